From an optimization exercise on the open Yosys and OpenROAD flow, aimed at small area and a short achievable clock period; shortcuts taken in it are not production practice.
Function was checked by simulation only, so behaviour that the tests miss may differ from the original.
Order is by start time. A run may have started before the one above it ended, and the first run may already hold edits.
Not every run is shown, and edits may drop behaviour that the tests do not exercise.
No activity file was given, so power comes from the tool's default toggle rates.

`design/flow/design.v`:
```
module aux_rx_sync (
    input  wire        clk,
    input  wire        rst,           
    input  wire        arm,           
    input  wire [15:0] arm_t,
    input  wire        tick,          
    input  wire        rx_valid,      
    input  wire [7:0]  rx_data,
    output wire        rx_ready,
    output wire        rx_done,
    output wire [1:0]  rx_state,
    output wire [7:0]  cmd_status,
    output wire [8:0]  rx_cnt,
    output wire        rx_ovf,
    output wire        rx_prep,
    output wire [15:0] qrem,
    output wire [15:0] orem,
    output wire [7:0]  res_status,
    output wire [7:0]  res_src,
    output wire [7:0]  res_dst,
    output wire [7:0]  res_cmd,
    output wire [7:0]  res_len,
    output wire [7:0]  res_plen,
    input  wire        rd_sel,        
    input  wire [8:0]  rd_idx,
    output wire [7:0]  rd_byte
);
    localparam [15:0] Q_TICKS  = 16'd100;
    localparam [7:0]  SENTINEL = 8'h3B;
    localparam [8:0]  RX_CAP   = 9'd258;
    localparam [1:0] S_OFF = 2'd0, S_IDLE = 2'd1, S_COLL = 2'd2;
    localparam [7:0] ST_OK       = 8'h00;
    localparam [7:0] ST_SHORT    = 8'h01;
    localparam [7:0] ST_SIZE     = 8'h03;
    localparam [7:0] ST_CKSUM    = 8'h04;
    localparam [7:0] ST_NODATA   = 8'h06;
    localparam [7:0] ST_TIMEOUT  = 8'h07;
    localparam [7:0] ST_BADOPND  = 8'h0D;
    localparam [7:0] ST_BUSY     = 8'h0E;
    localparam [7:0] ST_NONE     = 8'hFF;
    reg [1:0]  state_q;
    reg [7:0]  cmd_status_q;
    reg [8:0]  cnt_q;
    reg        ovf_q;
    reg        prep_q;
    reg [15:0] qrem_q;
    reg [15:0] orem_q;
    reg [7:0]  sum_q;                  
    reg [7:0]  res_status_q;
    reg        res_ok_q;               
    reg [7:0]  rx_buf [0:257];         
    wire busy      = (state_q == S_IDLE) || (state_q == S_COLL);
    wire arm_ok    = arm && (arm_t != 16'd0) && !busy;
    wire take      = !arm && rx_valid && busy;
    wire do_tick   = !arm && !take && tick;
    wire store     = take && (cnt_q != RX_CAP);
    wire [15:0] qrem_dec = qrem_q - 16'd1;
    wire [15:0] orem_dec = orem_q - 16'd1;
    wire        q_last   = (qrem_q == 16'd1);
    wire        o_last   = (orem_q == 16'd1);
    wire tick_idle = do_tick && (state_q == S_IDLE);
    wire tick_coll = do_tick && (state_q == S_COLL);
    wire [7:0] b0     = rx_buf[0];
    wire [7:0] b1     = rx_buf[1];
    wire [7:0] b2     = rx_buf[2];
    wire [7:0] b3     = rx_buf[3];
    wire [7:0] b4     = rx_buf[4];
    wire       f_prep = (b0 != SENTINEL);
    wire [7:0] f_len  = f_prep ? b0 : b1;
    wire [9:0] cand_len  = {1'b0, cnt_q} + {9'd0, f_prep};
    wire [9:0] frame_len = {2'b00, f_len} + 10'd3;
    wire [7:0] ck_sum = f_prep ? sum_q : (sum_q - SENTINEL);
    reg [7:0] f_status;
    always @(*) begin
        if (ovf_q)
            f_status = ST_SIZE;
        else if (cand_len < 10'd6)
            f_status = ST_SHORT;
        else if (cand_len != frame_len)
            f_status = ST_SIZE;
        else if (ck_sum != 8'd0)
            f_status = ST_CKSUM;
        else
            f_status = ST_OK;
    end
    always @(posedge clk) begin
        if (store)
            rx_buf[cnt_q] <= rx_data;
    end
    always @(posedge clk) begin
        if (rst) begin
            state_q      <= S_OFF;
            cmd_status_q <= ST_NONE;
            cnt_q        <= 9'd0;
            ovf_q        <= 1'b0;
            prep_q       <= 1'b0;
            qrem_q       <= 16'd0;
            orem_q       <= 16'd0;
            sum_q        <= 8'd0;
            res_status_q <= ST_NONE;
            res_ok_q     <= 1'b0;
        end else begin
            if (arm) begin
                if (arm_t == 16'd0)
                    cmd_status_q <= ST_BADOPND;
                else if (busy)
                    cmd_status_q <= ST_BUSY;
                else
                    cmd_status_q <= ST_OK;
            end
            if (arm_ok) begin
                state_q      <= S_IDLE;
                cnt_q        <= 9'd0;
                ovf_q        <= 1'b0;
                prep_q       <= 1'b0;
                qrem_q       <= 16'd0;
                orem_q       <= arm_t;
                sum_q        <= 8'd0;
                res_status_q <= ST_NONE;
                res_ok_q     <= 1'b0;
            end
            if (take) begin
                state_q <= S_COLL;
                qrem_q  <= Q_TICKS;
                if (store) begin
                    cnt_q <= cnt_q + 9'd1;
                    sum_q <= sum_q + rx_data;
                end else begin
                    ovf_q <= 1'b1;
                end
            end
            if (tick_idle) begin
                orem_q <= orem_dec;
                if (o_last) begin
                    state_q      <= S_OFF;
                    res_status_q <= ST_NODATA;
                end
            end
            if (tick_coll) begin
                qrem_q <= qrem_dec;
                orem_q <= orem_dec;
                if (q_last) begin
                    state_q      <= S_OFF;
                    prep_q       <= f_prep;
                    res_status_q <= f_status;
                    res_ok_q     <= (f_status == ST_OK);
                end else if (o_last) begin
                    state_q      <= S_OFF;
                    res_status_q <= ST_TIMEOUT;
                end
            end
        end
    end
    assign rx_state   = state_q;
    assign rx_ready   = busy;
    assign rx_done    = (state_q == S_OFF) && (res_status_q != ST_NONE);
    assign cmd_status = cmd_status_q;
    assign rx_cnt     = cnt_q;
    assign rx_ovf     = ovf_q;
    assign rx_prep    = prep_q;
    assign qrem       = qrem_q;
    assign orem       = orem_q;
    wire [7:0] h_len = prep_q ? b0 : b1;
    wire [7:0] h_src = prep_q ? b1 : b2;
    wire [7:0] h_dst = prep_q ? b2 : b3;
    wire [7:0] h_cmd = prep_q ? b3 : b4;
    assign res_status = res_status_q;
    assign res_src    = res_ok_q ? h_src : 8'd0;
    assign res_dst    = res_ok_q ? h_dst : 8'd0;
    assign res_cmd    = res_ok_q ? h_cmd : 8'd0;
    assign res_len    = res_ok_q ? h_len : 8'd0;
    assign res_plen   = res_ok_q ? (h_len - 8'd3) : 8'd0;
    wire [8:0] pay_off = rd_idx + 9'd5 - {8'd0, prep_q};
    wire       pay_ok  = res_ok_q && (rd_idx < {1'b0, res_plen});
    wire [8:0] rd_off  = rd_sel ? pay_off : rd_idx;
    wire       rd_ok   = rd_sel ? pay_ok : (rd_idx < cnt_q);
    wire [7:0] rd_val  = rx_buf[rd_off];
    assign rd_byte = rd_ok ? rd_val : 8'd0;
endmodule
```
`design/flow/run.sh`:
```
#!/bin/bash
# synth_recipe.tcl (not shown) runs the flow's synth.tcl, then flattens the netlist and writes it again
# the make line also repeats each setting of config.mk as NAME=value (left out here)
make -C /OpenROAD-flow-scripts/flow DESIGN_CONFIG=/design/flow/config.mk WORK_HOME=/design/flow/orfs CLKGATE_MAP_FILE= SYNTH_SCRIPT=/design/flow/synth_recipe.tcl finish
```
`design/flow/config.mk`:
```
export PLATFORM = sky130hd
export DESIGN_NAME = aux_rx_sync
export DESIGN_NICKNAME = aux_rx_sync
export VERILOG_FILES = /design/flow/design.v
export SDC_FILE = /design/flow/constraint.sdc
export NUM_CORES = 4
export LEC_CHECK = 0
export CAP_MARGIN = 20
export CORE_MARGIN = 2
export CORE_UTILIZATION = 40
export PLACE_DENSITY = 0.6
export SLEW_MARGIN = 20
```
`design/flow/constraint.sdc`:
```
create_clock -name core_clock -period 10.0 [get_ports {clk}]
set_input_delay 2.0000 -clock core_clock [delete_from_list [all_inputs] [get_ports {clk}]]
set_output_delay 2.0000 -clock core_clock [all_outputs]
set_load 0.01 [all_outputs]
```
==> results of run 1 <==
## registers in the layout, indices dropped and copies added (netlist names)
name and flops:
cnt_q 9, state_q 2, qrem_q 16, rx_buf 2112, res_status_q 8, cmd_status_q 4, prep_q 1, ovf_q 1
sum_q 8, orem_q 16, res_ok_q 1
## layout make-up
type	instances	area, sq um
sequential	2178	64700
tap	2975	3720
inverter	49	184
timing repair buffer	367	3580
fill	19000	120000
clock buffer	253	5520
antenna	10	25.0
clock inverter	148	1410
multi-input combinational	2860	22300
## worst max-delay path: stages
cell	delay (ps)
clkdlybuf4s50_1	680
ha_1	240
ha_1	190
inv_1	60
ha_1	450
nor2_1	270
a22o_4	630
buf_12	350
buf_4	290
nand3_1	100
nand3_1	90
a21oi_1	100
o311ai_0	700
buf_4	240
a31oi_1	80
nor3_1	670
a311oi_1	160
clkdlybuf4s50_1	530
## power by group through the flow
stage / Sequential, mW / Clock, mW / Combinational, mW
4_1_cts: 10.0 / 8.09 / 1.86
3_3_place_gp: 10.2 / 0 / 1.84
5_1_grt: 10.0 / 8.46 / 1.96
3_5_place_dp: 10.2 / 0 / 1.85
6_report: 10.0 / 8.02 / 1.89
2_1_floorplan: 10.2 / 0 / 0.947
## kinds of logic (layout without fill, tap and decap cells)
| logic type | Yosys count | after routing | share of synthesized area, % |
|---|---|---|---|
| multiplexers | 624 | 624 | 10.9 |
| XOR/XNOR | 40 | 40 | 0.437 |
| AND/OR/NAND/NOR | 1430 | 1430 | 7.11 |
| buffers and inverters | 392 | 817 | 2.30 |
| other | 1 | 18 | 0.00422 |
| adder cells (fa/ha/maj) | 48 | 48 | 0.684 |
| flip-flops | 2178 | 2178 | 72.9 |
| AO/OA/AOI/OAI | 710 | 710 | 5.70 |
## worst paths after layout
path | startpoint | depth (start not counted) | to
worst min register to register | sum_q[4] | 2 | sum_q[4]
worst min-delay path | sum_q[4] | 2 | sum_q[4]
worst max register to register | state_q[1] | 9 | rx_buf[70][0]
worst max-delay path | rd_idx[0] | 18 | rd_byte[1]
## cell usage in the layout, fill, tap and decap left out, drive strengths merged, types with 9 or more instances in the layout
cell type | netlist | layout
o221ai | 18 | 18
a221oi | 127 | 127
o2111ai | 36 | 36
o311ai | 11 | 11
nor2b | 38 | 38
clkbuf | 133 | 257
dfxtp | 66 | 66
a211oi | 15 | 15
buf | 208 | 224
o22ai | 18 | 18
o211ai | 20 | 20
clkinv | 1 | 110
o21bai | 12 | 12
o21ai | 102 | 102
edfxtp | 2112 | 2112
a31oi | 43 | 43
nand3 | 262 | 262
and3 | 12 | 12
inv | 48 | 59
mux2i | 348 | 348
a2111oi | 12 | 12
nor3 | 68 | 68
nand4 | 39 | 39
mux4 | 273 | 273
nor2 | 386 | 386
bufinv | 0 | 19
a32oi | 33 | 33
ha | 47 | 47
a22oi | 58 | 58
clkinvlp | 0 | 9
diode | 0 | 10
clkdlybuf4s50 | 0 | 139
xnor2 | 30 | 30
a21oi | 141 | 141
or3 | 13 | 13
nor4 | 24 | 24
nand2 | 541 | 541
nand2b | 11 | 11
## routing by layer
layer	track usage, %	vias to the layer above
met2	36.0	2971
li1	-	22100
met5	0	-
met1	33.6	27500
met4	8.91	10
met3	5.26	484
==> impl_metrics.env, run 1 <==
export IMPL_fmax_mhz=101
export IMPL_switching_power_mw=4.87
export IMPL_worstHoldPathType="reg2reg"
export IMPL_path_clk_slew_ps=60
export IMPL_criticalPathCategory="in2out"
export IMPL_seq_area_frac_synth_pct=72.9
export IMPL_ant_nets=0
export IMPL_root_buffer="clkbuf_16"
export IMPL_crit_path_max_fanout=38
export IMPL_met3_length_um=27800
export IMPL_coreArea_sq_mm=0.221
export IMPL_cp_required_ps=8000
export IMPL_fin_crit_sh_pct=99.0
export IMPL_drv_cap=0
export IMPL_switching_share_pct=24.4
export IMPL_htree_levels=4
export IMPL_place_inst=8429
export IMPL_first_pass_iters=6
export IMPL_viasPerCell=6.00
export IMPL_reg2reg_slack_ps=5800
export IMPL_worst_slew_pin_slew_ps=1270
export IMPL_overflow=0
export IMPL_dr_first_iter_drc_count=7839
export IMPL_fp_dieH_um=475
export IMPL_vdd_ir_drop_max_v=0.000181
export IMPL_synth_cell_type_count=98
export IMPL_skew_ps=62.3
export IMPL_slew_viol_final=0
export IMPL_instances_no_fill=8840
export IMPL_die_area_sq_mm=0.226
export IMPL_power_density_mw_per_mm2=196
export IMPL_synth_top_area_cell="edfxtp_1"
export IMPL_cts_setup_buffers=0
export IMPL_p_comb_share_pct=9.5
export IMPL_io_buffers=149
export IMPL_finalHoldViolations=0
export IMPL_gp_congestion=0.899
export IMPL_dp_slack_ps=226
export IMPL_start_kind="primary input"
export IMPL_synth_ff_latch_count=2178
export IMPL_ys_flop_type="edfxtp_1"
export IMPL_dr_max_layer_used="met5"
export IMPL_finish_utilization_pct=45.8
export IMPL_holdWs_ps=507
export IMPL_grt_pass1_wl_um=385000
export IMPL_synth_edf_count=2112
export IMPL_rsz0062_at_grt="false"
export IMPL_fin_area_sq_mm=0.102
export IMPL_die_w_um=475
export IMPL_drive_above_1_share_pct=14.9
export IMPL_relSlewSlack_pct=15.2
export IMPL_yosys_area_top_type_share_pct=71.4
export IMPL_p_int_mw=15.1
export IMPL_cts_num_sinks=2178
export IMPL_cts_resized=0
export IMPL_fin_setup_tns_ps=0
export IMPL_yosysMostFrequentCell="edfxtp_1"
export IMPL_p_total_mw=19.9
export IMPL_cp_arrival_ps=7900
export IMPL_nets=5758
export IMPL_track_usage_pct=23.8
export IMPL_cts_buffer_depth=3
export IMPL_status="timing/DRC/antenna clean"
export IMPL_layout_area_overhead_vs_synth_pct=14.3
export IMPL_yosys_top_cells_area="edfxtp_1 (71%), mux4_2 (6.9%), mux2i_1 (3.9%)"
export IMPL_p_leak_nw=32.5
export IMPL_rows=173
export IMPL_route_met2_wl_um=123000
export IMPL_grt_pass1_vias=51200
export IMPL_netlist_area_sq_mm=0.0888
export IMPL_yosysWarnings=1
export IMPL_clkPwrFrac_pct=40.2
export IMPL_start_util_pct=40.1
export IMPL_finalSetupViolations=0
export IMPL_m1WireLength_um=110000
export IMPL_vias=53000
export IMPL_end_kind="output pin"
export IMPL_setup_slack_ps=95.8
export IMPL_drc=0
export IMPL_seqPwrFrac_pct=50.3
export IMPL_cts_hold_buffers=0
export IMPL_async_reset_ff_share_pct=0
export IMPL_dpl_cell_area_sq_mm=0.0946
export IMPL_clk_insertion_delay_late_ps=880
export IMPL_place_hpwl_um=169000
export IMPL_netlist_instances=5423
export IMPL_yosys_top_cells_count="edfxtp_1 (2112), nand2_1 (541), nor2_1 (386)"
export IMPL_grt_max_degree=160
export IMPL_cts_tree="built"
export IMPL_numCtsBuffers=215
export IMPL_grt_antenna_before_repair=15
export IMPL_wl_um=271000
export IMPL_syn_avg_cell_area_sq_um=16.4
export IMPL_wl_per_cell_um=30.7
export IMPL_ios=150
export IMPL_min_period_ps=9900
==> inputs of run 2 (changes only) <==
==> design/flow/design.v (replaced) <==
module aux_rx_sync (
    input  wire        clk,
    input  wire        rst,           
    input  wire        arm,           
    input  wire [15:0] arm_t,
    input  wire        tick,          
    input  wire        rx_valid,      
    input  wire [7:0]  rx_data,
    output wire        rx_ready,
    output wire        rx_done,
    output wire [1:0]  rx_state,
    output wire [7:0]  cmd_status,
    output wire [8:0]  rx_cnt,
    output wire        rx_ovf,
    output wire        rx_prep,
    output wire [15:0] qrem,
    output wire [15:0] orem,
    output wire [7:0]  res_status,
    output wire [7:0]  res_src,
    output wire [7:0]  res_dst,
    output wire [7:0]  res_cmd,
    output wire [7:0]  res_len,
    output wire [7:0]  res_plen,
    input  wire        rd_sel,        
    input  wire [8:0]  rd_idx,
    output wire [7:0]  rd_byte
);
    localparam [15:0] Q_TICKS  = 16'd100;
    localparam [7:0]  SENTINEL = 8'h3B;
    localparam [8:0]  RX_CAP   = 9'd258;
    localparam [1:0] S_OFF = 2'd0, S_IDLE = 2'd1, S_COLL = 2'd2;
    localparam [7:0] ST_OK       = 8'h00;
    localparam [7:0] ST_SHORT    = 8'h01;
    localparam [7:0] ST_SIZE     = 8'h03;
    localparam [7:0] ST_CKSUM    = 8'h04;
    localparam [7:0] ST_NODATA   = 8'h06;
    localparam [7:0] ST_TIMEOUT  = 8'h07;
    localparam [7:0] ST_BADOPND  = 8'h0D;
    localparam [7:0] ST_BUSY     = 8'h0E;
    localparam [7:0] ST_NONE     = 8'hFF;
    localparam [2:0] RC_NONE     = 3'd2;       
    reg [1:0]  state_q;
    reg [1:0]  cmd_q;                  
    reg [8:0]  cnt_q;
    reg        ovf_q;
    reg        prep_q;
    reg [6:0]  qrem_q;                 
    reg [15:0] orem_q;
    reg [7:0]  sum_q;                  
    reg [2:0]  res_code_q;             
    wire busy      = (state_q == S_IDLE) || (state_q == S_COLL);
    wire arm_ok    = arm && (arm_t != 16'd0) && !busy;
    wire take      = !arm && rx_valid && busy;
    wire do_tick   = !arm && !take && tick;
    wire store     = take && (cnt_q != RX_CAP);
    wire [6:0]  qrem_dec = qrem_q - 7'd1;
    wire [15:0] orem_dec = orem_q - 16'd1;
    wire        q_last   = (qrem_q == 7'd1);
    wire        o_last   = (orem_q == 16'd1);
    wire tick_idle = do_tick && (state_q == S_IDLE);
    wire tick_coll = do_tick && (state_q == S_COLL);
    wire [7:0] b0 = {col7[0], col6[0], col5[0], col4[0], col3[0], col2[0], col1[0], col0[0]};
    wire [7:0] b1 = {col7[1], col6[1], col5[1], col4[1], col3[1], col2[1], col1[1], col0[1]};
    wire [7:0] b2 = {col7[2], col6[2], col5[2], col4[2], col3[2], col2[2], col1[2], col0[2]};
    wire [7:0] b3 = {col7[3], col6[3], col5[3], col4[3], col3[3], col2[3], col1[3], col0[3]};
    wire [7:0] b4 = {col7[4], col6[4], col5[4], col4[4], col3[4], col2[4], col1[4], col0[4]};
    wire       f_prep = (b0 != SENTINEL);
    wire [7:0] f_len  = f_prep ? b0 : b1;
    wire [9:0] cand_len  = {1'b0, cnt_q} + {9'd0, f_prep};
    wire [9:0] frame_len = {2'b00, f_len} + 10'd3;
    wire [7:0] ck_sum = f_prep ? sum_q : (sum_q - SENTINEL);
    reg [7:0] f_status;
    always @(*) begin
        if (ovf_q)
            f_status = ST_SIZE;
        else if (cand_len < 10'd6)
            f_status = ST_SHORT;
        else if (cand_len != frame_len)
            f_status = ST_SIZE;
        else if (ck_sum != 8'd0)
            f_status = ST_CKSUM;
        else
            f_status = ST_OK;
    end
    reg [257:0] col0, col1, col2, col3, col4, col5, col6, col7;
    genvar b, k;
    generate
        for (k = 0; k < 258; k = k + 1) begin : g_wr
            always @(posedge clk)
                if (store && (cnt_q == k))
                    {col7[k], col6[k], col5[k], col4[k],
                     col3[k], col2[k], col1[k], col0[k]} <= rx_data;
        end
    endgenerate
    always @(posedge clk) begin
        if (rst) begin
            state_q      <= S_OFF;
            cmd_q        <= 2'd3;
            cnt_q        <= 9'd0;
            ovf_q        <= 1'b0;
            prep_q       <= 1'b0;
            qrem_q       <= 7'd0;
            orem_q       <= 16'd0;
            sum_q        <= 8'd0;
            res_code_q   <= RC_NONE;
        end else begin
            if (arm) begin
                if (arm_t == 16'd0)
                    cmd_q <= 2'd1;
                else if (busy)
                    cmd_q <= 2'd2;
                else
                    cmd_q <= 2'd0;
            end
            if (arm_ok) begin
                state_q      <= S_IDLE;
                cnt_q        <= 9'd0;
                ovf_q        <= 1'b0;
                prep_q       <= 1'b0;
                qrem_q       <= 7'd0;
                orem_q       <= arm_t;
                sum_q        <= 8'd0;
                res_code_q   <= RC_NONE;
            end
            if (take) begin
                state_q <= S_COLL;
                qrem_q  <= Q_TICKS[6:0];
                if (store) begin
                    cnt_q <= cnt_q + 9'd1;
                    sum_q <= sum_q + rx_data;
                end else begin
                    ovf_q <= 1'b1;
                end
            end
            if (tick_idle) begin
                orem_q <= orem_dec;
                if (o_last) begin
                    state_q      <= S_OFF;
                    res_code_q   <= ST_NODATA[2:0];
                end
            end
            if (tick_coll) begin
                qrem_q <= qrem_dec;
                orem_q <= orem_dec;
                if (q_last) begin
                    state_q      <= S_OFF;
                    prep_q       <= f_prep;
                    res_code_q   <= f_status[2:0];
                end else if (o_last) begin
                    state_q      <= S_OFF;
                    res_code_q   <= ST_TIMEOUT[2:0];
                end
            end
        end
    end
    assign rx_state   = state_q;
    assign rx_ready   = busy;
    assign rx_done    = (state_q == S_OFF) && (res_code_q != RC_NONE);
    assign cmd_status = (cmd_q == 2'd0) ? ST_OK : (cmd_q == 2'd1) ? ST_BADOPND :
                        (cmd_q == 2'd2) ? ST_BUSY : ST_NONE;
    assign rx_cnt     = cnt_q;
    assign rx_ovf     = ovf_q;
    assign rx_prep    = prep_q;
    assign qrem       = {9'd0, qrem_q};
    assign orem       = orem_q;
    wire res_ok = (res_code_q == 3'd0);
    wire [7:0] h_len = prep_q ? b0 : b1;
    wire [7:0] h_src = prep_q ? b1 : b2;
    wire [7:0] h_dst = prep_q ? b2 : b3;
    wire [7:0] h_cmd = prep_q ? b3 : b4;
    assign res_status = (res_code_q == RC_NONE) ? ST_NONE : {5'd0, res_code_q};
    assign res_src    = res_ok ? h_src : 8'd0;
    assign res_dst    = res_ok ? h_dst : 8'd0;
    assign res_cmd    = res_ok ? h_cmd : 8'd0;
    assign res_len    = res_ok ? h_len : 8'd0;
    assign res_plen   = res_ok ? (h_len - 8'd3) : 8'd0;
    wire [2:0] il = rd_idx[2:0];
    wire [2:0] im = rd_idx[5:3];
    wire [2:0] ih = rd_idx[8:6];
    wire       off5  = rd_sel && !prep_q;
    wire       off4  = rd_sel &&  prep_q;
    wire       c_lo  = (off5 && (il >= 3'd3)) || (off4 && il[2]);
    wire       c_mid = c_lo && (im == 3'd7);
    function lt9(input [8:0] a, input [8:0] bb);
        integer n;
        reg r;
        begin
            r = 1'b0;
            for (n = 0; n < 9; n = n + 1)
                r = (!a[n] && bb[n]) || (!(a[n] ^ bb[n]) && r);
            lt9 = r;
        end
    endfunction
    wire [7:0] dec_lo, dec_mid;
    wire [4:0] dec_hi;
    genvar j;
    generate
        for (j = 0; j < 8; j = j + 1) begin : g_dec
            assign dec_lo[j]  = off5 ? (il == ((j + 3) % 8)) :
                                off4 ? (il == ((j + 4) % 8)) : (il == j);
            assign dec_mid[j] = c_lo ? (im == ((j + 7) % 8)) : (im == j);
        end
        for (j = 0; j < 5; j = j + 1) begin : g_dec_hi
            assign dec_hi[j] = c_mid ? (ih == ((j + 7) % 8)) : (ih == j);
        end
    endgenerate
    wire [2063:0] colv = {col7, col6, col5, col4, col3, col2, col1, col0};
    wire [7:0]    rd_val;
    genvar g;
    generate
        for (b = 0; b < 8; b = b + 1) begin : g_rd
            wire [257:0] cb = colv[258*b +: 258];
            wire [39:0]  t1;           
            wire [4:0]   t2;           
            for (g = 0; g < 32; g = g + 1) begin : g_t1
                aux_rx_sel8 u_s1 (.d(cb[8*g +: 8]), .s(dec_lo), .y(t1[g]));
            end
            assign t1[32] = |(cb[257:256] & dec_lo[1:0]);
            assign t1[39:33] = 7'd0;
            for (g = 0; g < 5; g = g + 1) begin : g_t2
                aux_rx_sel8 u_s2 (.d(t1[8*g +: 8]), .s(dec_mid), .y(t2[g]));
            end
            assign rd_val[b] = |(t2 & dec_hi);
        end
    endgenerate
    wire       pay_ok  = res_ok && lt9(rd_idx, {1'b0, res_plen});
    wire       rd_ok   = rd_sel ? pay_ok : lt9(rd_idx, cnt_q);
    assign rd_byte = rd_ok ? rd_val : 8'd0;
endmodule
module aux_rx_sel8 (
    input  wire [7:0] d,
    input  wire [7:0] s,
    output wire       y
);
    assign y = |(d & s);
endmodule
--- a/design/flow/config.mk
+++ b/design/flow/config.mk
@@ -7,6 +7,13 @@
 export LEC_CHECK = 0
 export CAP_MARGIN = 20
 export CORE_MARGIN = 2
-export CORE_UTILIZATION = 40
-export PLACE_DENSITY = 0.6
+export CORE_UTILIZATION = 55
+export CTS_BUF_LIST = sky130_fd_sc_hd__clkbuf_16
+export CTS_CLUSTER_DIAMETER = 80
+export CTS_CLUSTER_SIZE = 30
+export PLACE_DENSITY = 0.7
+export SETUP_SLACK_MARGIN = 4.5
 export SLEW_MARGIN = 20
+export SYNTH_HIERARCHICAL = 1
+export SYNTH_MINIMUM_KEEP_SIZE = 0
+export TNS_END_PERCENT = 5
==> run 2 against run 1 <==
  * Largest cell class unchanged
  * Via count fell by 7.8%
  * Clock skew fell by 27 ps
  * Sequential power barely moved
  * Maximum frequency rose by 35%
  * Still clean on timing, DRC and antenna
==> impl_metrics.env, run 2 <==
export IMPL_reg2reg_to="col2[155]"
export IMPL_grt_pass1_vias=46500
export IMPL_path_clk_slew_ps=100
export IMPL_start_kind="primary input"
export IMPL_track_usage_pct=30.7
export IMPL_slew_viol_final=0
export IMPL_place_inst=6744
export IMPL_layout_area_overhead_vs_synth_pct=12.7
export IMPL_p_leak_nw=26.7
export IMPL_first_pass_iters=9
export IMPL_p_int_mw=11.9
export IMPL_finalHoldViolations=0
export IMPL_clkPwrFrac_pct=29.7
export IMPL_viasPerCell=7.02
export IMPL_overflow=0
export IMPL_grt_max_degree=195
export IMPL_yosys_top_cells_count="edfxtp_1 (2064), a22oi_1 (1198), nor2_1 (368)"
export IMPL_instances_no_fill=6968
export IMPL_finalSetupViolations=0
export IMPL_netlist_area_sq_mm=0.0795
export IMPL_async_reset_ff_share_pct=0
export IMPL_skew_ps=35.6
export IMPL_ios=150
export IMPL_reg2reg_slack_ps=6040
export IMPL_ff2ff_path_depth=9
export IMPL_clk_insertion_delay_late_ps=750
export IMPL_status="timing/DRC/antenna clean"
export IMPL_cts_num_sinks=2113
export IMPL_rsz0062_at_grt="true"
export IMPL_yosysWarnings=7
export IMPL_grt_pass1_wl_um=328000
export IMPL_end_kind="output pin"
export IMPL_switching_power_mw=3.52
export IMPL_yosysMostFrequentCell="edfxtp_1"
export IMPL_fmax_mhz=136
export IMPL_switching_share_pct=22.9
export IMPL_p_total_mw=15.4
export IMPL_cts_tree="built"
export IMPL_yosys_area_top_type_share_pct=78.0
export IMPL_io_buffers=140
export IMPL_synth_edf_count=2064
export IMPL_relSlewSlack_pct=24.7
export IMPL_drive_above_1_share_pct=10.1
export IMPL_power_density_mw_per_mm2=172
export IMPL_p_comb_share_pct=7.1
export IMPL_worst_slew_pin_slew_ps=1130
export IMPL_synth_cell_type_count=78
export IMPL_yosys_top_cells_area="edfxtp_1 (78%), a22oi_1 (11%), nand4_1 (2.4%)"
export IMPL_synth_ff_latch_count=2113
export IMPL_syn_avg_cell_area_sq_um=17.2
export IMPL_ys_flop_type="edfxtp_1"
export IMPL_r2r_start="state_q[1]"
export IMPL_seqPwrFrac_pct=63.2
export IMPL_fp_dieH_um=384
export IMPL_wl_per_cell_um=32.7
export IMPL_vias=48900
export IMPL_criticalPathCategory="in2out"
export IMPL_worstHoldPathType="reg2reg"
export IMPL_hold_depth=2
export IMPL_ant_nets=0
export IMPL_grt_antenna_before_repair=2
export IMPL_coreArea_sq_mm=0.143
export IMPL_vdd_ir_drop_max_v=0.000160
export IMPL_fin_area_sq_mm=0.0895
export IMPL_min_from="orem_q[7]"
export IMPL_drv_cap=0
export IMPL_fin_crit_sh_pct=73.6
export IMPL_cts_buffer_depth=3
export IMPL_drc=0
export IMPL_root_buffer="clkbuf_16"
export IMPL_numCtsBuffers=90
export IMPL_cp_required_ps=8000
export IMPL_die_w_um=384
export IMPL_htree_levels=3
export IMPL_final_common_cell="edfxtp_1"
export IMPL_cp_arrival_ps=5360
export IMPL_layout_common_cells="edfxtp_1 (2064), a22oi_1 (1096), nor2_1 (360)"
export IMPL_seq_area_frac_synth_pct=79.2
export IMPL_fin_setup_tns_ps=0
export IMPL_dpl_cell_area_sq_mm=0.0845
export IMPL_crit_path_max_fanout=24
export IMPL_die_area_sq_mm=0.148
export IMPL_wl_um=228000
export IMPL_place_hpwl_um=131000
export IMPL_startpoint="rd_idx[2]"
export IMPL_synth_top_area_cell="edfxtp_1"
export IMPL_min_period_ps=7360
export IMPL_netlist_instances=4616
export IMPL_dr_first_iter_drc_count=7883
export IMPL_gp_congestion=0.926
export IMPL_nets=5098
export IMPL_rows=139
export IMPL_start_util_pct=55.4
export IMPL_worst_hold_path_endpoint="orem_q[7]"
export IMPL_finish_utilization_pct=62.4
run 2: cell types whose count changed in the layout (fill, tap and decap cells not counted), moves of 87 or more:
cell,previous run,this run
a21oi_1,139,52
a221oi_1,127,3
a22oi_1,56,1096
a22oi_2,2,102
clkbuf_16,215,93
mux2i_1,346,32
mux4_2,272,0
nand2_1,533,68
nand3_1,257,23
nand4_1,39,303
run 2: layout make-up:
| cell class | instances | area [sq um] |
|---|---|---|
| antenna | 2 | 5.00 |
| multi-input combinational | 2444 | 17000 |
| clock inverter | 43 | 478 |
| timing repair buffer | 334 | 4210 |
| tap | 1903 | 2380 |
| sequential | 2113 | 63000 |
| fill | 10000 | 53900 |
| clock buffer | 93 | 2330 |
| inverter | 36 | 149 |
run 2: modules after synthesis, one instance, submodules excluded:
module | copies in the design | flops+latches | area, sq um
aux_rx_sync | 1 | 2113 | 68700
aux_rx_sel8 | 296 | 0 | 36.3
run 2: timing repair:
| item | 4_1_cts | 5_1_grt |
|---|---|---|
| setup buffers | 59 | 1 |
| setup endpoints to repair | 12 | 13 |
| resized for setup | 249 | 7 |
| hold buffers | 0 | 0 |
| pin swaps | 114 | 16 |
| cloned | 26 | 0 |
run 2: logic make-up after synthesis:
logic type	Yosys count	synth area share, %
compound gates	1381	12.9
mux	35	0.446
simple gates	893	5.68
buf+inv	124	0.683
flops	2113	79.2
other cells	1	0.00472
xor+xnor	29	0.372
fa+ha+maj	40	0.639
run 2: layer usage:
metal	global-route usage, %	vias up	routed length (um)
li1	-	20300	-
met1	44.1	24700	86400
met2	46.7	3379	104000
met3	6.50	546	27600
met4	11.5	2	10200
met5	0	-	11
run 2: power groups by stage:
stage          registers [mW]  clock network, mW  logic [mW]
2_1_floorplan            9.93                  0       0.449
3_3_place_gp             9.93                  0       0.920
3_5_place_dp             9.93                  0       0.936
4_1_cts                  9.73               4.58        1.07
5_1_grt                  9.73               4.84        1.14
6_report                 9.73               4.57        1.10
run 2: stage by stage:
| stage | worst slack (ps) | hold WS, ps |
|---|---|---|
| after floorplan | 1290 | 470 |
| after global placement | 1030 | 478 |
| after detailed placement | 1050 | 477 |
| after CTS | 2850 | 489 |
| after global routing | 2640 | 541 |
| final | 2640 | 500 |
run 2: worst max-delay path, stage by stage:
cell	delay, ps
buf_12	110
inv_4	50
nand3_1	90
o21ai_2	100
a21oi_4	240
nor2_4	160
buf_6	170
buf_12	160
a22oi_1	230
nand4_1	180
a22oi_1	360
nand4_1	330
a222oi_1	650
a21oi_4	220
clkdlybuf4s15_2	270
run 2: how the worst max path moves through the flow:
stage / slack [ps] / depth (start not counted) / end
2_1_floorplan: 1290 / 10 / rd_byte[0]
3_3_place_gp: 1030 / 14 / rd_byte[5]
3_5_place_dp: 1050 / 14 / rd_byte[5]
4_1_cts: 2850 / 15 / rd_byte[0]
5_1_grt: 2640 / 13 / rd_byte[2]
6_report: 2640 / 15 / rd_byte[4]
==> inputs of run 3 (changes only) <==
--- a/design/flow/config.mk
+++ b/design/flow/config.mk
@@ -7,11 +7,11 @@
 export LEC_CHECK = 0
 export CAP_MARGIN = 20
 export CORE_MARGIN = 2
-export CORE_UTILIZATION = 55
+export CORE_UTILIZATION = 65
 export CTS_BUF_LIST = sky130_fd_sc_hd__clkbuf_16
 export CTS_CLUSTER_DIAMETER = 80
 export CTS_CLUSTER_SIZE = 30
-export PLACE_DENSITY = 0.7
+export PLACE_DENSITY = 0.75
 export SETUP_SLACK_MARGIN = 4.5
 export SLEW_MARGIN = 20
 export SYNTH_HIERARCHICAL = 1
==> run 3 against run 2 <==
  * Via count decreased by 0.62%
  * Hold slack got worse by 2.5 ps
  * Clock power decreased by 3%
  * First-iteration DRC count increased by 3.5%
  * Wire length decreased by 3.7%
  * Global-route usage increased by 4.2 points
  * Clock skew increased by 0.87 ps
  * Synthesized cell count unchanged
  * Maximum frequency decreased by 2.7%
  * Core utilization increased by 10 points
  * Non-clock buffer count decreased by 24
  * Die area decreased by 15%
  * Critical path type unchanged
  * Critical endpoint is now rd_byte[7]
==> impl_metrics.env, run 3 <==
export IMPL_finalHoldViolations=0
export IMPL_root_buffer="clkbuf_16"
export IMPL_skew_ps=36.5
export IMPL_cp_cell_sequence="buf_6 -> nand3b_1 -> nor2_1 -> a21oi_4 -> nor2_4 -> buf_4 -> buf_16 -> a22oi_1 -> nand4_1 -> a22oi_2 -> nand4_1 -> a222oi_1 -> a21oi_2 -> buf_2"
export IMPL_vias=48600
export IMPL_synth_ff_latch_count=2113
export IMPL_cts_buffer_depth=3
export IMPL_yosysMostFrequentCell="edfxtp_1"
export IMPL_rows=128
export IMPL_drive_above_1_share_pct=8.57
export IMPL_grt_pass1_wl_um=318000
export IMPL_relSlewSlack_pct=21.0
export IMPL_drv_cap=0
export IMPL_finalSetupViolations=0
export IMPL_start_util_pct=65.4
export IMPL_drc=0
export IMPL_fin_area_sq_mm=0.0882
export IMPL_synth_edf_count=2064
export IMPL_io_buffers=140
export IMPL_yosysWarnings=7
export IMPL_fmax_mhz=132
export IMPL_critical_path_slowest_cell="a222oi_1"
export IMPL_crit_path_frequent_cell="nand4_1"
export IMPL_wl_per_cell_um=33.0
export IMPL_die_w_um=354
export IMPL_async_reset_ff_share_pct=0
export IMPL_cp_arrival_ps=5560
export IMPL_start_kind="primary input"
export IMPL_grt_max_degree=167
export IMPL_ios=150
export IMPL_synth_compound_area_share_pct=12.9
export IMPL_netlist_instances=4616
export IMPL_nets=5070
export IMPL_synth_comb_area_leader="compound AO/OA/AOI/OAI gates"
export IMPL_numCtsBuffers=86
export IMPL_track_usage_pct=34.9
export IMPL_end_kind="output pin"
export IMPL_slew_viol_final=0
export IMPL_synth_top_area_cell="edfxtp_1"
export IMPL_fp_dieH_um=354
export IMPL_syn_avg_cell_area_sq_um=17.2
export IMPL_die_area_sq_mm=0.125
export IMPL_synth_adder_area_share_pct=0.639
export IMPL_cp_required_ps=8000
export IMPL_coreArea_sq_mm=0.122
export IMPL_fin_crit_sh_pct=75.6
export IMPL_ant_nets=0
export IMPL_nFillCells=7375
export IMPL_holdWs_ps=498
export IMPL_yosys_top_cells_count="edfxtp_1 (2064), a22oi_1 (1198), nor2_1 (368)"
export IMPL_wl_um=219000
export IMPL_criticalPathCategory="in2out"
export IMPL_setup_slack_ps=2440
export IMPL_hold_depth=2
export IMPL_power_density_mw_per_mm2=173
export IMPL_vdd_ir_drop_max_v=0.000224
export IMPL_crit_path_max_incr_delay_ps=1060
export IMPL_yosys_area_top_type_share_pct=78.0
export IMPL_layout_area_overhead_vs_synth_pct=11.0
export IMPL_viasPerCell=7.30
export IMPL_dpl_cell_area_sq_mm=0.0842
export IMPL_netlist_area_sq_mm=0.0795
export IMPL_cts_hold_buffers=0
export IMPL_yosys_top_cells_area="edfxtp_1 (78%), a22oi_1 (11%), nand4_1 (2.4%)"
export IMPL_p_leak_nw=26.3
export IMPL_overflow=0
export IMPL_crit_path_max_fanout=28
export IMPL_grt_pass1_vias=45900
export IMPL_cts_num_sinks=2113
export IMPL_synth_xor_area_share_pct=0.372
export IMPL_gp_congestion=0.913
export IMPL_rsz0062_at_grt="true"
export IMPL_synth_simple_area_share_pct=5.68
export IMPL_final_common_cell="edfxtp_1"
export IMPL_status="timing/DRC/antenna clean"
export IMPL_fin_setup_tns_ps=0
export IMPL_ys_flop_type="edfxtp_1"
export IMPL_worstHoldPathType="reg2reg"
export IMPL_cts_tree="built"
export IMPL_dp_slack_ps=911
export IMPL_path_clk_slew_ps=100
export IMPL_seq_area_frac_synth_pct=79.2
export IMPL_dr_first_iter_drc_count=8158
export IMPL_grt_antenna_before_repair=4
export IMPL_min_period_ps=7560
export IMPL_ff2ff_path_depth=5
export IMPL_worst_slew_pin_slew_ps=1180
export IMPL_yosys_mux_area_fraction_pct=0.446
export IMPL_first_pass_iters=7
export IMPL_synth_cell_type_count=78
export IMPL_htree_levels=3
export IMPL_place_hpwl_um=129000
export IMPL_clk_insertion_delay_late_ps=730
export IMPL_layout_common_cells="edfxtp_1 (2064), a22oi_1 (1141), nor2_1 (361)"
## run 3: cell counts after synthesis
No cell type changed its count.
## run 3: final cells by class
| class | count | area, sq um | share of cell area (%) |
|---|---|---|---|
| inverter | 36 | 154 | 0.175 |
| clock buffer | 92 | 2300 | 2.61 |
| sequential | 2113 | 63000 | 71.4 |
| clock inverter | 35 | 409 | 0.464 |
| tap | 1625 | 2030 | 2.31 |
| timing repair buffer | 310 | 3500 | 3.97 |
| antenna | 3 | 7.51 | 0.00851 |
| multi-input combinational | 2444 | 16800 | 19.0 |
## run 3: per-module statistics from Yosys, one instance, submodules excluded
module / area, sq um / times used
aux_rx_sel8: 36.3 / 296
aux_rx_sync: 68700 / 1
## run 3: per-stage QoR
stage	std cells	utilization, %	total power, mW
5_1_grt	6655	72.5	15.5
2_1_floorplan	4680	-	10.4
6_report	6658	72.5	15.2
3_5_place_dp	6476	69.2	10.9
3_3_place_gp	6476	69.2	10.8
4_1_cts	6654	72.5	15.2
## run 3: repair_timing
| action | 4_1_cts | 5_1_grt |
|---|---|---|
| setup buffers | 38 | 0 |
| hold endpoints to repair | 0 | 0 |
| gates resized for setup | 149 | 14 |
| pin swaps | 58 | 8 |
| gates cloned | 13 | 0 |
| endpoints found under the setup margin | 15 | 13 |
## run 3: critical path, delay by kind of cell
| family | cells | cell delay (ps) |
|---|---|---|
| buf+inv | 4 | 740 |
| compound gates | 5 | 1960 |
| simple gates | 5 | 790 |
## run 3: cell families (layout without fill, tap and decap cells)
kind of cell | after synthesis | after routing
adder cells (fa/ha/maj) | 40 | 40
AO/OA/AOI/OAI | 1381 | 1381
buffers and inverters | 124 | 473
flip-flops | 2113 | 2113
other | 1 | 68
AND/OR/NAND/NOR | 893 | 894
multiplexers | 35 | 35
XOR/XNOR | 29 | 29
## run 3: power breakdown
| part | internal (mW) | switching [mW] |
|---|---|---|
| Sequential | 9.71 | 0.0170 |
| Combinational | 0.311 | 0.733 |
| Clock | 1.82 | 2.63 |
## run 3: layer usage
metal	global-route usage (%)	routed length [um]
met5	0	26
met4	14.2	10600
met3	7.31	28100
met2	52.7	101000
met1	50.5	79900
## run 3: final timing paths
check	start	slack, ps	endpoint
min reg2reg	orem_q[7]	500	orem_q[7]
min	orem_q[7]	500	orem_q[7]
max	rd_sel	2440	rd_byte[7]
max reg2reg	cnt_q[4]	5580	col5[256]
==> inputs of run 4 (changes only) <==
--- a/design/flow/config.mk
+++ b/design/flow/config.mk
@@ -7,11 +7,11 @@
 export LEC_CHECK = 0
 export CAP_MARGIN = 20
 export CORE_MARGIN = 2
-export CORE_UTILIZATION = 65
+export CORE_UTILIZATION = 75
 export CTS_BUF_LIST = sky130_fd_sc_hd__clkbuf_16
 export CTS_CLUSTER_DIAMETER = 80
 export CTS_CLUSTER_SIZE = 30
-export PLACE_DENSITY = 0.75
+export PLACE_DENSITY = 0.82
 export SETUP_SLACK_MARGIN = 4.5
 export SLEW_MARGIN = 20
 export SYNTH_HIERARCHICAL = 1
==> run 4 against run 3 <==
  * Still clean
  * Sequential cell count is the same
  * Maximum frequency up 1.8%
  * Total power is 1.8% lower
  * Worst setup slack improved by 130 ps
  * Critical endpoint is now rd_byte[0]
  * Largest cell class unchanged
  * Largest power group unchanged
==> impl_metrics.env, run 4 <==
export IMPL_first_pass_iters=6
export IMPL_seq_area_frac_synth_pct=79.2
export IMPL_viasPerCell=7.89
export IMPL_die_w_um=329
export IMPL_nets=5092
export IMPL_start_kind="primary input"
export IMPL_ant_nets=0
export IMPL_fin_crit_sh_pct=74.3
export IMPL_drc=0
export IMPL_power_density_mw_per_mm2=170
export IMPL_vdd_ir_drop_max_v=0.000231
export IMPL_skew_ps=34.4
export IMPL_cts_tree="built"
export IMPL_synth_top_area_cell="edfxtp_1"
export IMPL_relSlewSlack_pct=23.6
export IMPL_cp_required_ps=8000
export IMPL_min_period_ps=7430
export IMPL_die_area_sq_mm=0.109
export IMPL_worst_slew_pin_slew_ps=1140
export IMPL_drv_cap=0
export IMPL_io_buffers=140
export IMPL_fp_dieH_um=329
export IMPL_final_common_cell="edfxtp_1"
export IMPL_finalHoldViolations=0
export IMPL_dpl_cell_area_sq_mm=0.0839
export IMPL_grt_max_degree=154
export IMPL_yosys_area_top_type_share_pct=78.0
export IMPL_synth_edf_count=2064
export IMPL_rsz0062_at_grt="true"
export IMPL_p_total_mw=14.9
export IMPL_min_from="orem_q[7]"
export IMPL_yosys_top_cells_count="edfxtp_1 (2064), a22oi_1 (1198), nor2_1 (368)"
export IMPL_place_hpwl_um=135000
export IMPL_synth_ff_latch_count=2113
export IMPL_htree_levels=3
export IMPL_cts_num_sinks=2113
export IMPL_async_reset_ff_share_pct=0
export IMPL_track_usage_pct=42.9
export IMPL_grt_pass1_wl_um=330000
export IMPL_vias=50700
export IMPL_end_kind="output pin"
export IMPL_rows=119
export IMPL_finish_utilization_pct=83.8
export IMPL_yosysMostFrequentCell="edfxtp_1"
export IMPL_cts_buffer_depth=3
export IMPL_gp_congestion=0.965
export IMPL_start_util_pct=75.6
export IMPL_coreArea_sq_mm=0.105
export IMPL_path_clk_slew_ps=110
export IMPL_dr_first_iter_drc_count=9849
export IMPL_layout_area_overhead_vs_synth_pct=10.8
export IMPL_p_leak_nw=26.3
export IMPL_netlist_instances=4616
export IMPL_yosysWarnings=7
export IMPL_yosys_top_cells_area="edfxtp_1 (78%), a22oi_1 (11%), nand4_1 (2.4%)"
export IMPL_criticalPathCategory="in2out"
export IMPL_r2r_start="cnt_q[7]"
export IMPL_status="timing/DRC/antenna clean"
export IMPL_syn_avg_cell_area_sq_um=17.2
export IMPL_wl_per_cell_um=36.1
export IMPL_netlist_area_sq_mm=0.0795
export IMPL_layout_common_cells="edfxtp_1 (2064), a22oi_1 (1107), nor2_1 (360)"
export IMPL_overflow=0
export IMPL_fin_setup_tns_ps=0
export IMPL_cp_arrival_ps=5430
export IMPL_holdWs_ps=504
export IMPL_numCtsBuffers=82
export IMPL_finalSetupViolations=0
export IMPL_grt_antenna_before_repair=17
export IMPL_wl_um=233000
export IMPL_ys_flop_type="edfxtp_1"
export IMPL_drive_above_1_share_pct=9.37
export IMPL_grt_pass1_vias=47900
export IMPL_startpoint="rd_idx[1]"
export IMPL_fmax_mhz=135
export IMPL_clk_insertion_delay_late_ps=720
export IMPL_slew_viol_final=0
export IMPL_ios=150
export IMPL_root_buffer="clkbuf_16"
export IMPL_crit_path_max_fanout=15
export IMPL_synth_cell_type_count=78
export IMPL_worstHoldPathType="reg2reg"
export IMPL_fin_area_sq_mm=0.0880
run 4: cell counts after synthesis:
Identical to the previous run, type by type.
run 4: final timing paths:
check	end	slack, ps	cells past startpoint
max reg2reg	col1[255]	5890	5
min reg2reg	orem_q[7]	500	2
min	orem_q[7]	500	2
max	rd_byte[0]	2570	13
run 4: layout make-up:
cell class              instances  area (sq um)
flip-flops and latches       2113         63000
fillers                      4813         17100
multi-input cells            2445         17000
repair buffers                335          3810
clock buffers                  85          2130
well taps                    1391          1740
clock inverters                21           180
inverters                      36           154
diodes                          8          20.0
run 4: timing repair:
item / CTS / global route
setup endpoints to repair: 13 / 15
setup buffers: 51 / 9
cloned: 16 / 0
gates resized for setup: 211 / 29
pin swaps: 71 / 37
hold buffers: 0 / 0
run 4: logic make-up (layout without fill, tap and decap cells):
logic type / Yosys count / count (layout) / synth area share [%]
XOR/XNOR: 29 / 29 / 0.372
buffers and inverters: 124 / 477 / 0.683
AND/OR/NAND/NOR: 893 / 894 / 5.68
AO/OA/AOI/OAI: 1381 / 1382 / 12.9
adder cells (fa/ha/maj): 40 / 40 / 0.639
multiplexers: 35 / 35 / 0.446
other: 1 / 73 / 0.00472
flip-flops: 2113 / 2113 / 79.2
run 4: routing by layer:
metal	track usage, %	vias up	routed length [um]
li1	-	20200	-
met1	58.7	24700	75700
met3	12.8	889	36900
met2	64.9	4901	106000
met4	20.3	20	13900
met5	0	-	140
run 4: worst max-delay path, cell delays in order:
cell,delay (ps)
buf_6,190
clkinvlp_4,160
nand2_4,110
o22ai_4,110
buf_6,190
buf_6,180
a22oi_2,200
nand4_1,170
a22oi_2,470
nand4_1,360
a222oi_1,840
a21oi_2,200
buf_2,210
run 4: modules after synthesis, one instance, submodules excluded:
module / flip-flops and latches / cells
aux_rx_sync: 2113 / 3136
aux_rx_sel8: 0 / 5
run 4: stage by stage:
step                setup slack, ps  std cells
floorplan                      1290       4680
global placement               1030       6243
detailed placement              937       6244
CTS                            2880       6417
global route                   2690       6427
finish                         2570       6434
run 4: where the power goes:
part	switching, mW	internal, mW	leakage (nW)
logic	0.784	0.323	6.21
clock network	2.51	1.59	1.18
registers	0.0176	9.71	18.9
==> inputs of run 5 (changes only) <==
--- a/design/flow/design.v
+++ b/design/flow/design.v
@@ -210,16 +210,16 @@
     generate
         for (b = 0; b < 8; b = b + 1) begin : g_rd
             wire [257:0] cb = colv[258*b +: 258];
-            wire [39:0]  t1;           
+            wire [32:0]  t1;           
             wire [4:0]   t2;           
             for (g = 0; g < 32; g = g + 1) begin : g_t1
                 aux_rx_sel8 u_s1 (.d(cb[8*g +: 8]), .s(dec_lo), .y(t1[g]));
             end
             assign t1[32] = |(cb[257:256] & dec_lo[1:0]);
-            assign t1[39:33] = 7'd0;
-            for (g = 0; g < 5; g = g + 1) begin : g_t2
+            for (g = 0; g < 4; g = g + 1) begin : g_t2
                 aux_rx_sel8 u_s2 (.d(t1[8*g +: 8]), .s(dec_mid), .y(t2[g]));
             end
+            assign t2[4] = t1[32] & dec_mid[0];
             assign rd_val[b] = |(t2 & dec_hi);
         end
     endgenerate
--- a/design/flow/config.mk
+++ b/design/flow/config.mk
@@ -7,11 +7,11 @@
 export LEC_CHECK = 0
 export CAP_MARGIN = 20
 export CORE_MARGIN = 2
-export CORE_UTILIZATION = 75
+export CORE_UTILIZATION = 60
 export CTS_BUF_LIST = sky130_fd_sc_hd__clkbuf_16
-export CTS_CLUSTER_DIAMETER = 80
-export CTS_CLUSTER_SIZE = 30
-export PLACE_DENSITY = 0.82
+export CTS_CLUSTER_DIAMETER = 70
+export CTS_CLUSTER_SIZE = 25
+export PLACE_DENSITY = 0.72
 export SETUP_SLACK_MARGIN = 4.5
 export SLEW_MARGIN = 20
 export SYNTH_HIERARCHICAL = 1
==> run 5 against run 4 <==
  * Still clean
  * Hold slack got worse by 0.60 ps
  * Die area up 24%
  * Register-to-register slack worse by 50 ps
  * Total power increased by 7.3%
  * Critical path type unchanged
  * Highest routed layer unchanged
==> impl_metrics.env, run 5 <==
export IMPL_status="timing/DRC/antenna clean"
export IMPL_vdd_ir_drop_max_v=0.000232
export IMPL_finalHoldViolations=0
export IMPL_criticalPathCategory="in2out"
export IMPL_rows=133
export IMPL_multi_input_area_sq_mm=0.0172
export IMPL_worst_slew_pin_slew_ps=1120
export IMPL_numCtsBuffers=110
export IMPL_skew_ps=38.0
export IMPL_cts_buffer_depth=3
export IMPL_layout_common_cells="edfxtp_1 (2064), a22oi_1 (964), nor2_1 (365)"
export IMPL_finalSetupViolations=0
export IMPL_ant_nets=0
export IMPL_die_area_sq_mm=0.135
export IMPL_overflow=0
export IMPL_track_usage_pct=34.2
export IMPL_first_pass_iters=7
export IMPL_cp_required_ps=8000
export IMPL_synth_top_area_cell="edfxtp_1"
export IMPL_yosys_area_top_type_share_pct=78.2
export IMPL_clkPwrFrac_pct=32.2
export IMPL_rsz0062_at_grt="true"
export IMPL_synth_edf_count=2064
export IMPL_fmax_mhz=140
export IMPL_p_comb_share_pct=7.2
export IMPL_place_hpwl_um=129000
export IMPL_fin_setup_tns_ps=0
export IMPL_viasPerCell=7.22
export IMPL_synth_ff_latch_count=2113
export IMPL_cts_num_sinks=2113
export IMPL_finish_utilization_pct=69.3
export IMPL_yosys_top_cells_area="edfxtp_1 (78%), a22oi_1 (11%), nand4_1 (2.3%)"
export IMPL_ff2ff_path_depth=8
export IMPL_nFillCells=8200
export IMPL_layout_area_overhead_vs_synth_pct=14.8
export IMPL_netlist_area_sq_mm=0.0793
export IMPL_async_reset_ff_share_pct=0
export IMPL_fp_dieH_um=368
export IMPL_synth_cell_type_count=79
export IMPL_final_common_cell="edfxtp_1"
export IMPL_switching_power_mw=3.66
export IMPL_die_w_um=368
export IMPL_grt_pass1_wl_um=333000
export IMPL_yosysWarnings=7
export IMPL_min_period_ps=7120
export IMPL_grt_antenna_before_repair=8
export IMPL_cts_tree="built"
export IMPL_root_buffer="clkbuf_16"
export IMPL_io_buffers=140
export IMPL_netlist_instances=4614
export IMPL_p_leak_nw=27.2
export IMPL_path_clk_slew_ps=90
export IMPL_drive_above_1_share_pct=13.8
export IMPL_drc=0
export IMPL_coreArea_sq_mm=0.131
export IMPL_seqPwrFrac_pct=60.7
export IMPL_switching_share_pct=22.8
export IMPL_wl_um=235000
export IMPL_yosys_top_cells_count="edfxtp_1 (2064), a22oi_1 (1168), nor2_1 (374)"
export IMPL_drv_cap=0
export IMPL_start_kind="primary input"
export IMPL_wl_per_cell_um=34.3
export IMPL_cp_arrival_ps=5120
export IMPL_slew_viol_final=0
export IMPL_crit_path_max_fanout=20
export IMPL_ys_flop_type="edfxtp_1"
export IMPL_ios=150
export IMPL_dr_first_iter_drc_count=8377
export IMPL_worstHoldPathType="reg2reg"
export IMPL_seq_area_frac_synth_pct=79.4
export IMPL_start_util_pct=60.4
export IMPL_grt_max_degree=175
export IMPL_hold_depth=2
export IMPL_power_density_mw_per_mm2=176
export IMPL_p_int_mw=12.4
export IMPL_htree_levels=3
export IMPL_relSlewSlack_pct=25.2
export IMPL_gp_congestion=0.935
export IMPL_syn_avg_cell_area_sq_um=17.2
export IMPL_cts_hold_buffers=0
export IMPL_grt_pass1_vias=46600
export IMPL_end_kind="output pin"
export IMPL_clk_insertion_delay_late_ps=790
export IMPL_regArea_sq_mm=0.0630
export IMPL_vias=49500
export IMPL_yosysMostFrequentCell="edfxtp_1"
export IMPL_fin_crit_sh_pct=71.2
export IMPL_nets=5100
## run 5: cell types whose count changed after synthesis, sizes merged, moves of 4 or more
| cell | delta |
|---|---|
| a211oi | +5 |
| a21oi | -7 |
| a22oi | -30 |
| a31oi | +5 |
| and3 | +6 |
| clkbuf | +8 |
| nand2 | +8 |
| nand3 | +5 |
| nand4 | -8 |
| nor2 | +7 |
| nor4 | +4 |
## run 5: power groups by stage
stage / Combinational [mW] / Clock, mW / Sequential (mW)
after floorplan: 0.439 / 0 / 9.93
after global placement: 0.894 / 0 / 9.93
after detailed placement: 0.907 / 0 / 9.93
after CTS: 1.09 / 5.15 / 9.72
after global routing: 1.18 / 5.46 / 9.73
final: 1.15 / 5.16 / 9.73
## run 5: layout make-up
type / count / area share, %
multi-input combinational: 2383 / 18.9
clock buffer: 114 / 3.13
clock inverter: 78 / 0.848
inverter: 35 / 0.155
timing repair buffer: 378 / 5.30
antenna: 6 / 0.0165
tap: 1755 / 2.41
sequential: 2113 / 69.2
## run 5: logic make-up (layout without fill, tap and decap cells)
logic type      Yosys count  after routing  share of synthesized area (%)
flops                  2113           2113                           79.4
compound gates         1354           1354                           12.6
simple gates            910            915                           5.78
buf+inv                 131            605                          0.712
fa+ha+maj                40             40                          0.641
mux                      34             34                          0.431
xor+xnor                 31             31                          0.396
other cells               1             15                        0.00473
## run 5: path summary, 6_finish.rpt
| check | start | to | slack (ps) |
|---|---|---|---|
| max | rd_sel | rd_byte[4] | 2880 |
| min | orem_q[3] | orem_q[3] | 500 |
| max reg2reg | state_q[1] | col4[179] | 5840 |
| min reg2reg | orem_q[3] | orem_q[3] | 500 |
## run 5: layer usage
metal  up-vias  track usage, %  routed length, um
met3       650            7.51              30600
met5         -               0                 10
met2      3726            52.4             108000
met4         2            15.1              12500
li1      20300               -                  -
met1     24800            47.7              83900
## run 5: worst max-delay path, stage by stage
cell and delay (ps):
buf_6 140, nand3_1 110, o21a_4 190, mux2i_4 80, and2_4 220, buf_12 180
buf_6 190, a22oi_2 320, nand4_1 200, a22oi_2 250, nand4_1 230, a22oi_2 580
a31oi_4 200, buf_6 170
## run 5: repair_timing
item                       4_1_cts  5_1_grt
gates resized for setup        336       69
cloned                          35        4
setup endpoints to repair       14       11
setup buffers                   78       10
pin swaps                      128       58
## run 5: modules after synthesis (local to each module, per instance)
| module | flops+latches | cells | area, sq um | times used |
|---|---|---|---|---|
| aux_rx_sync | 2113 | 3174 | 68900 | 1 |
| aux_rx_sel8 | 0 | 5 | 36.3 | 288 |
## run 5: stage by stage
step	total power [mW]	instance area (sq um)	worst slack [ps]	hold WS, ps	instances
2_1_floorplan	10.4	79400	1160	452	4622
3_3_place_gp	10.8	83800	1140	476	6537
3_5_place_dp	10.8	83800	1000	486	6537
4_1_cts	16.0	90500	3120	501	6842
5_1_grt	16.4	91000	2950	547	6860
6_report	16.0	91000	2880	503	6862
==> inputs of run 6 (changes only) <==
--- a/design/flow/design.v
+++ b/design/flow/design.v
@@ -204,8 +204,10 @@
             assign dec_hi[j] = c_mid ? (ih == ((j + 7) % 8)) : (ih == j);
         end
     endgenerate
+    wire       pay_ok  = res_ok && lt9(rd_idx, {1'b0, res_plen});
+    wire       rd_ok   = rd_sel ? pay_ok : lt9(rd_idx, cnt_q);
+    wire [4:0] hi_ok   = dec_hi & {5{rd_ok}};
     wire [2063:0] colv = {col7, col6, col5, col4, col3, col2, col1, col0};
-    wire [7:0]    rd_val;
     genvar g;
     generate
         for (b = 0; b < 8; b = b + 1) begin : g_rd
@@ -220,12 +222,9 @@
                 aux_rx_sel8 u_s2 (.d(t1[8*g +: 8]), .s(dec_mid), .y(t2[g]));
             end
             assign t2[4] = t1[32] & dec_mid[0];
-            assign rd_val[b] = |(t2 & dec_hi);
+            aux_rx_sel5 u_s3 (.d(t2), .s(hi_ok), .y(rd_byte[b]));
         end
     endgenerate
-    wire       pay_ok  = res_ok && lt9(rd_idx, {1'b0, res_plen});
-    wire       rd_ok   = rd_sel ? pay_ok : lt9(rd_idx, cnt_q);
-    assign rd_byte = rd_ok ? rd_val : 8'd0;
 endmodule
 module aux_rx_sel8 (
     input  wire [7:0] d,
@@ -234,3 +233,38 @@
 );
     assign y = |(d & s);
 endmodule
+module aux_rx_sel5 (
+    input  wire [4:0] d,
+    input  wire [4:0] s,
+    output wire       y
+);
+    wire n0, n1, n2;
+    aux_rx_aoi22 u_a0 (.a(d[0]), .b(s[0]), .c(d[1]), .d(s[1]), .yn(n0));
+    aux_rx_aoi22 u_a1 (.a(d[2]), .b(s[2]), .c(d[3]), .d(s[3]), .yn(n1));
+    aux_rx_nand2 u_a2 (.a(d[4]), .b(s[4]), .y(n2));
+    aux_rx_nand3 u_n  (.a(n0), .b(n1), .c(n2), .y(y));
+endmodule
+module aux_rx_aoi22 (
+    input  wire a,
+    input  wire b,
+    input  wire c,
+    input  wire d,
+    output wire yn
+);
+    assign yn = ~((a & b) | (c & d));
+endmodule
+module aux_rx_nand2 (
+    input  wire a,
+    input  wire b,
+    output wire y
+);
+    assign y = ~(a & b);
+endmodule
+module aux_rx_nand3 (
+    input  wire a,
+    input  wire b,
+    input  wire c,
+    output wire y
+);
+    assign y = ~(a & b & c);
+endmodule
==> run 6 against run 5 <==
  * Largest cell class unchanged
  * Clock skew rose by 5.6 ps
  * Via count decreased by 3.0%
  * Non-clock buffer count is 62 lower
  * Die area about the same
  * Largest power group unchanged
  * Sequential power about the same
==> impl_metrics.env, run 6 <==
export IMPL_gp_congestion=0.947
export IMPL_cp_depth=13
export IMPL_clk_insertion_delay_late_ps=790
export IMPL_cp_arrival_ps=5070
export IMPL_async_reset_ff_share_pct=0
export IMPL_fin_setup_tns_ps=0
export IMPL_numCtsBuffers=108
export IMPL_yosys_mux_area_fraction_pct=0.456
export IMPL_place_hpwl_um=128000
export IMPL_finalSetupViolations=0
export IMPL_power_density_mw_per_mm2=179
export IMPL_end_kind="output pin"
export IMPL_track_usage_pct=31.7
export IMPL_fp_dieH_um=368
export IMPL_synth_ff_latch_count=2113
export IMPL_worst_slew_pin_slew_ps=1160
export IMPL_cp_cell_sequence="buf_8 -> nor2_4 -> a22oi_2 -> o21ai_4 -> buf_12 -> buf_8 -> a22oi_1 -> nand4_1 -> a22oi_2 -> nand4_1 -> a22oi_2 -> nand3_2 -> buf_6"
export IMPL_start_util_pct=60.4
export IMPL_grt_pass1_wl_um=312000
export IMPL_yosysMostFrequentCell="edfxtp_1"
export IMPL_crit_path_max_incr_delay_ps=390
export IMPL_setup_slack_ps=2930
export IMPL_p_int_mw=12.4
export IMPL_synth_comb_area_leader="compound AO/OA/AOI/OAI gates"
export IMPL_dr_first_iter_drc_count=7609
export IMPL_crit_path_max_fanout=57
export IMPL_viasPerCell=7.06
export IMPL_synth_compound_area_share_pct=12.6
export IMPL_slew_viol_final=0
export IMPL_fin_crit_sh_pct=70.7
export IMPL_relSlewSlack_pct=22.6
export IMPL_yosysWarnings=7
export IMPL_seqPwrFrac_pct=61.0
export IMPL_multi_input_area_sq_mm=0.0166
export IMPL_switching_share_pct=22.4
export IMPL_drv_cap=0
export IMPL_cts_num_sinks=2113
export IMPL_finalHoldViolations=0
export IMPL_fmax_mhz=142
export IMPL_cts_tree="built"
export IMPL_clkPwrFrac_pct=32.7
export IMPL_synth_simple_area_share_pct=5.73
export IMPL_ff2ff_path_depth=7
export IMPL_netlist_instances=4612
export IMPL_regArea_sq_mm=0.0630
export IMPL_r2r_start="cnt_q[4]"
export IMPL_status="timing/DRC/antenna clean"
export IMPL_yosys_top_cells_count="edfxtp_1 (2064), a22oi_1 (1164), nor2_1 (384)"
export IMPL_start_kind="primary input"
export IMPL_yosys_top_cells_area="edfxtp_1 (78%), a22oi_1 (11%), nand4_1 (2.4%)"
export IMPL_wl_um=217000
export IMPL_root_buffer="clkbuf_16"
export IMPL_wl_per_cell_um=31.8
export IMPL_drive_above_1_share_pct=10.8
export IMPL_coreArea_sq_mm=0.131
export IMPL_p_comb_share_pct=6.3
export IMPL_synth_top_area_cell="edfxtp_1"
export IMPL_synth_cell_type_count=74
export IMPL_switching_power_mw=3.57
export IMPL_path_clk_slew_ps=90
export IMPL_min_period_ps=7070
export IMPL_synth_edf_count=2064
export IMPL_ant_nets=0
export IMPL_grt_pass1_vias=45200
export IMPL_worstHoldPathType="reg2reg"
export IMPL_startpoint="rd_sel"
export IMPL_die_w_um=368
export IMPL_cts_buffer_depth=3
export IMPL_layout_common_cells="edfxtp_1 (2064), a22oi_1 (1077), nor2_1 (374)"
export IMPL_vias=48000
export IMPL_reg2reg_to="col0[193]"
export IMPL_vdd_ir_drop_max_v=0.000183
export IMPL_skew_ps=43.5
export IMPL_critical_path_slowest_cell="nand4_1"
export IMPL_grt_antenna_before_repair=5
export IMPL_synth_xor_area_share_pct=0.415
export IMPL_reg2reg_slack_ps=5170
export IMPL_ios=150
export IMPL_yosys_area_top_type_share_pct=78.2
export IMPL_overflow=0
export IMPL_synth_adder_area_share_pct=0.653
export IMPL_dp_slack_ps=1160
export IMPL_layout_area_overhead_vs_synth_pct=12.5
export IMPL_seq_area_frac_synth_pct=79.4
export IMPL_criticalPathCategory="in2out"
export IMPL_final_common_cell="edfxtp_1"
export IMPL_htree_levels=3
export IMPL_syn_avg_cell_area_sq_um=17.2
export IMPL_cp_endpoint="rd_byte[6]"
export IMPL_nFillCells=8449
export IMPL_nets=5040
export IMPL_rsz0062_at_grt="true"
export IMPL_rows=133
export IMPL_die_area_sq_mm=0.135
export IMPL_ys_flop_type="edfxtp_1"
export IMPL_cp_required_ps=8000
export IMPL_netlist_area_sq_mm=0.0793
export IMPL_cts_hold_buffers=0
export IMPL_path_delay_family="compound AO/OA/AOI/OAI gates"
export IMPL_drc=0
export IMPL_crit_path_frequent_cell="a22oi_2"
export IMPL_grt_max_degree=187
export IMPL_worst_path_buf_inv=4
export IMPL_first_pass_iters=6
export IMPL_p_leak_nw=26.7
export IMPL_io_buffers=140
-- run 6: changes by cell type after synthesis, sizes merged, moves of 5 or more --
cell,change
a22o,-7
nor3,+11
nand2,+13
clkbuf,-6
and2,-5
and3,-6
a211oi,-5
nor4,-7
nand3,+8
o22ai,-6
or4,-5
a22oi,+12
nor2,+9
xnor2,+8
-- run 6: layer usage --
layer,up-vias,GRT usage [%],share of wire (%)
met4,4,12.7,4.3
met5,-,0,0.0088
met2,3214,49.7,47
li1,20100,-,-
met1,24200,44.5,37
met3,497,5.76,12
-- run 6: worst min-delay path by stage --
stage	end	slack [ps]	from	cells after the start
5_1_grt	sum_q[3]	530	sum_q[3]	2
6_report	sum_q[3]	500	sum_q[3]	2
3_3_place_gp	sum_q[3]	480	sum_q[3]	2
3_5_place_dp	sum_q[3]	490	sum_q[3]	2
4_1_cts	sum_q[6]	500	sum_q[6]	2
2_1_floorplan	sum_q[6]	460	sum_q[6]	2
-- run 6: power by group through the flow --
stage                     clock network [mW]  logic, mW  registers (mW)
after floorplan                            0      0.424            9.93
after global placement                     0      0.885            9.93
after detailed placement                   0      0.899            9.93
after CTS                               5.23      0.971            9.73
after global routing                    5.54       1.05            9.73
final                                   5.22       1.00            9.73
-- run 6: worst reg2reg max path: stages, from the launching register on --
cell     delay, ps
dfxtp_1        570
nor2_1         920
nand2_1        340
o21ai_1        910
nor3_1         210
nand2_1        840
buf_4          410
nor2_1         270
-- run 6: final cells by class --
class / instances / share of cell area (%)
Timing Repair Buffer: 316 / 4.02
Antenna cell: 5 / 0.0140
Sequential cell: 2113 / 70.6
Clock inverter: 82 / 0.969
Timing Repair inverter: 1 / 0.00561
Clock buffer: 113 / 3.17
Multi-Input combinational cell: 2386 / 18.6
Tap cell: 1755 / 2.46
Inverter: 35 / 0.170
-- run 6: per-module statistics from Yosys, one instance, submodules excluded, excerpt --
| module | cells inside | times used | area, sq um | flops+latches |
|---|---|---|---|---|
| aux_rx_sync | 3140 | 1 | 68600 | 2113 |
| aux_rx_sel8 | 5 | 288 | 36.3 | 0 |
| aux_rx_aoi22 | 1 | 16 | 12.5 | 0 |
| aux_rx_nand3 | 1 | 8 | 5.00 | 0 |
| aux_rx_nand2 | 1 | 8 | 3.75 | 0 |
-- run 6: cells by family after synthesis --
group                    count (synthesis)
multiplexers                            36
flip-flops                            2113
other                                    1
adder cells (fa/ha/maj)                 41
XOR/XNOR                                36
buffers and inverters                  124
AND/OR/NAND/NOR                        920
AO/OA/AOI/OAI                         1341
-- run 6: through the flow --
stage               power [mW]  instances  hold slack [ps]  area, sq um  utilization [%]
finish                    16.0       6806              499        89200             68.0
global route              16.3       6802              533        89200             68.0
CTS                       15.9       6795              503        89000             67.8
detailed placement        10.8       6549              488        83900             63.9
global placement          10.8       6549              480        83900             63.9
floorplan                 10.4       4620              458        79500                -
-- run 6: repair_timing --
item / in CTS / in global routing
cloned: 11 / 3
gates resized for setup: 222 / 16
endpoints found under the setup margin: 15 / 9
setup buffers: 40 / 2
pin swaps: 102 / 18
==> inputs of run 7 (changes only) <==
--- a/design/flow/config.mk
+++ b/design/flow/config.mk
@@ -7,11 +7,11 @@
 export LEC_CHECK = 0
 export CAP_MARGIN = 20
 export CORE_MARGIN = 2
-export CORE_UTILIZATION = 60
+export CORE_UTILIZATION = 75
 export CTS_BUF_LIST = sky130_fd_sc_hd__clkbuf_16
 export CTS_CLUSTER_DIAMETER = 70
 export CTS_CLUSTER_SIZE = 25
-export PLACE_DENSITY = 0.72
+export PLACE_DENSITY = 0.82
 export SETUP_SLACK_MARGIN = 4.5
 export SLEW_MARGIN = 20
 export SYNTH_HIERARCHICAL = 1
==> run 7 against run 6 <==
  * Critical path depth grew 1
  * Synthesized cell count is the same
  * Critical endpoint is now rd_byte[2]
  * Sequential cell count is the same
  * Clock skew shrank 2.6 ps
  * Largest cell class unchanged
==> impl_metrics.env, run 7 <==
export IMPL_worst_slew_pin_slew_ps=1290
export IMPL_p_leak_nw=27.3
export IMPL_dpl_cell_area_sq_mm=0.0833
export IMPL_yosysWarnings=7
export IMPL_die_area_sq_mm=0.108
export IMPL_numCtsBuffers=101
export IMPL_rows=119
export IMPL_p_comb_share_pct=7.8
export IMPL_crit_path_max_fanout=34
export IMPL_skew_ps=40.9
export IMPL_switching_share_pct=23.2
export IMPL_worstHoldPathType="reg2reg"
export IMPL_cts_tree="built"
export IMPL_regArea_sq_mm=0.0630
export IMPL_switching_power_mw=3.65
export IMPL_cp_required_ps=8000
export IMPL_setup_slack_ps=2560
export IMPL_grt_max_degree=179
export IMPL_netlist_area_sq_mm=0.0793
export IMPL_ios=150
export IMPL_track_usage_pct=45.7
export IMPL_grt_pass1_vias=49700
export IMPL_yosysMostFrequentCell="edfxtp_1"
export IMPL_dp_slack_ps=1460
export IMPL_cts_num_sinks=2113
export IMPL_final_common_cell="edfxtp_1"
export IMPL_r2r_start="state_q[0]"
export IMPL_status="timing/DRC/antenna clean"
export IMPL_cp_arrival_ps=5440
export IMPL_relSlewSlack_pct=13.7
export IMPL_first_pass_iters=8
export IMPL_finalSetupViolations=0
export IMPL_finalHoldViolations=0
export IMPL_wl_um=264000
export IMPL_fp_dieH_um=329
export IMPL_layout_common_cells="edfxtp_1 (2064), a22oi_1 (953), nor2_1 (372)"
export IMPL_cts_buffer_depth=3
export IMPL_die_w_um=329
export IMPL_p_total_mw=15.7
export IMPL_synth_cell_type_count=74
export IMPL_seqPwrFrac_pct=62.0
export IMPL_fmax_mhz=134
export IMPL_ys_flop_type="edfxtp_1"
export IMPL_holdWs_ps=516
export IMPL_power_density_mw_per_mm2=173
export IMPL_yosys_area_top_type_share_pct=78.2
export IMPL_dr_first_iter_drc_count=12100
export IMPL_rsz0062_at_grt="true"
export IMPL_nets=5130
export IMPL_htree_levels=3
export IMPL_start_kind="primary input"
export IMPL_synth_edf_count=2064
export IMPL_wl_per_cell_um=40.6
export IMPL_min_period_ps=7440
export IMPL_drive_above_1_share_pct=14.4
export IMPL_viasPerCell=8.28
export IMPL_coreArea_sq_mm=0.105
export IMPL_startpoint="rd_idx[2]"
export IMPL_ant_nets=0
export IMPL_nFillCells=4110
export IMPL_drc=0
export IMPL_multi_input_area_sq_mm=0.0174
export IMPL_end_kind="output pin"
export IMPL_async_reset_ff_share_pct=0
export IMPL_fin_area_sq_mm=0.0908
export IMPL_grt_pass1_wl_um=349000
export IMPL_start_util_pct=75.4
export IMPL_vdd_ir_drop_max_v=0.000215
export IMPL_overflow=0
export IMPL_path_clk_slew_ps=100
export IMPL_netlist_instances=4612
export IMPL_p_int_mw=12.0
export IMPL_seq_area_frac_synth_pct=79.4
export IMPL_fin_setup_tns_ps=0
export IMPL_drv_cap=0
export IMPL_criticalPathCategory="in2out"
export IMPL_layout_area_overhead_vs_synth_pct=14.6
export IMPL_grt_antenna_before_repair=16
export IMPL_clkPwrFrac_pct=30.2
export IMPL_place_hpwl_um=124000
export IMPL_min_from="sum_q[4]"
export IMPL_yosys_top_cells_count="edfxtp_1 (2064), a22oi_1 (1164), nor2_1 (384)"
export IMPL_vias=53800
export IMPL_cts_hold_buffers=0
export IMPL_io_buffers=140
export IMPL_syn_avg_cell_area_sq_um=17.2
export IMPL_yosys_top_cells_area="edfxtp_1 (78%), a22oi_1 (11%), nand4_1 (2.4%)"
export IMPL_root_buffer="clkbuf_16"
export IMPL_synth_top_area_cell="edfxtp_1"
export IMPL_slew_viol_final=0
export IMPL_synth_ff_latch_count=2113
export IMPL_gp_congestion=0.889
export IMPL_fin_crit_sh_pct=74.4
export IMPL_clk_insertion_delay_late_ps=760
## run 7: cell count changes in the layout (fill, tap and decap cells not counted), moves of 5 or more
| cell | previous run | this run |
|---|---|---|
| a22oi_1 | 1077 | 953 |
| a22oi_2 | 103 | 227 |
| buf_12 | 35 | 47 |
| buf_16 | 8 | 43 |
| buf_4 | 111 | 129 |
| buf_6 | 20 | 29 |
| bufbuf_16 | 4 | 13 |
| bufinv_16 | 10 | 1 |
| clkinv_2 | 15 | 2 |
| clkinv_4 | 11 | 6 |
| inv_1 | 43 | 38 |
| inv_6 | 12 | 4 |
## run 7: cells by family after synthesis
group / synth area share [%]
flops: 79.4
compound gates: 12.6
simple gates: 5.73
buf+inv: 0.691
fa+ha+maj: 0.653
xor+xnor: 0.415
mux: 0.456
other cells: 0.00473
## run 7: worst max-delay path, cell delays in order
cell and delay [ps]:
buf_12 110, buf_4 150, buf_4 150, nand4_1 120
o21ai_4 140, buf_4 220, bufbuf_16 350, a22oi_1 720
nand4_1 300, a22oi_1 240, nand4_1 230, a22oi_2 350
nand3_2 150, buf_6 170
## run 7: power groups by stage
stage          Sequential (mW)  Clock [mW]  Combinational [mW]
6_report                  9.73        4.74                1.23
5_1_grt                   9.73        4.90                1.22
4_1_cts                   9.73        4.57                1.06
3_5_place_dp              9.93           0               0.859
3_3_place_gp              9.93           0               0.830
2_1_floorplan             9.93           0               0.424
## run 7: what timing repair did
action / in CTS / in global routing
setup buffers: 81 / 38
pin swaps: 168 / 84
gates resized for setup: 380 / 68
gates cloned: 48 / 15
setup endpoints to repair: 83 / 214
## run 7: area by class of cell
class	instances	share of cell area, %
timing repair buffer	409	6.18
antenna	7	0.0193
multi-input combinational	2391	19.1
clock buffer	105	2.89
sequential	2113	69.3
clock inverter	39	0.369
inverter	35	0.174
tap	1391	1.92
## run 7: path summary, 6_finish.rpt
check / end / slack (ps) / depth (start not counted)
setup / recovery: rd_byte[2] / 2560 / 14
hold / removal: sum_q[4] / 520 / 2
setup reg to reg: col7[241] / 4690 / 9
hold reg to reg: sum_q[4] / 520 / 2
## run 7: metrics by stage
step / util, % / std cells
detailed placement: 79.2 / 6155
global route: 86.4 / 6487
finish: 86.4 / 6490
CTS: 85.4 / 6428
global placement: 79.2 / 6153
floorplan: - / 4620
## run 7: layer usage
| metal | share of wire (%) | wire, um | GRT usage [%] | vias to the layer above |
|---|---|---|---|---|
| met5 | 0.052 | 137 | 0 | - |
| met4 | 9.2 | 24300 | 27.4 | 22 |
| met3 | 18 | 48500 | 15.7 | 1577 |
| met2 | 44 | 115000 | 67.9 | 6389 |
| met1 | 29 | 75400 | 59.4 | 25500 |
| li1 | - | - | - | 20300 |
## run 7: modules after synthesis, one instance, submodules excluded, excerpt
module        area [sq um]  cells
aux_rx_nand2          3.75      1
aux_rx_sel8           36.3      5
aux_rx_nand3          5.00      1
aux_rx_sync          68600   3140
aux_rx_aoi22          12.5      1
==> inputs of run 8 (changes only) <==
--- a/design/flow/design.v
+++ b/design/flow/design.v
@@ -179,6 +179,9 @@
     wire [2:0] ih = rd_idx[8:6];
     wire       off5  = rd_sel && !prep_q;
     wire       off4  = rd_sel &&  prep_q;
+    wire       off0  = !rd_sel;
+    wire [7:0] il_hot;                 
+    aux_rx_dec3 u_il (.a(il), .y(il_hot));
     wire       c_lo  = (off5 && (il >= 3'd3)) || (off4 && il[2]);
     wire       c_mid = c_lo && (im == 3'd7);
     function lt9(input [8:0] a, input [8:0] bb);
@@ -196,8 +199,11 @@
     genvar j;
     generate
         for (j = 0; j < 8; j = j + 1) begin : g_dec
-            assign dec_lo[j]  = off5 ? (il == ((j + 3) % 8)) :
-                                off4 ? (il == ((j + 4) % 8)) : (il == j);
+            wire p0, p5, p4;
+            aux_rx_nand2 u_p0 (.a(off0), .b(il_hot[j]),           .y(p0));
+            aux_rx_nand2 u_p5 (.a(off5), .b(il_hot[(j + 3) % 8]), .y(p5));
+            aux_rx_nand2 u_p4 (.a(off4), .b(il_hot[(j + 4) % 8]), .y(p4));
+            aux_rx_nand3 u_pl (.a(p0), .b(p5), .c(p4), .y(dec_lo[j]));
             assign dec_mid[j] = c_lo ? (im == ((j + 7) % 8)) : (im == j);
         end
         for (j = 0; j < 5; j = j + 1) begin : g_dec_hi
@@ -268,3 +274,9 @@
 );
     assign y = ~(a & b & c);
 endmodule
+module aux_rx_dec3 (
+    input  wire [2:0] a,
+    output wire [7:0] y
+);
+    assign y = 8'd1 << a;
+endmodule
--- a/design/flow/config.mk
+++ b/design/flow/config.mk
@@ -7,11 +7,11 @@
 export LEC_CHECK = 0
 export CAP_MARGIN = 20
 export CORE_MARGIN = 2
-export CORE_UTILIZATION = 75
+export CORE_UTILIZATION = 60
 export CTS_BUF_LIST = sky130_fd_sc_hd__clkbuf_16
 export CTS_CLUSTER_DIAMETER = 70
 export CTS_CLUSTER_SIZE = 25
-export PLACE_DENSITY = 0.82
+export PLACE_DENSITY = 0.72
 export SETUP_SLACK_MARGIN = 4.5
 export SLEW_MARGIN = 20
 export SYNTH_HIERARCHICAL = 1
==> run 8 against run 7 <==
  * Still clean on timing, DRC and antenna
  * Final area is 0.12% lower
  * Hold slack worse by 7.6 ps
  * Worst setup slack better by 290 ps
  * Final cell count is 5.5% higher
  * Sequential power hardly changed
  * Die area is 25% higher
  * Core utilization is 17 points lower
  * Via count is 7.9% lower
  * Maximum frequency is 4.1% higher
  * Combinational power is 12% lower
  * Synthesized cell count is 0.50% higher
  * Sequential share of layout area is 0.083 points higher
  * Largest cell class unchanged
==> impl_metrics.env, run 8 <==
export IMPL_finalHoldViolations=0
export IMPL_synth_compound_area_share_pct=12.5
export IMPL_fp_dieH_um=368
export IMPL_synth_cell_type_count=72
export IMPL_place_hpwl_um=128000
export IMPL_synth_top_area_cell="edfxtp_1"
export IMPL_yosys_mux_area_fraction_pct=0.403
export IMPL_vdd_ir_drop_max_v=0.000168
export IMPL_worstHoldPathType="reg2reg"
export IMPL_worst_path_buf_inv=6
export IMPL_cts_num_sinks=2113
export IMPL_first_pass_iters=7
export IMPL_viasPerCell=7.23
export IMPL_relSlewSlack_pct=20.4
export IMPL_dpl_cell_area_sq_mm=0.0839
export IMPL_p_comb_share_pct=6.7
export IMPL_cts_tree="built"
export IMPL_grt_pass1_vias=46500
export IMPL_drv_cap=0
export IMPL_numCtsBuffers=113
export IMPL_overflow=0
export IMPL_yosysMostFrequentCell="edfxtp_1"
export IMPL_seqPwrFrac_pct=60.2
export IMPL_drive_above_1_share_pct=13.3
export IMPL_yosys_top_cells_area="edfxtp_1 (78%), a22oi_1 (11%), nand4_1 (2.4%)"
export IMPL_path_clk_slew_ps=90
export IMPL_die_area_sq_mm=0.135
export IMPL_seq_area_frac_synth_pct=79.3
export IMPL_synth_xor_area_share_pct=0.432
export IMPL_p_leak_nw=27.4
export IMPL_cp_cell_sequence="buf_4 -> clkinvlp_4 -> buf_12 -> nor2_4 -> nand2_2 -> nand3_4 -> buf_12 -> buf_16 -> a22oi_1 -> nand4_1 -> a22oi_2 -> nand4_1 -> a22oi_2 -> nand3_2 -> buf_6"
export IMPL_path_delay_family="simple AND/OR/NAND/NOR gates"
export IMPL_start_kind="primary input"
export IMPL_netlist_area_sq_mm=0.0794
export IMPL_yosysWarnings=7
export IMPL_syn_avg_cell_area_sq_um=17.1
export IMPL_die_w_um=368
export IMPL_switching_share_pct=22.8
export IMPL_slew_viol_final=0
export IMPL_cts_hold_buffers=0
export IMPL_yosys_area_top_type_share_pct=78.1
export IMPL_crit_path_max_incr_delay_ps=450
export IMPL_nets=5089
export IMPL_cts_buffer_depth=3
export IMPL_track_usage_pct=33.8
export IMPL_io_buffers=140
export IMPL_vias=49500
export IMPL_netlist_instances=4635
export IMPL_start_util_pct=60.4
export IMPL_synth_simple_area_share_pct=5.98
export IMPL_fin_area_sq_mm=0.0907
export IMPL_grt_max_degree=180
export IMPL_power_density_mw_per_mm2=178
export IMPL_skew_ps=42.1
export IMPL_final_common_cell="edfxtp_1"
export IMPL_synth_edf_count=2064
export IMPL_finalSetupViolations=0
export IMPL_layout_area_overhead_vs_synth_pct=14.3
export IMPL_synth_ff_latch_count=2113
export IMPL_status="timing/DRC/antenna clean"
export IMPL_cp_required_ps=8000
export IMPL_cp_arrival_ps=5150
export IMPL_ys_flop_type="edfxtp_1"
export IMPL_rows=133
export IMPL_switching_power_mw=3.69
export IMPL_criticalPathCategory="in2out"
export IMPL_wl_per_cell_um=33.8
export IMPL_htree_levels=3
export IMPL_min_period_ps=7150
export IMPL_crit_path_max_fanout=66
export IMPL_coreArea_sq_mm=0.131
export IMPL_p_int_mw=12.5
export IMPL_fin_setup_tns_ps=0
export IMPL_rsz0062_at_grt="true"
export IMPL_clkPwrFrac_pct=33.1
export IMPL_wl_um=231000
export IMPL_ios=150
export IMPL_synth_adder_area_share_pct=0.652
export IMPL_fmax_mhz=140
export IMPL_dr_first_iter_drc_count=7563
export IMPL_layout_common_cells="edfxtp_1 (2064), a22oi_1 (1009), nor2_1 (361)"
export IMPL_critical_path_slowest_cell="a22oi_2"
export IMPL_gp_congestion=0.909
export IMPL_grt_antenna_before_repair=8
export IMPL_grt_pass1_wl_um=329000
export IMPL_async_reset_ff_share_pct=0
export IMPL_root_buffer="clkbuf_16"
export IMPL_clk_insertion_delay_late_ps=790
export IMPL_drc=0
export IMPL_yosys_top_cells_count="edfxtp_1 (2064), a22oi_1 (1169), nor2_1 (367)"
export IMPL_end_kind="output pin"
export IMPL_worst_slew_pin_slew_ps=1190
export IMPL_fin_crit_sh_pct=71.5
export IMPL_ant_nets=0
export IMPL_synth_comb_area_leader="compound AO/OA/AOI/OAI gates"
-- run 8: timing repair --
action,CTS,global route
gates cloned,27,1
pin swaps,143,30
resized for setup,341,35
setup buffers,71,9
endpoints found under the setup margin,12,10
-- run 8: stage by stage --
step	worst slack [ps]	util, %	cells	hold slack (ps)	power [mW]
after floorplan	3050	-	4643	482	10.3
after global placement	1360	63.8	6542	486	10.8
after detailed placement	1340	63.8	6542	486	10.8
after CTS	3070	68.8	6837	502	16.1
after global routing	2910	69.0	6847	518	16.5
final	2850	69.0	6848	509	16.1
-- run 8: cells by family after synthesis --
family	after synthesis
AND/OR/NAND/NOR	945
flip-flops	2113
XOR/XNOR	36
buffers and inverters	135
multiplexers	32
AO/OA/AOI/OAI	1332
adder cells (fa/ha/maj)	41
other	1
-- run 8: Yosys stat by module (local to each module, per instance), excerpt --
| module | flip-flops and latches | cells inside | area [sq um] |
|---|---|---|---|
| aux_rx_sync | 2113 | 3123 | 68500 |
| aux_rx_nand2 | 0 | 1 | 3.75 |
| aux_rx_nand3 | 0 | 1 | 5.00 |
| aux_rx_dec3 | 0 | 8 | 65.1 |
| aux_rx_sel8 | 0 | 5 | 36.3 |
| aux_rx_aoi22 | 0 | 1 | 12.5 |
-- run 8: metal layers --
layer  vias to the layer above  global-route usage, %  part of all wire [%]
li1                      20300                      -                     -
met1                     25000                   48.0                    36
met2                      3667                   52.0                    46
met3                       536                   7.26                    13
met4                         2                   13.2                   4.8
met5                         -                      0                0.0060
-- run 8: power by group through the flow --
stage | Combinational (mW) | Sequential, mW | Clock (mW)
after floorplan | 0.420 | 9.93 | 0
after global placement | 0.882 | 9.93 | 0
after detailed placement | 0.898 | 9.93 | 0
after CTS | 1.04 | 9.72 | 5.33
after global routing | 1.12 | 9.73 | 5.63
final | 1.08 | 9.73 | 5.34
-- run 8: worst paths after layout --
path / from / end / slack (ps) / depth (start not counted)
setup / recovery: rd_sel / rd_byte[7] / 2850 / 15
hold / removal: orem_q[15] / orem_q[15] / 510 / 2
setup reg to reg: state_q[0] / col7[23] / 5940 / 6
hold reg to reg: orem_q[15] / orem_q[15] / 510 / 2
-- run 8: tightest hold or removal path, stage by stage, from the launching register on --
cell and delay, ps:
dfxtp_1 340, nand3_1 70, a21oi_1 50
-- run 8: final cells by class --
class                           count  area, sq um
Antenna cell                        1         2.50
Clock buffer                      117         2930
Clock inverter                     80          878
Fill cell                        8303        40700
Inverter                           37          150
Multi-Input combinational cell   2402        17300
Sequential cell                  2113        63000
Tap cell                         1755         2200
Timing Repair Buffer              342         4260
Timing Repair inverter              1         7.51
==> inputs of run 9 (changes only) <==
--- a/design/flow/design.v
+++ b/design/flow/design.v
@@ -179,9 +179,6 @@
     wire [2:0] ih = rd_idx[8:6];
     wire       off5  = rd_sel && !prep_q;
     wire       off4  = rd_sel &&  prep_q;
-    wire       off0  = !rd_sel;
-    wire [7:0] il_hot;                 
-    aux_rx_dec3 u_il (.a(il), .y(il_hot));
     wire       c_lo  = (off5 && (il >= 3'd3)) || (off4 && il[2]);
     wire       c_mid = c_lo && (im == 3'd7);
     function lt9(input [8:0] a, input [8:0] bb);
@@ -199,11 +196,8 @@
     genvar j;
     generate
         for (j = 0; j < 8; j = j + 1) begin : g_dec
-            wire p0, p5, p4;
-            aux_rx_nand2 u_p0 (.a(off0), .b(il_hot[j]),           .y(p0));
-            aux_rx_nand2 u_p5 (.a(off5), .b(il_hot[(j + 3) % 8]), .y(p5));
-            aux_rx_nand2 u_p4 (.a(off4), .b(il_hot[(j + 4) % 8]), .y(p4));
-            aux_rx_nand3 u_pl (.a(p0), .b(p5), .c(p4), .y(dec_lo[j]));
+            assign dec_lo[j]  = off5 ? (il == ((j + 3) % 8)) :
+                                off4 ? (il == ((j + 4) % 8)) : (il == j);
             assign dec_mid[j] = c_lo ? (im == ((j + 7) % 8)) : (im == j);
         end
         for (j = 0; j < 5; j = j + 1) begin : g_dec_hi
@@ -274,9 +268,3 @@
 );
     assign y = ~(a & b & c);
 endmodule
-module aux_rx_dec3 (
-    input  wire [2:0] a,
-    output wire [7:0] y
-);
-    assign y = 8'd1 << a;
-endmodule
--- a/design/flow/config.mk
+++ b/design/flow/config.mk
@@ -7,11 +7,11 @@
 export LEC_CHECK = 0
 export CAP_MARGIN = 20
 export CORE_MARGIN = 2
-export CORE_UTILIZATION = 60
+export CORE_UTILIZATION = 65
 export CTS_BUF_LIST = sky130_fd_sc_hd__clkbuf_16
 export CTS_CLUSTER_DIAMETER = 70
 export CTS_CLUSTER_SIZE = 25
-export PLACE_DENSITY = 0.72
+export PLACE_DENSITY = 0.75
 export SETUP_SLACK_MARGIN = 4.5
 export SLEW_MARGIN = 20
 export SYNTH_HIERARCHICAL = 1
==> run 9 against run 8 <==
  * Still clean on timing, DRC and antenna
  * Die area shrank 7.7%
  * Register-to-register slack got worse by 820 ps
  * Wire length shrank 0.17%
  * Total power fell by 2.1%
  * Area after synthesis fell by 0.14%
  * Non-clock buffer count up 20
  * Clock skew is 11 ps lower
  * Clock-buffer cell count decreased by 12
  * Maximum frequency is 1.2% lower
  * Critical path type unchanged
  * Largest power group unchanged
==> impl_metrics.env, run 9 <==
export IMPL_yosys_top_cells_count="edfxtp_1 (2064), a22oi_1 (1164), nor2_1 (384)"
export IMPL_finalSetupViolations=0
export IMPL_seq_area_frac_synth_pct=79.4
export IMPL_hold_depth=2
export IMPL_worstHoldPathType="reg2reg"
export IMPL_fin_crit_sh_pct=72.3
export IMPL_finalHoldViolations=0
export IMPL_rsz0062_at_grt="true"
export IMPL_htree_levels=3
export IMPL_grt_pass1_wl_um=321000
export IMPL_drc=0
export IMPL_place_hpwl_um=123000
export IMPL_path_clk_slew_ps=90
export IMPL_nets=5086
export IMPL_skew_ps=31.2
export IMPL_p_leak_nw=27.0
export IMPL_nFillCells=7101
export IMPL_track_usage_pct=35.5
export IMPL_die_area_sq_mm=0.125
export IMPL_ff2ff_path_depth=7
export IMPL_syn_avg_cell_area_sq_um=17.2
export IMPL_cts_tree="built"
export IMPL_synth_cell_type_count=74
export IMPL_fin_setup_tns_ps=0
export IMPL_worst_slew_pin_slew_ps=1220
export IMPL_netlist_instances=4612
export IMPL_io_buffers=140
export IMPL_r2r_start="cnt_q[4]"
export IMPL_reg2reg_to="col5[225]"
export IMPL_root_buffer="clkbuf_16"
export IMPL_drv_cap=0
export IMPL_async_reset_ff_share_pct=0
export IMPL_crit_path_max_fanout=22
export IMPL_yosys_top_cells_area="edfxtp_1 (78%), a22oi_1 (11%), nand4_1 (2.4%)"
export IMPL_overflow=0
export IMPL_cts_buffer_depth=3
export IMPL_worst_hold_path_endpoint="sum_q[4]"
export IMPL_end_kind="output pin"
export IMPL_ant_nets=0
export IMPL_die_w_um=353
export IMPL_fmax_mhz=138
export IMPL_min_from="sum_q[4]"
export IMPL_grt_max_degree=121
export IMPL_start_kind="primary input"
export IMPL_clk_insertion_delay_late_ps=760
export IMPL_vdd_ir_drop_max_v=0.000207
export IMPL_fp_dieH_um=353
export IMPL_slew_viol_final=0
export IMPL_viasPerCell=7.38
export IMPL_drive_above_1_share_pct=11.7
export IMPL_layout_area_overhead_vs_synth_pct=13.3
export IMPL_grt_antenna_before_repair=8
export IMPL_synth_ff_latch_count=2113
export IMPL_rows=128
export IMPL_vias=49500
export IMPL_coreArea_sq_mm=0.121
export IMPL_final_common_cell="edfxtp_1"
export IMPL_reg2reg_slack_ps=5120
export IMPL_ios=150
export IMPL_start_util_pct=65.3
export IMPL_relSlewSlack_pct=18.2
export IMPL_yosysMostFrequentCell="edfxtp_1"
export IMPL_synth_edf_count=2064
export IMPL_status="timing/DRC/antenna clean"
export IMPL_gp_congestion=0.897
export IMPL_synth_top_area_cell="edfxtp_1"
export IMPL_cts_hold_buffers=0
export IMPL_holdWs_ps=510
export IMPL_numCtsBuffers=105
export IMPL_grt_pass1_vias=46500
export IMPL_cp_arrival_ps=5230
export IMPL_layout_common_cells="edfxtp_1 (2064), a22oi_1 (1058), nor2_1 (374)"
export IMPL_first_pass_iters=6
export IMPL_wl_um=231000
export IMPL_netlist_area_sq_mm=0.0793
export IMPL_power_density_mw_per_mm2=176
export IMPL_yosysWarnings=7
export IMPL_yosys_area_top_type_share_pct=78.2
export IMPL_min_period_ps=7230
export IMPL_ys_flop_type="edfxtp_1"
export IMPL_criticalPathCategory="in2out"
export IMPL_cp_required_ps=8000
export IMPL_wl_per_cell_um=34.5
export IMPL_dr_first_iter_drc_count=8469
export IMPL_cts_num_sinks=2113
==> run 9: cell count changes after synthesis, sizes merged, moves of 9 or more <==
cell	previous run	this run
nand3	50	37
buf	35	26
nor2	367	384
nor3	27	36
==> run 9: repair_timing <==
item / CTS / global route
pin swaps: 106 / 35
setup buffers: 45 / 37
cloned: 33 / 13
endpoints found under the setup margin: 12 / 8
resized for setup: 258 / 33
==> run 9: cell families (layout without fill, tap and decap cells) <==
| family | count (synthesis) | count (layout) | synth area share [%] |
|---|---|---|---|
| XOR/XNOR | 36 | 36 | 0.415 |
| AND/OR/NAND/NOR | 920 | 924 | 5.73 |
| other | 1 | 14 | 0.00473 |
| flip-flops | 2113 | 2113 | 79.4 |
| buffers and inverters | 124 | 566 | 0.691 |
| multiplexers | 36 | 36 | 0.456 |
| adder cells (fa/ha/maj) | 41 | 41 | 0.653 |
| AO/OA/AOI/OAI | 1341 | 1344 | 12.6 |
==> run 9: modules after synthesis, one instance, submodules excluded, excerpt <==
module        flip-flops and latches  cells inside
aux_rx_aoi22                       0             1
aux_rx_sel8                        0             5
aux_rx_nand3                       0             1
aux_rx_nand2                       0             1
aux_rx_sync                     2113          3140
==> run 9: worst max-delay path, cell delays in order <==
cell	delay (ps)
buf_6	140
clkinvlp_4	160
nand3_1	100
o31a_1	260
nor2_4	120
buf_4	200
bufbuf_16	330
a22oi_1	270
nand4_1	150
a22oi_1	310
nand4_1	290
a22oi_2	450
nand3_4	220
buf_2	200
==> run 9: how the worst max path moves through the flow <==
stage | start | endpoint | slack, ps | cells past startpoint
global placement | rd_idx[1] | rd_byte[1] | 1250 | 13
global route | rd_idx[0] | rd_byte[4] | 2840 | 14
CTS | rd_idx[0] | rd_byte[1] | 3070 | 15
finish | rd_idx[2] | rd_byte[0] | 2770 | 14
floorplan | rd_idx[1] | rd_byte[0] | 1290 | 11
detailed placement | rd_idx[1] | rd_byte[1] | 1370 | 13
==> run 9: power breakdown <==
part | leakage (nW) | internal, mW | switching [mW]
combinational | 6.41 | 0.332 | 0.754
sequential | 18.9 | 9.71 | 0.0188
clock | 1.68 | 2.21 | 2.78
total | 27.0 | 12.3 | 3.55
==> run 9: per-stage QoR <==
step	cells	power (mW)	setup slack, ps	utilization (%)	area, sq um
2_1_floorplan	4620	10.4	1290	-	79500
3_3_place_gp	6395	10.8	1250	68.8	83500
3_5_place_dp	6396	10.8	1370	68.8	83600
4_1_cts	6643	15.7	3070	73.5	89200
5_1_grt	6696	16.1	2840	74.0	89900
6_report	6699	15.8	2770	74.0	89900
==> run 9: metal layers <==
metal | wire length (um) | share of wire [%] | global-route usage, %
met5 | 112 | 0.048 | 0
met4 | 12700 | 5.5 | 15.4
met3 | 32500 | 14 | 7.91
met2 | 107000 | 46 | 54.7
met1 | 79100 | 34 | 49.5
==> run 9: final cells by class <==
class	instances	area [sq um]	share of cell area, %
multi-input combinational	2390	16800	18.7
sequential	2113	63000	70.1
timing repair buffer	362	4490	5.00
clock buffer	105	2630	2.92
clock inverter	64	761	0.847
inverter	35	155	0.173
tap	1625	2030	2.26
antenna	5	12.5	0.0139
==> inputs of run 10 (changes only) <==
--- a/design/flow/config.mk
+++ b/design/flow/config.mk
@@ -7,11 +7,11 @@
 export LEC_CHECK = 0
 export CAP_MARGIN = 20
 export CORE_MARGIN = 2
-export CORE_UTILIZATION = 65
+export CORE_UTILIZATION = 55
 export CTS_BUF_LIST = sky130_fd_sc_hd__clkbuf_16
 export CTS_CLUSTER_DIAMETER = 70
 export CTS_CLUSTER_SIZE = 25
-export PLACE_DENSITY = 0.75
+export PLACE_DENSITY = 0.7
 export SETUP_SLACK_MARGIN = 4.5
 export SLEW_MARGIN = 20
 export SYNTH_HIERARCHICAL = 1
==> run 10 against run 9 <==
  * Non-clock buffer count up 7
  * Global-route usage shrank 4.7 points
  * Sequential cell count unchanged
  * Clock-buffer cell count rose by 10
  * Synthesized cell count unchanged
  * First-iteration DRC count down 12%
==> impl_metrics.env, run 10 <==
export IMPL_wl_per_cell_um=32.7
export IMPL_dpl_cell_area_sq_mm=0.0840
export IMPL_async_reset_ff_share_pct=0
export IMPL_gp_congestion=0.889
export IMPL_first_pass_iters=6
export IMPL_switching_power_mw=3.67
export IMPL_viasPerCell=6.93
export IMPL_nets=5101
export IMPL_fin_setup_tns_ps=0
export IMPL_criticalPathCategory="in2out"
export IMPL_seqPwrFrac_pct=60.0
export IMPL_rsz0062_at_grt="true"
export IMPL_grt_antenna_before_repair=5
export IMPL_numCtsBuffers=112
export IMPL_slew_viol_final=0
export IMPL_syn_avg_cell_area_sq_um=17.2
export IMPL_netlist_instances=4612
export IMPL_layout_common_cells="edfxtp_1 (2064), a22oi_1 (994), nor2_1 (374)"
export IMPL_ant_nets=0
export IMPL_yosys_top_cells_area="edfxtp_1 (78%), a22oi_1 (11%), nand4_1 (2.4%)"
export IMPL_cts_buffer_depth=3
export IMPL_ys_flop_type="edfxtp_1"
export IMPL_drc=0
export IMPL_grt_pass1_wl_um=327000
export IMPL_dr_first_iter_drc_count=7460
export IMPL_io_buffers=140
export IMPL_yosysMostFrequentCell="edfxtp_1"
export IMPL_ios=150
export IMPL_status="timing/DRC/antenna clean"
export IMPL_clkPwrFrac_pct=33.2
export IMPL_holdWs_ps=515
export IMPL_critical_path_slowest_cell="a22oi_2"
export IMPL_drive_above_1_share_pct=13.5
export IMPL_die_w_um=384
export IMPL_p_leak_nw=27.3
export IMPL_coreArea_sq_mm=0.143
export IMPL_clk_insertion_delay_late_ps=770
export IMPL_cp_required_ps=8000
export IMPL_min_period_ps=7140
export IMPL_crit_path_max_incr_delay_ps=470
export IMPL_rows=139
export IMPL_synth_cell_type_count=74
export IMPL_grt_max_degree=191
export IMPL_vias=48600
export IMPL_p_int_mw=12.5
export IMPL_worstHoldPathType="reg2reg"
export IMPL_end_kind="output pin"
export IMPL_htree_levels=3
export IMPL_grt_pass1_vias=46200
export IMPL_cts_num_sinks=2113
export IMPL_crit_path_max_fanout=56
export IMPL_regArea_sq_mm=0.0630
export IMPL_path_clk_slew_ps=90
export IMPL_fp_dieH_um=384
export IMPL_overflow=0
export IMPL_fin_crit_sh_pct=71.4
export IMPL_vdd_ir_drop_max_v=0.000149
export IMPL_synth_top_area_cell="edfxtp_1"
export IMPL_worst_slew_pin_slew_ps=1280
export IMPL_power_density_mw_per_mm2=178
export IMPL_yosys_top_cells_count="edfxtp_1 (2064), a22oi_1 (1164), nor2_1 (384)"
export IMPL_finalHoldViolations=0
export IMPL_final_common_cell="edfxtp_1"
export IMPL_p_total_mw=16.2
export IMPL_die_area_sq_mm=0.147
export IMPL_layout_area_overhead_vs_synth_pct=14.9
export IMPL_fin_area_sq_mm=0.0911
export IMPL_synth_edf_count=2064
export IMPL_cp_arrival_ps=5140
export IMPL_start_kind="primary input"
export IMPL_track_usage_pct=30.7
export IMPL_relSlewSlack_pct=14.8
export IMPL_netlist_area_sq_mm=0.0793
export IMPL_synth_ff_latch_count=2113
export IMPL_multi_input_area_sq_mm=0.0171
export IMPL_finalSetupViolations=0
export IMPL_yosysWarnings=7
export IMPL_wl_um=229000
export IMPL_yosys_area_top_type_share_pct=78.2
export IMPL_fmax_mhz=140
export IMPL_root_buffer="clkbuf_16"
export IMPL_cts_tree="built"
export IMPL_drv_cap=0
export IMPL_cp_cell_sequence="buf_12 -> xnor2_2 -> nand3_1 -> o31a_1 -> buf_4 -> nor2_4 -> buf_8 -> a22oi_1 -> nand4_1 -> a22oi_2 -> nand4_1 -> a22oi_2 -> nand3_2 -> buf_6"
export IMPL_nFillCells=9834
export IMPL_skew_ps=28.1
export IMPL_p_comb_share_pct=6.7
export IMPL_switching_share_pct=22.6
export IMPL_place_hpwl_um=125000
export IMPL_start_util_pct=55.3
export IMPL_seq_area_frac_synth_pct=79.4
## run 10: timing repair
action / 4_1_cts / 5_1_grt
hold buffers: 0 / 0
cloned: 34 / 7
resized for setup: 343 / 41
pin swaps: 147 / 37
setup endpoints to repair: 11 / 10
setup buffers: 72 / 15
## run 10: critical path: cells and delay by family
kind | cells | cell delay [ps]
xor gates and xnor gates | 1 | 140
and+or+nand+nor | 5 | 990
AOI/OAI and AO/OA | 4 | 1220
buffers and inverters | 4 | 700
## run 10: worst paths after layout
kind                   from    endpoint  slack [ps]  cells after the start
setup / recovery  rd_idx[0]  rd_byte[2]        2860                     14
hold / removal     sum_q[5]    sum_q[5]         510                      2
setup reg to reg   cnt_q[4]    col1[80]        5490                      8
hold reg to reg    sum_q[5]    sum_q[5]         510                      2
## run 10: layer usage
layer  part of all wire (%)  vias to the layer above  track usage (%)
li1                       -                    20300                -
met1                     36                    24600             41.9
met2                     47                     3201             48.5
met3                     12                      506             6.25
met4                    5.1                        2             13.5
met5                 0.0057                        -                0
## run 10: modules after synthesis (local to each module, per instance), excerpt
module | flip-flops and latches | cell area, sq um | times used
aux_rx_sel8 | 0 | 36.3 | 288
aux_rx_aoi22 | 0 | 12.5 | 16
aux_rx_nand3 | 0 | 5.00 | 8
aux_rx_sync | 2113 | 68600 | 1
aux_rx_nand2 | 0 | 3.75 | 8
## run 10: power groups by stage
stage          logic [mW]  registers, mW  clock network (mW)
3_3_place_gp        0.865           9.93                   0
4_1_cts              1.04           9.73                5.40
5_1_grt              1.13           9.73                5.70
6_report             1.09           9.73                5.39
3_5_place_dp        0.879           9.93                   0
2_1_floorplan       0.424           9.93                   0
## run 10: through the flow
stage,utilization (%),instances,setup slack (ps)
2_1_floorplan,-,4620,1290
3_3_place_gp,58.6,6683,1400
3_5_place_dp,58.6,6683,1400
4_1_cts,63.2,6984,3080
5_1_grt,63.6,7007,2900
6_report,63.6,7007,2860
## run 10: logic make-up (layout without fill, tap and decap cells)
group	count (synthesis)	count (layout)	share of synthesized area, %
AOI/OAI and AO/OA	1341	1346	12.6
xor gates and xnor gates	36	36	0.415
adders and majority gates	41	41	0.653
buffers and inverters	124	599	0.691
DFF	2113	2113	79.4
muxes	36	36	0.456
other	1	10	0.00473
and+or+nand+nor	920	923	5.73
## run 10: final cells by class
type / count / share of cell area, %
flip-flops and latches: 2113 / 69.1
multi-input cells: 2391 / 18.8
repair buffers: 369 / 5.12
clock buffers: 115 / 3.16
well taps: 1903 / 2.61
clock inverters: 80 / 1.06
inverters: 35 / 0.174
diodes: 1 / 0.00275

-- re-timing with driven ports --
In the flow no input, the clock included, has a driving cell. The finished layouts below were timed again as built, in two steps.
Step 1 sets driving cells, clkbuf_16 on the clock port and buf_2 on the other inputs (assumed; they add their load-dependent delay and slew).
Step 2 adds t to the input delays and takes it off the output delays; t is the mean of the earliest and latest rising clock arrival at the registers after step 1. Input paths then give back, and output paths get back, about the clock's delay inside the block.
a / b / c = ideal ports / drivers / drivers and shift; a / b = the first two.
run | t, ns | setup slack, ns | worst register clock-pin slew, ns | pins driven straight from the clock port
run 1 | 0.951 | 0.096 / 0.069 / 0.069 | 0.07 / 0.07 | 1
run 2 | 0.828 | 2.643 / 2.578 / 2.578 | 0.12 / 0.12 | 1
run 3 | 0.787 | 2.442 / 2.366 / 2.366 | 0.12 / 0.12 | 1
run 4 | 0.780 | 2.574 / 2.503 / 2.503 | 0.12 / 0.12 | 1
run 5 | 0.837 | 2.882 / 2.795 / 2.795 | 0.10 / 0.10 | 1
run 6 | 0.847 | 2.934 / 2.885 / 2.885 | 0.10 / 0.10 | 1
run 7 | 0.829 | 2.563 / 2.517 / 2.517 | 0.12 / 0.12 | 1
run 8 | 0.839 | 2.854 / 2.833 / 2.833 | 0.10 / 0.10 | 1
run 9 | 0.821 | 2.766 / 2.696 / 2.696 | 0.10 / 0.10 | 1
run 10 | 0.835 | 2.860 / 2.803 / 2.803 | 0.10 / 0.10 | 1
After both steps setup and hold are still met in every run listed. The setup slack of run 5, which loses most, moves by -0.087 ns with the drivers and by -0.087 ns with both steps.
